What follows belongs to an exercise in optimizing a design on an open flow for small area, a short achievable clock period and few clock cycles; a production flow would make more cautious choices. Only simulation tests tie the RTL to the original design; equivalence was not proved. Order is by start time. A run may have started before the one above it ended, and the first run may already hold edits. The series may have gaps, and a smaller design here may also do less where the tests do not look.

==> flow/design.v <==
module lemire_core (
    input  wire        clk,
    input  wire        rst,
    input  wire        cmd_valid,
    output wire        cmd_ready,
    input  wire [31:0] cmd,
    input  wire [63:0] op0,
    input  wire [63:0] op1,
    output wire        rsp_valid,
    input  wire        rsp_ready,
    output wire [3:0]  err,
    output wire [63:0] res0,
    output wire [63:0] res1,
    output wire        eng_req,
    input  wire        eng_valid,
    input  wire [31:0] eng_data
);
    localparam [3:0] OP_EXTMUL = 4'h1;
    localparam [3:0] OP_DRAW   = 4'h2;
    localparam [3:0] OP_TOUNS  = 4'h3;
    localparam [3:0] OP_TOSGN  = 4'h4;
    localparam [3:0] OP_NEWGEN = 4'h5;
    localparam [3:0] OP_NEXT   = 4'h6;
    localparam [3:0] OP_RDREG  = 4'h7;
    localparam [3:0] ERR_OK      = 4'd0;
    localparam [3:0] ERR_ILLEGAL = 4'd1;
    localparam [3:0] ERR_RANGE   = 4'd2;
    localparam [3:0] ERR_NOGEN   = 4'd4;
    localparam [1:0] VAR_NR = 2'd0;
    localparam [1:0] VAR_RU = 2'd1;
    localparam [1:0] PH_IDLE = 2'd0;
    localparam [1:0] PH_FILL = 2'd1;
    localparam [1:0] PH_EVAL = 2'd2;
    localparam [1:0] PH_DIV  = 2'd3;
    localparam [1:0] CUR_DRAW   = 2'd0;
    localparam [1:0] CUR_NEXT   = 2'd1;
    localparam [1:0] CUR_NEWGEN = 2'd2;
    localparam [63:0] CAP_VALUE = 64'd1;    
    reg [63:0] reg_a, reg_b, reg_dist, reg_thr, reg_upper, reg_lower;
    reg        gv, thrv;
    reg [5:0]  cfg;             
    wire [1:0] cfg_var = cfg[3:2];
    wire       cfg_w64 = cfg[4];
    wire       cfg_sgn = cfg[5];
    reg [1:0]  phase;
    reg [1:0]  cur;
    reg        cw64;            
    reg [1:0]  cnt;             
    reg [63:0] acc;             
    reg [63:0] div_rem;
    reg [6:0]  div_cnt;
    reg        rspv;
    reg [3:0]  rsp_err;
    reg [63:0] rsp_res0, rsp_res1;
    assign cmd_ready = (phase == PH_IDLE) && !rspv;
    assign rsp_valid = rspv;
    assign err       = rsp_err;
    assign res0      = rsp_res0;
    assign res1      = rsp_res1;
    assign eng_req   = (phase == PH_FILL);
    wire cmd_fire = cmd_valid && cmd_ready;
    wire [3:0] f_op  = cmd[3:0];
    wire [1:0] f_mul = cmd[5:4];
    wire [1:0] f_var = cmd[7:6];
    wire       f_w   = cmd[8];
    wire       f_sg  = cmd[9];
    wire       f_chk = cmd[10];
    wire [3:0] f_reg = cmd[14:11];
    reg legal;
    always @(*) begin
        legal = 1'b0;
        if (cmd[31:15] == 17'd0) begin
            case (f_op)
                OP_EXTMUL: legal = (cmd[14:6] == 9'd0) && (f_mul != 2'd3);
                OP_DRAW:   legal = (cmd[14:9] == 6'd0) && (cmd[7:4] == 4'd0);
                OP_TOUNS,
                OP_TOSGN:  legal = (cmd[14:10] == 5'd0) && (cmd[7:4] == 4'd0);
                OP_NEWGEN: legal = (f_reg == 4'd0) && (f_mul != 2'd3) && (f_var != 2'd3);
                OP_NEXT:   legal = (cmd[14:4] == 11'd0);
                OP_RDREG:  legal = (cmd[10:4] == 7'd0) &&
                                   ((f_reg <= 4'd5) || (f_reg == 4'd8) ||
                                    (f_reg == 4'd9) || (f_reg == 4'd10));
                default:   legal = 1'b0;
            endcase
        end
    end
    function [63:0] mask_w;
        input [63:0] v;
        input        w64;
        begin
            mask_w = w64 ? v : {32'd0, v[31:0]};
        end
    endfunction
    function [63:0] transpose;
        input [63:0] v;
        input        w64;
        input        sg;
        reg   [63:0] m;
        begin
            m = mask_w(v, w64);
            if (sg) begin
                if (w64) m[63] = ~m[63];
                else     m[31] = ~m[31];
            end
            transpose = m;
        end
    endfunction
    wire [63:0] ng_ua   = transpose(op0, f_w, f_sg);
    wire [63:0] ng_ub   = transpose(op1, f_w, f_sg);
    wire [63:0] ng_dist = mask_w(ng_ub - ng_ua + 64'd1, f_w);
    wire [63:0] nx_dist = mask_w(reg_b - reg_a + 64'd1, cfg_w64);
    wire [63:0]  mul_a = (phase == PH_IDLE) ? op0 : acc;
    wire [63:0]  mul_b = (phase == PH_IDLE) ? op1 : reg_dist;
    wire [127:0] mul_p = mul_a * mul_b;
    wire [63:0] ev_upper = cfg_w64 ? mul_p[127:64] : {32'd0, mul_p[63:32]};
    wire [63:0] ev_lower = cfg_w64 ? mul_p[63:0]   : {32'd0, mul_p[31:0]};
    function [63:0] sample;
        input [63:0] a;
        input [63:0] off;
        input        w64;
        input        sg;
        begin
            sample = transpose(a + off, w64, sg);
        end
    endfunction
    reg [63:0] rd_val;
    always @(*) begin
        case (f_reg)
            4'd0:    rd_val = reg_a;
            4'd1:    rd_val = reg_b;
            4'd2:    rd_val = reg_dist;
            4'd3:    rd_val = reg_thr;
            4'd4:    rd_val = reg_upper;
            4'd5:    rd_val = reg_lower;
            4'd8:    rd_val = {54'd0, cfg, 4'd0};
            4'd9:    rd_val = {62'd0, thrv, gv};
            4'd10:   rd_val = CAP_VALUE;
            default: rd_val = 64'd0;
        endcase
    end
    wire [64:0] div_dbl  = {div_rem, 1'b0};
    wire [64:0] div_diff = div_dbl - {1'b0, reg_dist};
    wire [63:0] div_next = div_diff[64] ? div_dbl[63:0] : div_diff[63:0];
    task respond;
        input [3:0]  e;
        input [63:0] r0;
        input [63:0] r1;
        begin
            rspv     <= 1'b1;
            rsp_err  <= e;
            rsp_res0 <= r0;
            rsp_res1 <= r1;
            phase    <= PH_IDLE;
        end
    endtask
    task start_draw;
        input w64;
        begin
            cw64  <= w64;
            acc   <= 64'd0;
            cnt   <= w64 ? 2'd2 : 2'd1;
            phase <= PH_FILL;
        end
    endtask
    task start_div;
        input [63:0] d;
        input        w64;
        begin
            div_rem <= (d == 64'd1) ? 64'd0 : 64'd1;
            div_cnt <= w64 ? 7'd64 : 7'd32;
            phase   <= PH_DIV;
        end
    endtask
    always @(posedge clk) begin
        if (rst) begin
            phase <= PH_IDLE;
            rspv  <= 1'b0;
            gv    <= 1'b0;
            thrv  <= 1'b0;
            cfg   <= 6'd0;
            cnt   <= 2'd0;
            acc   <= 64'd0;
        end else begin
            if (rspv && rsp_ready)
                rspv <= 1'b0;
            case (phase)
            PH_IDLE: if (cmd_fire) begin
                if (!legal) begin
                    respond(ERR_ILLEGAL, 64'd0, 64'd0);
                end else begin
                    case (f_op)
                    OP_EXTMUL: begin
                        reg_upper <= mul_p[127:64];
                        reg_lower <= mul_p[63:0];
                        respond(ERR_OK, mul_p[63:0], mul_p[127:64]);
                    end
                    OP_DRAW: begin
                        cur <= CUR_DRAW;
                        start_draw(f_w);
                    end
                    OP_TOUNS, OP_TOSGN: begin
                        respond(ERR_OK, transpose(op0, f_w, f_sg), 64'd0);
                    end
                    OP_NEWGEN: begin
                        if (ng_ua > ng_ub && f_chk) begin
                            respond(ERR_RANGE, 64'd0, 64'd0);
                        end else begin
                            reg_a    <= ng_ua;
                            reg_b    <= ng_ub;
                            reg_dist <= ng_dist;
                            cfg      <= cmd[9:4];
                            gv       <= 1'b1;
                            reg_thr  <= 64'd0;
                            thrv     <= 1'b0;
                            if (f_var == VAR_RU && ng_dist != 64'd0) begin
                                cur <= CUR_NEWGEN;
                                start_div(ng_dist, f_w);
                            end else begin
                                respond(ERR_OK, 64'd0, 64'd0);
                            end
                        end
                    end
                    OP_NEXT: begin
                        if (!gv) begin
                            respond(ERR_NOGEN, 64'd0, 64'd0);
                        end else begin
                            if (cfg_var == VAR_NR) begin
                                reg_dist <= nx_dist;
                                thrv     <= 1'b0;
                            end
                            cur <= CUR_NEXT;
                            start_draw(cfg_w64);
                        end
                    end
                    OP_RDREG: begin
                        respond(ERR_OK, rd_val, 64'd0);
                    end
                    default: respond(ERR_ILLEGAL, 64'd0, 64'd0);
                    endcase
                end
            end
            PH_FILL: if (eng_valid) begin
                if (cw64) acc <= {acc[31:0], eng_data};
                else      acc <= {32'd0, eng_data};
                cnt <= cnt - 2'd1;
                if (cnt == 2'd1)
                    phase <= PH_EVAL;
            end
            PH_EVAL: begin
                if (cur == CUR_DRAW) begin
                    respond(ERR_OK, acc, 64'd0);
                end else if (reg_dist == 64'd0) begin
                    respond(ERR_OK, transpose(acc, cfg_w64, cfg_sgn), 64'd0);
                end else begin
                    reg_upper <= ev_upper;
                    reg_lower <= ev_lower;
                    if (!thrv && ev_lower >= reg_dist) begin
                        respond(ERR_OK, sample(reg_a, ev_upper, cfg_w64, cfg_sgn), 64'd0);
                    end else if (!thrv) begin
                        start_div(reg_dist, cfg_w64);
                    end else if (ev_lower >= reg_thr) begin
                        respond(ERR_OK, sample(reg_a, ev_upper, cfg_w64, cfg_sgn), 64'd0);
                    end else begin
                        start_draw(cfg_w64);
                    end
                end
            end
            PH_DIV: begin
                if (div_cnt != 7'd0) begin
                    div_rem <= div_next;
                    div_cnt <= div_cnt - 7'd1;
                end else begin
                    reg_thr <= div_rem;
                    thrv    <= 1'b1;
                    if (cur == CUR_NEWGEN) begin
                        respond(ERR_OK, 64'd0, 64'd0);
                    end else if (reg_lower >= div_rem) begin
                        respond(ERR_OK, sample(reg_a, reg_upper, cfg_w64, cfg_sgn), 64'd0);
                    end else begin
                        start_draw(cfg_w64);
                    end
                end
            end
            endcase
        end
    end
endmodule
==> flow/run.sh <==
#!/bin/bash
# synth_recipe.tcl (not shown) runs the flow's synth.tcl, then flattens the netlist and writes it again
# the make line also repeats each setting of config.mk as NAME=value (left out here)
make -C /OpenROAD-flow-scripts/flow DESIGN_CONFIG=/design/flow/config.mk WORK_HOME=/design/flow/orfs CLKGATE_MAP_FILE= SYNTH_SCRIPT=/design/flow/synth_recipe.tcl finish
==> flow/config.mk <==
export PLATFORM = sky130hd
export DESIGN_NAME = lemire_core
export DESIGN_NICKNAME = lemire_core
export VERILOG_FILES = /design/flow/design.v
export SDC_FILE = /design/flow/constraint.sdc
export NUM_CORES = 4
export LEC_CHECK = 0
export CAP_MARGIN = 20
export CORE_MARGIN = 2
export CORE_UTILIZATION = 40
export SETUP_SLACK_MARGIN = 0.5
export SLEW_MARGIN = 20
==> flow/constraint.sdc <==
create_clock -name core_clock -period 18.0 [get_ports {clk}]
set_input_delay 3.6000 -clock core_clock [delete_from_list [all_inputs] [get_ports {clk}]]
set_output_delay 3.6000 -clock core_clock [all_outputs]
set_load 0.01 [all_outputs]
==> reports/results.tsv, run 1 <==
metric	value	unit
status	finished clean	
setup_tns	0	ps
number of global-route vias before repair	164817	
largest family of logic cells by synthesized area	adder cells	
DP Cell Count	27746	
Initial Util	40.17	%
cell row count	248	
# H-tree levels	3	
via count	164044	
die area	463800	um^2
final std cells w/o fill	28034	
post-layout min period	17440	ps
number of flops mapped to enable cells by yosys	589	
CTS tree	built	
GRT Overall Usage	42.13	%
area share of the largest cell type after synthesis	41.95	%
Hold Path Class	flip-flop to flip-flop	
first-pass GRT wire length	1341	mm
mapped cell area	183300	um^2
CP Launch Type	input port	
Die X	681.0	um
Adder-Cell Fraction of Synth Area	51.21	%
final setup vio count	0	
ys flop type	edfxtp_1	
worst slew pin tran	1323	ps
Synth area leaders	fa_1, edfxtp_1, ha_1	
Mapped Avg Cell Area	8.722	um^2
hold buffers post-CTS	0	
CTS Root Cell	clkbuf_16	
largest net degree at the start of global routing	129	
Pins Over Slew Limit	0	
Final Cycle Share	96.86	%
Critical Path RT	18620	ps
post-synth top area cell	fa_1	
Unique masters post-synth	105	
initial antenna violation count	132	
Max Buffers Root-to-Sink	3	
maximum clock frequency	57.36	MHz
Largest stage delay, worst path	810	ps
Post-Syn Nets	26416	
Simple-Gate Fraction of Synth Area	14.36	%
Fin Clk Skew	93.91	ps
xor/xnor share of the synthesized area	2.006	%
I/O pin count	332	
Die Ht	681.0	um
gpl congestion	1.075	
sequential share of the synthesized area	10.49	%
max_cap viols	0	
Syn-to-layout area delta	13.76	%
Sinks on Clock Net	666	
Core Area	456400	um^2
final hold viol count	0	
DRT iter0 DRCs	20479	
Synth Warn #	1	
Detailed Place HPWL	827.7	mm
Routed WL	981.5	mm
most common cell in the netlist	inv_1	
DRT met1 WL	376.4	mm
Critical Path Sink Type	flip-flop	
Crit Path Max Fanout	18	
post-route ant nets	0	
detailed-route vias per instance	5.852	
drt pass-1 iters	8	
Max stage delay cell, worst path	nor2_1	
Top Layer Used	met5	
TritonCTS buffer count	90	
synthesis-stage register bit count	666	
wire per inst	35.01	um
Skew-Pair Late Insertion Delay	810	ps
Met3 Routed Length	106.7	mm
layout cell share with drive strength beyond 1	8.997	%
synth cell count leaders	inv_1, fa_1, nand2_1	
Setup Crit Path Kind	input port to flip-flop	
Residual DRC	0	
mux cell area share after synthesis	1.183	%
Nets	27128	
Post-Synthesis Cells	21020	
met2 WL	412.5	mm
fin area	208600	um^2
Slew HR	10.88	%
Critical Path AT	18060	ps
GR Overflow Total	0	
I/O Buffers	330	
async set or reset register ratio after synthesis	0	%
post-synthesis compound-gate area fraction	9.605	%
Worst-path clk slew	60	ps
RSZ-0062 raised after global routing	false	
placed cell areas	204900	um^2
## worst max-delay path: cells and delay by family
kind            cells  cell delay (ps)
fa+ha+maj          12             5630
xor+xnor            1              350
simple gates        5             1500
buf+inv            17             3390
compound gates     18             3470
## layout make-up
cell class              count  area, um^2
diodes                    102       255.2
clock buffers             117        2509
clock inverters            50       603.1
fillers                 45329      247900
inverters                4209       15800
multi-input cells       14947      145600
flip-flops and latches    666       19230
well taps                6125        7664
repair buffers           1818       16900
## final timing paths
kind	startpoint	to	slack, ps	depth (start not counted)
max	op1[21]	acc[0]	560	53
max reg2reg	phase[1]	acc[0]	2040	51
min	cnt[1]	cnt[1]	460	2
min reg2reg	cnt[1]	cnt[1]	460	2
## layout by cell type (no fill, tap or decap), types with 102 or more instances in the layout
cell type / n
a31oi_1: 129
clkdlybuf4s50_1: 326
ha_1: 1353
nand3_1: 130
o21ai_0: 501
inv_1: 4203
xnor2_1: 245
nand2_1: 3519
nor2_1: 1919
buf_12: 191
diode_2: 102
xor2_1: 174
fa_1: 3842
buf_4: 1296
a22oi_1: 199
edfxtp_1: 589
nand4_1: 183
a21oi_1: 674
a21o_1: 377
## registers in the layout (all words and copies together), names as in the netlist
register / cells
reg_lower: 64
gv: 1
rsp_res1: 64
rsp_res0: 64
cnt: 2
thrv: 1
rsp_err: 3
cur: 2
reg_thr: 64
div_rem: 64
acc: 64
reg_a: 64
rspv: 1
div_cnt: 7
phase: 2
reg_dist: 64
reg_upper: 64
cw64: 1
reg_b: 64
cfg: 6
## routing by layer
layer,up-vias,global-route usage [%]
met5,-,0.2395
met4,46,29.95
met3,2193,11.57
met2,9890,61.27
met1,85389,54.07
li1,66526,-
## stage by stage
stage	hold slack [ps]	util [%]	worst slack [ps]
finish	461.2	45.69	564.8
global route	488.4	45.64	507.3
CTS	462.7	45.56	641.9
detailed placement	454.8	44.88	-341.8
global placement	446.8	44.87	-427.9
floorplan	436.3	-	1528
## what timing repair did
action,CTS,global route
resized for setup,1,16
setup buffers,0,17
endpoints found under the setup margin,3,147
## kinds of logic (layout without fill, tap and decap cells)
family	count (synthesis)	after routing
XOR/XNOR	420	420
multiplexers	207	207
AO/OA/AOI/OAI	2727	2727
other	1	103
buffers and inverters	5407	6194
adder cells (fa/ha/maj)	5199	5199
flip-flops	666	666
AND/OR/NAND/NOR	6393	6393
Testbench counts, summed over its fixed seeds: cycles 29,643.
Power of run 1 is not shown: default switching activity piles up to over one toggle a cycle in this logic, so the estimate is an artifact.
--- run 2: outline of the changes from run 1 ---
flow/design.v: 287 -> 8121 lines; modules unchanged: 0
  lemire_core: edited, 287 -> 332 lines
  lemire_mac: new, 7771 lines, shown in part
  lc_fa: new, 4 lines
  lc_fa1: new, 4 lines
  lc_ha: new, 4 lines
  lc_x: new, 3 lines
  lc_ao: new, 3 lines
==> module lemire_core as of run 2 <==
module lemire_core (
    input  wire        clk,
    input  wire        rst,
    input  wire        cmd_valid,
    output wire        cmd_ready,
    input  wire [31:0] cmd,
    input  wire [63:0] op0,
    input  wire [63:0] op1,
    output wire        rsp_valid,
    input  wire        rsp_ready,
    output wire [3:0]  err,
    output wire [63:0] res0,
    output wire [63:0] res1,
    output wire        eng_req,
    input  wire        eng_valid,
    input  wire [31:0] eng_data
);
    localparam [3:0] OP_EXTMUL = 4'h1;
    localparam [3:0] OP_DRAW   = 4'h2;
    localparam [3:0] OP_TOUNS  = 4'h3;
    localparam [3:0] OP_TOSGN  = 4'h4;
    localparam [3:0] OP_NEWGEN = 4'h5;
    localparam [3:0] OP_NEXT   = 4'h6;
    localparam [3:0] OP_RDREG  = 4'h7;
    localparam [3:0] ERR_OK      = 4'd0;
    localparam [3:0] ERR_ILLEGAL = 4'd1;
    localparam [3:0] ERR_RANGE   = 4'd2;
    localparam [3:0] ERR_NOGEN   = 4'd4;
    localparam [1:0] VAR_NR = 2'd0;
    localparam [1:0] VAR_RU = 2'd1;
    localparam [2:0] S_IDLE = 3'd0;    
    localparam [2:0] S_RSP  = 3'd1;    
    localparam [2:0] S_CHK  = 3'd2;    
    localparam [2:0] S_WORD = 3'd3;    
    localparam [2:0] S_EX2  = 3'd4;    
    localparam [1:0] RK_RD   = 2'd0;   
    localparam [1:0] RK_R    = 2'd1;   
    localparam [1:0] RK_NEXT = 2'd2;   
    reg [63:0] reg_a, reg_dm1, reg_upper, reg_lower;
    reg        gv, thrv;
    reg [5:0]  cfg;             
    wire [1:0] cfg_var = cfg[3:2];
    wire       cfg_w64 = cfg[4];
    wire       cfg_sgn = cfg[5];
    reg [63:0] thr_rem;
    reg [6:0]  thr_cnt;
    reg        thr_init, thr_run;
    reg        thr_nz;          
    wire       thr_done = !thr_init && !thr_run;
    reg [2:0]  st;
    reg        wc_next, wc_w64, wc_second;    
    reg [63:0] reg_r;           
    reg [31:0] reg_t;           
    reg [1:0]  rk;
    reg [3:0]  rerr;
    reg [3:0]  rreg;
    reg        rhi;             
    wire [3:0] f_op  = cmd[3:0];
    wire [1:0] f_mul = cmd[5:4];
    wire [1:0] f_var = cmd[7:6];
    wire       f_w   = cmd[8];
    wire       f_sg  = cmd[9];
    wire       f_chk = cmd[10];
    wire [3:0] f_reg = cmd[14:11];
    reg legal;
    always @(*) begin
        legal = 1'b0;
        if (cmd[31:15] == 17'd0) begin
            case (f_op)
                OP_EXTMUL: legal = (cmd[14:6] == 9'd0) && (f_mul != 2'd3);
                OP_DRAW:   legal = (cmd[14:9] == 6'd0) && (cmd[7:4] == 4'd0);
                OP_TOUNS,
                OP_TOSGN:  legal = (cmd[14:10] == 5'd0) && (cmd[7:4] == 4'd0);
                OP_NEWGEN: legal = (f_reg == 4'd0) && (f_mul != 2'd3) && (f_var != 2'd3);
                OP_NEXT:   legal = (cmd[14:4] == 11'd0);
                OP_RDREG:  legal = (cmd[10:4] == 7'd0) &&
                                   ((f_reg <= 4'd5) || (f_reg == 4'd8) ||
                                    (f_reg == 4'd9) || (f_reg == 4'd10));
                default:   legal = 1'b0;
            endcase
        end
    end
    function [63:0] mask_w;
        input [63:0] v;
        input        w64;
        begin
            mask_w = w64 ? v : {32'd0, v[31:0]};
        end
    endfunction
    function [63:0] transpose;
        input [63:0] v;
        input        w64;
        input        sg;
        reg   [63:0] m;
        begin
            m = mask_w(v, w64);
            if (sg) begin
                if (w64) m[63] = ~m[63];
                else     m[31] = ~m[31];
            end
            transpose = m;
        end
    endfunction
    wire [63:0] ng_ua   = transpose(op0, f_w, f_sg);
    wire [63:0] ng_ub   = transpose(op1, f_w, f_sg);
    wire [64:0] ng_diff = {1'b0, ng_ub} - {1'b0, ng_ua};
    wire        ng_bad  = ng_diff[64];                      
    wire [63:0] ng_dm1  = mask_w(ng_diff[63:0], f_w);       
    wire        ng_dz   = f_w ? (ng_dm1 == {64{1'b1}}) : (ng_dm1[31:0] == {32{1'b1}});
    wire dist_zero = cfg_w64 ? (reg_dm1 == {64{1'b1}}) : (reg_dm1[31:0] == {32{1'b1}});
    wire        lo_ge_d = (reg_lower > reg_dm1);
    wire        lo_ge_t = (reg_lower >= thr_rem);
    wire        chk_ok  = lo_ge_d || (thr_done && lo_ge_t);
    wire        chk_rej = !lo_ge_d && thr_done && !lo_ge_t;
    wire        rd_wait = (rk == RK_RD) && (rreg == 4'd3) && thr_nz && !thr_done;
    assign rsp_valid = ((st == S_RSP) && !rd_wait) || ((st == S_CHK) && chk_ok);
    assign cmd_ready = (st == S_IDLE) || (rsp_valid && rsp_ready);
    wire   cmd_fire  = cmd_valid && cmd_ready;
    wire        sum_y_a = (rk == RK_NEXT) || (rreg == 4'd1);
    wire        sum_x_u = (rk == RK_NEXT);
    wire        sum_ci  = (rk != RK_NEXT) && (rreg == 4'd2);
    wire [63:0] sum_y   = sum_y_a ? reg_a : 64'd0;
    wire [63:0] sum_x   = sum_x_u ? reg_upper : reg_dm1;
    wire [64:0] sum_all = {sum_y, 1'b1} + {sum_x, sum_ci};
    wire [63:0] sum_m   = mask_w(sum_all[64:1], cfg_w64);
    wire [63:0] nx_res  = {sum_m[63] ^ (cfg_sgn && cfg_w64), sum_m[62:32],
                           sum_m[31] ^ (cfg_sgn && !cfg_w64), sum_m[30:0]};
    reg [63:0] rd_val;
    always @(*) begin
        case (rreg)
            4'd0:    rd_val = reg_a;
            4'd1:    rd_val = sum_m;
            4'd2:    rd_val = sum_m;
            4'd3:    rd_val = thr_nz ? thr_rem : 64'd0;
            4'd4:    rd_val = reg_upper;
            4'd5:    rd_val = reg_lower;
            4'd8:    rd_val = {54'd0, cfg, 4'd0};
            4'd9:    rd_val = {62'd0, thrv, gv};
            4'd10:   rd_val = 64'd1;
            default: rd_val = 64'd0;
        endcase
    end
    assign err  = rerr;
    assign res0 = (rk == RK_NEXT) ? nx_res : (rk == RK_R) ? reg_r : rd_val;
    assign res1 = rhi ? reg_upper : 64'd0;
    wire dec_ext  = legal && (f_op == OP_EXTMUL);
    wire dec_draw = legal && (f_op == OP_DRAW);
    wire dec_next = legal && (f_op == OP_NEXT) && gv;
    wire acc_word = cmd_fire && (dec_draw || dec_next);
    wire ext_sel  = cmd_valid && (f_op == OP_EXTMUL) &&
                    ((st == S_IDLE) || (st == S_RSP) || (st == S_CHK));
    wire redraw   = (st == S_CHK) && chk_rej;
    wire redraw_now = redraw && !ext_sel;
    wire ctx_next   = (st == S_WORD) ? wc_next   : 1'b1;
    wire ctx_w64    = (st == S_WORD) ? wc_w64    : cfg_w64;
    wire ctx_second = (st == S_WORD) ? wc_second : 1'b0;
    assign eng_req = (st == S_WORD) || redraw_now;
    wire   eng_fire = eng_req && eng_valid;
    wire   ctx_mul  = ctx_next && !dist_zero;           
    wire add_sel = (st == S_EX2) || ((st == S_WORD) && wc_second);
    wire [31:0]  mul_a = (st == S_EX2) ? reg_t : ext_sel ? op0[63:32] : eng_data;
    wire [63:0]  mul_b = (st == S_EX2) ? reg_r : ext_sel ? op1 : reg_dm1;
    wire [95:0]  mul_c = add_sel ? {reg_upper[31:0], reg_lower} : 96'd0;
    wire [31:0]  mul_x = ((st == S_EX2) || ext_sel) ? 32'd0 : eng_data;
    wire [127:0] mul_m;
    lemire_mac u_mac (.a(mul_a), .b(mul_b), .c(mul_c), .x(mul_x), .m(mul_m));
    reg [63:0] d_smear;
    reg [6:0]  d_pos;
    integer i, k;
    always @(*) begin
        d_smear[63] = reg_dm1[63];
        for (i = 62; i >= 0; i = i - 1)
            d_smear[i] = d_smear[i+1] | reg_dm1[i];
    end
    wire [63:0] d_oh   = d_smear & ~{1'b0, d_smear[63:1]};
    wire        d_pow2 = (reg_dm1 == d_smear);
    always @(*) begin
        for (k = 0; k < 6; k = k + 1) begin
            d_pos[k] = 1'b0;
            for (i = 0; i < 64; i = i + 1)
                if ((i >> k) & 1) d_pos[k] = d_pos[k] | d_oh[i];
        end
        d_pos[6] = 1'b0;
    end
    wire [64:0] thr_dbl  = {thr_rem, 1'b0};
    wire [64:0] thr_diff = thr_dbl + {1'b1, ~reg_dm1};      
    wire [63:0] thr_next = thr_diff[64] ? thr_dbl[63:0] : thr_diff[63:0];
    always @(posedge clk) begin
        if (rst) begin
            st       <= S_IDLE;
            gv       <= 1'b0;
            thrv     <= 1'b0;
            thr_nz   <= 1'b0;
            cfg      <= 6'd0;
            thr_init <= 1'b0;
            thr_run  <= 1'b0;
        end else begin
            if (thr_init) begin
                thr_init <= 1'b0;
                thr_rem  <= d_pow2 ? 64'd0 : d_oh;
                thr_cnt  <= (cfg_w64 ? 7'd64 : 7'd32) - d_pos;
                thr_run  <= !d_pow2;
            end else if (thr_run) begin
                thr_rem  <= thr_next;
                thr_cnt  <= thr_cnt - 7'd1;
                if (thr_cnt == 7'd1)
                    thr_run <= 1'b0;
            end
            if (st == S_RSP && rsp_valid && rsp_ready)
                st <= S_IDLE;
            if (st == S_CHK) begin
                if (!lo_ge_d && !thrv) begin
                    thrv   <= 1'b1;
                    thr_nz <= 1'b1;
                end
                if (chk_ok)
                    st <= rsp_ready ? S_IDLE : S_RSP;
            end
            if (st == S_EX2) begin
                reg_upper <= mul_m[127:64];
                reg_lower <= mul_m[63:0];
                st        <= S_RSP;
            end
            if (cmd_fire) begin
                rk   <= RK_RD;
                rerr <= ERR_OK;
                rreg <= 4'd15;
                rhi  <= 1'b0;
                st   <= S_RSP;
                if (!legal) begin
                    rerr <= ERR_ILLEGAL;
                end else begin
                    case (f_op)
                    OP_EXTMUL: begin
                        reg_upper <= mul_m[127:64];
                        reg_lower <= mul_m[63:0];
                        reg_r     <= op1;
                        reg_t     <= op0[31:0];
                        rreg      <= 4'd5;
                        rhi       <= 1'b1;
                        st        <= S_EX2;
                    end
                    OP_TOUNS, OP_TOSGN: begin
                        reg_r <= transpose(op0, f_w, f_sg);
                        rk    <= RK_R;
                    end
                    OP_NEWGEN: begin
                        if (ng_bad && f_chk) begin
                            rerr <= ERR_RANGE;
                        end else begin
                            reg_a    <= ng_ua;
                            reg_dm1  <= ng_dm1;
                            cfg      <= cmd[9:4];
                            gv       <= 1'b1;
                            thrv     <= (f_var == VAR_RU) && !ng_dz;
                            thr_nz   <= (f_var == VAR_RU) && !ng_dz;
                            thr_init <= 1'b1;
                            thr_run  <= 1'b0;
                        end
                    end
                    OP_NEXT: begin
                        if (!gv) begin
                            rerr <= ERR_NOGEN;
                        end else if (cfg_var == VAR_NR) begin
                            thrv <= 1'b0;
                        end
                    end
                    OP_RDREG: begin
                        rreg <= f_reg;
                    end
                    default: ;
                    endcase
                end
            end
            if (acc_word) begin
                st        <= S_WORD;
                wc_next   <= dec_next;
                wc_w64    <= dec_next ? cfg_w64 : f_w;
                wc_second <= 1'b0;
            end
            if (redraw && !redraw_now) begin
                st        <= S_WORD;
                wc_next   <= 1'b1;
                wc_w64    <= cfg_w64;
                wc_second <= 1'b0;
            end
            if (eng_req) begin
                if (!eng_valid) begin
                    st        <= S_WORD;
                    wc_next   <= ctx_next;
                    wc_w64    <= ctx_w64;
                    wc_second <= ctx_second;
                end else if (ctx_mul) begin
                    if (ctx_w64) begin
                        reg_upper <= mul_m[127:64];
                        reg_lower <= mul_m[63:0];
                    end else begin
                        reg_upper <= {32'd0, mul_m[63:32]};
                        reg_lower <= {32'd0, mul_m[31:0]};
                    end
                    if (ctx_w64 && !ctx_second) begin
                        st        <= S_WORD;
                        wc_next   <= 1'b1;
                        wc_w64    <= 1'b1;
                        wc_second <= 1'b1;
                    end else begin
                        st   <= S_CHK;
                        rk   <= RK_NEXT;
                        rerr <= ERR_OK;
                    end
                end else begin
                    if (!ctx_w64)
                        reg_r <= {32'd0, eng_data[31] ^ (ctx_next && cfg_sgn), eng_data[30:0]};
                    else if (!ctx_second)
                        reg_r[63:32] <= {eng_data[31] ^ (ctx_next && cfg_sgn), eng_data[30:0]};
                    else
                        reg_r[31:0] <= eng_data;
                    if (ctx_w64 && !ctx_second) begin
                        st        <= S_WORD;
                        wc_next   <= ctx_next;
                        wc_w64    <= 1'b1;
                        wc_second <= 1'b1;
                    end else begin
                        st   <= S_RSP;
                        rk   <= RK_R;
                        rerr <= ERR_OK;
                    end
                end
            end
        end
    end
endmodule
==> module lemire_mac as of run 2, first 45 of 7771 lines <==
module lemire_mac (
    input  wire [31:0]  a,
    input  wire [63:0]  b,
    input  wire [95:0]  c,
    input  wire [31:0]  x,
    output wire [127:0] m
);
    wire [34:0] ax = {2'b00, a, 1'b0};
    wire one0 = ax[1] ^ ax[0];
    wire two0 = (ax[2] & ~ax[1] & ~ax[0]) | (~ax[2] & ax[1] & ax[0]);
    wire neg0 = ax[2] & ~(ax[1] & ax[0]);
    wire nneg0 = ~neg0;
    wire one1 = ax[3] ^ ax[2];
    wire two1 = (ax[4] & ~ax[3] & ~ax[2]) | (~ax[4] & ax[3] & ax[2]);
    wire neg1 = ax[4] & ~(ax[3] & ax[2]);
    wire nneg1 = ~neg1;
    wire one2 = ax[5] ^ ax[4];
    wire two2 = (ax[6] & ~ax[5] & ~ax[4]) | (~ax[6] & ax[5] & ax[4]);
    wire neg2 = ax[6] & ~(ax[5] & ax[4]);
    wire nneg2 = ~neg2;
    wire one3 = ax[7] ^ ax[6];
    wire two3 = (ax[8] & ~ax[7] & ~ax[6]) | (~ax[8] & ax[7] & ax[6]);
    wire neg3 = ax[8] & ~(ax[7] & ax[6]);
    wire nneg3 = ~neg3;
    wire one4 = ax[9] ^ ax[8];
    wire two4 = (ax[10] & ~ax[9] & ~ax[8]) | (~ax[10] & ax[9] & ax[8]);
    wire neg4 = ax[10] & ~(ax[9] & ax[8]);
    wire nneg4 = ~neg4;
    wire one5 = ax[11] ^ ax[10];
    wire two5 = (ax[12] & ~ax[11] & ~ax[10]) | (~ax[12] & ax[11] & ax[10]);
    wire neg5 = ax[12] & ~(ax[11] & ax[10]);
    wire nneg5 = ~neg5;
    wire one6 = ax[13] ^ ax[12];
    wire two6 = (ax[14] & ~ax[13] & ~ax[12]) | (~ax[14] & ax[13] & ax[12]);
    wire neg6 = ax[14] & ~(ax[13] & ax[12]);
    wire nneg6 = ~neg6;
    wire one7 = ax[15] ^ ax[14];
    wire two7 = (ax[16] & ~ax[15] & ~ax[14]) | (~ax[16] & ax[15] & ax[14]);
    wire neg7 = ax[16] & ~(ax[15] & ax[14]);
    wire nneg7 = ~neg7;
    wire one8 = ax[17] ^ ax[16];
    wire two8 = (ax[18] & ~ax[17] & ~ax[16]) | (~ax[18] & ax[17] & ax[16]);
    wire neg8 = ax[18] & ~(ax[17] & ax[16]);
    wire nneg8 = ~neg8;
    wire one9 = ax[19] ^ ax[18];
==> module lc_fa as of run 2 <==
module lc_fa (input wire a, input wire b, input wire ci, output wire s, output wire co);
    assign s  = a ^ b ^ ci;
    assign co = (a & b) | (ci & (a ^ b));
endmodule
==> module lc_fa1 as of run 2 <==
module lc_fa1 (input wire a, input wire b, output wire s, output wire co);
    assign s  = ~(a ^ b);
    assign co = a | b;
endmodule
==> module lc_ha as of run 2 <==
module lc_ha (input wire a, input wire b, output wire s, output wire co);
    assign s  = a ^ b;
    assign co = a & b;
endmodule
==> module lc_x as of run 2 <==
module lc_x (input wire a, input wire b, output wire y);
    assign y = a ^ b;
endmodule
==> module lc_ao as of run 2 <==
module lc_ao (input wire a, input wire b, input wire c, input wire d, output wire y);
    assign y = (a & b) | (c & d);
endmodule
--- a/flow/config.mk
+++ b/flow/config.mk
@@ -10,3 +10,4 @@
 export CORE_UTILIZATION = 40
 export SETUP_SLACK_MARGIN = 0.5
 export SLEW_MARGIN = 20
+export SYNTH_HIERARCHICAL = 1
==> reports/results.tsv, run 2 <==
metric	value	unit	change
CTS tree	built		
Post-Syn Nets	11530		-56%
gpl congestion	1.081		+0.59%
RSZ-0062 raised after global routing	false		
most frequent cells in the layout	a22o_1, xor2_1, fa_1		
Skew-Pair Late Insertion Delay	750	ps	-60 ps
synthesis-stage register bit count	451		-32%
CP most frequent cell	fa_1		
GRT Overall Usage	42.22	%	+0.090 points
detailed-route vias per instance	6.903		+18%
ys flop type	edfxtp_1		
hold buffers post-CTS	0		unchanged
Post-Synthesis Cells	9764		-54%
Unique masters post-synth	111		+5.7%
maximum clock frequency	62.33	MHz	+8.7%
post-synth top area cell	fa_1		
Worst Min Path Start	rerr[3]		
Critical Path Sink Type	flip-flop		
I/O Buffers	331		+0.30%
status	finished clean		
number of flops mapped to enable cells by yosys	437		-26%
Initial Util	40.24	%	+0.076 points
routing usage on met3	12.45	%	+0.88 points
post-route ant nets	0		unchanged
first-pass GRT wire length	696.5	mm	-48%
final setup vio count	0		unchanged
area share of the largest cell type after synthesis	22.83	%	-19 points
max_cap viols	0		unchanged
initial antenna violation count	50		-62%
CP Launch Type	input port		
Nets	11895		-56%
Synth Warn #	7		+6
Mapped Avg Cell Area	9.376	um^2	+7.5%
Sinks on Clock Net	451		-32%
largest net degree at the start of global routing	136		+5.4%
number of global-route vias before repair	88424		-46%
Max Buffers Root-to-Sink	3		unchanged
via count	91319		-44%
cell row count	175		-29%
I/O pin count	332		unchanged
delay-heaviest family, CP	compound AO/OA/AOI/OAI gates		
synth cell count leaders	a22o_1, xor2_1, fa_1		
Post-CTS Setup Bufs	0		unchanged
pre-CTS setup slack	1747	ps	+2089 ps
Slew HR	11.30	%	+0.42 points
mapped cell area	91550	um^2	-50%
layout cell share with drive strength beyond 1	6.249	%	-2.7 points
Crit Path Max Fanout	28		+10
Worst-path clk slew	60	ps	about the same
Pins Over Slew Limit	0		unchanged
Critical Path AT	16500	ps	-1560 ps
Syn-to-layout area delta	12.10	%	
GR Util met1	52.04	%	-2.0 points
worst path bufs/invs	3		-14
commonest non-fill, non-tap cell in the layout	a22o_1		
Hold Path Class	flip-flop to flip-flop		
Die X	482.4	um	-29%
async set or reset register ratio after synthesis	0	%	unchanged
Synth area leaders	fa_1, edfxtp_1, a22o_1		
Final Cycle Share	89.14	%	-7.7 points
GR Overflow Total	0		unchanged
setup_tns	0	ps	unchanged
Top Usage Layer GRT	met2		
Critical Path RT	18460	ps	-160 ps
Largest stage delay, worst path	880	ps	+70 ps
Residual DRC	0		unchanged
Die Ht	482.4	um	-29%
PnR worst setup slack	1955	ps	+1391 ps
post-layout min period	16040	ps	-1391 ps
Core Area	227500	um^2	-50%
Fin Clk Skew	101.3	ps	+7.357 ps
# H-tree levels	2		-1
worst slew pin tran	1324	ps	+1.460 ps
cts repair resizes	0		-1
Detailed Place HPWL	406.8	mm	-51%
met2 usage in global routing	63.14	%	+1.9 points
drt pass-1 iters	12		+4
Max stage delay cell, worst path	clkinv_2		
Crit. Startpoint	cmd[2]		
wire per inst	38.38	um	+9.6%
Critical R2R Launch	st[1]		
Setup Crit Path Kind	input port to flip-flop		
Routed WL	507.6	mm	-48%
CTS Root Cell	clkbuf_16		
TritonCTS buffer count	58		-36%
DRT iter0 DRCs	13619		-33%
sequential share of the synthesized area	14.64	%	+4.2 points
final hold viol count	0		unchanged
most common cell in the netlist	a22o_1		
die area	232700	um^2	-50%
-- run 2: cell count changes in the layout (fill, tap and decap cells not counted), sizes merged, moves of 952 or more --
cell / delta
inv: -3805
fa: -2798
a22o: +1144
buf: -1162
xor2: +952
nor2: -1491
nand2: -2725
-- run 2: cell families (layout without fill, tap and decap cells) --
logic type / Yosys count / in the layout / share of synthesized area (%)
buffers and inverters: 771 / 1184 / 3.264
muxes: 101 / 101 / 1.149
adders and majority gates: 1569 / 1569 / 30.00
and+or+nand+nor: 2345 / 2345 / 12.71
xor gates and xnor gates: 1321 / 1321 / 12.64
DFF: 451 / 451 / 14.64
AOI/OAI and AO/OA: 3206 / 3206 / 25.60
other: 0 / 42 / 0
-- run 2: area by class of cell --
class | count | area [um^2]
antenna | 42 | 105.1
clock inverter | 43 | 450.4
timing repair buffer | 658 | 5851
tap | 3009 | 3765
fill | 22131 | 124900
sequential | 451 | 13400
multi-input combinational | 8542 | 75980
clock buffer | 65 | 1478
inverter | 418 | 1595
-- run 2: metal layers --
metal	vias up	part of all wire (%)
li1	36920	-
met4	24	8.5
met2	6896	43
met3	1622	12
met5	-	0.038
met1	45857	37
-- run 2: Yosys stat by module (local to each module, per instance) --
| module | copies in the design | cells |
|---|---|---|
| lemire_mac | 1 | 1466 |
| lc_x | 1024 | 1 |
| lc_fa | 1040 | 1 |
| lemire_core | 1 | 5073 |
| lc_ao | 1040 | 1 |
| lc_ha | 46 | 1 |
| lc_fa1 | 15 | 5 |
-- run 2: metrics by stage --
step	hold slack, ps	cell area, um^2	instances	util (%)
after CTS	572.0	102500	13186	45.07
after detailed placement	553.1	100600	13078	44.22
after global placement	548.4	100600	13078	44.22
after global routing	580.0	102500	13187	45.07
final	578.5	102600	13228	45.11
after floorplan	464.3	91560	9764	-
-- run 2: path summary, 6_finish.rpt --
path | slack [ps] | cells past startpoint | end
setup / recovery | 1960 | 31 | reg_upper[58]
hold / removal | 580 | 1 | rerr[3]
setup reg to reg | 5300 | 31 | reg_upper[58]
hold reg to reg | 580 | 1 | rerr[3]
Testbench counts for the RTL of run 2, summed over its fixed seeds: cycles 6,204.
Power of run 2 is left out for the same reason.
--- run 3: outline of the changes from run 2 ---
flow/design.v: 8121 -> 9657 lines; modules unchanged: 5
  lemire_core: edited, 332 -> 387 lines
  lemire_mac: edited, 7771 -> 9245 lines, shown in part
  lc_g: new, 3 lines
  lc_gp: new, 4 lines
==> module lemire_core as of run 3 <==
module lemire_core (
    input  wire        clk,
    input  wire        rst,
    input  wire        cmd_valid,
    output wire        cmd_ready,
    input  wire [31:0] cmd,
    input  wire [63:0] op0,
    input  wire [63:0] op1,
    output wire        rsp_valid,
    input  wire        rsp_ready,
    output wire [3:0]  err,
    output wire [63:0] res0,
    output wire [63:0] res1,
    output wire        eng_req,
    input  wire        eng_valid,
    input  wire [31:0] eng_data
);
    localparam [3:0] OP_EXTMUL = 4'h1;
    localparam [3:0] OP_DRAW   = 4'h2;
    localparam [3:0] OP_TOUNS  = 4'h3;
    localparam [3:0] OP_TOSGN  = 4'h4;
    localparam [3:0] OP_NEWGEN = 4'h5;
    localparam [3:0] OP_NEXT   = 4'h6;
    localparam [3:0] OP_RDREG  = 4'h7;
    localparam [3:0] ERR_OK      = 4'd0;
    localparam [3:0] ERR_ILLEGAL = 4'd1;
    localparam [3:0] ERR_RANGE   = 4'd2;
    localparam [3:0] ERR_NOGEN   = 4'd4;
    localparam [1:0] VAR_NR = 2'd0;
    localparam [1:0] VAR_RU = 2'd1;
    localparam [2:0] S_IDLE = 3'd0;    
    localparam [2:0] S_RSP  = 3'd1;    
    localparam [2:0] S_CHK  = 3'd2;    
    localparam [2:0] S_WORD = 3'd3;    
    localparam [2:0] S_EX1  = 3'd4;    
    localparam [2:0] S_EX2  = 3'd5;    
    localparam [2:0] S_RD   = 3'd6;    
    localparam [1:0] RK_RD   = 2'd0;   
    localparam [1:0] RK_R    = 2'd1;   
    localparam [1:0] RK_NEXT = 2'd2;   
    reg [63:0] reg_a, reg_dm1, reg_upper, reg_lower;
    reg        ul_w32;          
    reg        ul_pa;           
    reg        gv, thrv;
    reg [5:0]  cfg;             
    wire [1:0] cfg_var = cfg[3:2];
    wire       cfg_w64 = cfg[4];
    wire       cfg_sgn = cfg[5];
    reg [63:0] thr_rem;
    reg [6:0]  thr_cnt;
    reg        thr_init, thr_run;
    reg        thr_nz;          
    wire       thr_done = !thr_init && !thr_run;
    reg [2:0]  st;
    reg        wc_next, wc_w64, wc_second;    
    reg [63:0] reg_r;           
    reg [31:0] reg_t;           
    reg [31:0] reg_e;           
    reg [16:0] enc_one, enc_two, enc_neg;     
    reg        e_ok;            
    reg        mx_en;           
    reg        mc_en;           
    reg [1:0]  rk;
    reg [3:0]  rerr;
    reg [3:0]  rreg;
    reg        rhi;             
    wire [3:0] f_op  = cmd[3:0];
    wire [1:0] f_mul = cmd[5:4];
    wire [1:0] f_var = cmd[7:6];
    wire       f_w   = cmd[8];
    wire       f_sg  = cmd[9];
    wire       f_chk = cmd[10];
    wire [3:0] f_reg = cmd[14:11];
    reg legal;
    always @(*) begin
        legal = 1'b0;
        if (cmd[31:15] == 17'd0) begin
            case (f_op)
                OP_EXTMUL: legal = (cmd[14:6] == 9'd0) && (f_mul != 2'd3);
                OP_DRAW:   legal = (cmd[14:9] == 6'd0) && (cmd[7:4] == 4'd0);
                OP_TOUNS,
                OP_TOSGN:  legal = (cmd[14:10] == 5'd0) && (cmd[7:4] == 4'd0);
                OP_NEWGEN: legal = (f_reg == 4'd0) && (f_mul != 2'd3) && (f_var != 2'd3);
                OP_NEXT:   legal = (cmd[14:4] == 11'd0);
                OP_RDREG:  legal = (cmd[10:4] == 7'd0) &&
                                   ((f_reg <= 4'd5) || (f_reg == 4'd8) ||
                                    (f_reg == 4'd9) || (f_reg == 4'd10));
                default:   legal = 1'b0;
            endcase
        end
    end
    function [63:0] mask_w;
        input [63:0] v;
        input        w64;
        begin
            mask_w = w64 ? v : {32'd0, v[31:0]};
        end
    endfunction
    function [63:0] transpose;
        input [63:0] v;
        input        w64;
        input        sg;
        reg   [63:0] m;
        begin
            m = mask_w(v, w64);
            if (sg) begin
                if (w64) m[63] = ~m[63];
                else     m[31] = ~m[31];
            end
            transpose = m;
        end
    endfunction
    function [50:0] booth;
        input [31:0] v;
        reg   [34:0] ax;
        integer      j;
        begin
            ax = {2'b00, v, 1'b0};
            for (j = 0; j < 17; j = j + 1) begin
                booth[j]      = ax[2*j+1] ^ ax[2*j];
                booth[17 + j] = (ax[2*j+2] & ~ax[2*j+1] & ~ax[2*j]) |
                                (~ax[2*j+2] & ax[2*j+1] & ax[2*j]);
                booth[34 + j] = ax[2*j+2] & ~(ax[2*j+1] & ax[2*j]);
            end
        end
    endfunction
    wire [63:0] ng_ua   = transpose(op0, f_w, f_sg);
    wire [63:0] ng_diff = op1 - op0;
    wire        ng_gt31 = (op0[30:0] > op1[30:0]);
    wire        ng_gt63 = (op0[62:0] > op1[62:0]);
    wire        ng_bad  = f_w ? ((op0[63] != op1[63]) ? (op0[63] ^ f_sg) : ng_gt63)
                              : ((op0[31] != op1[31]) ? (op0[31] ^ f_sg) : ng_gt31);
    wire [63:0] ng_dm1  = mask_w(ng_diff[63:0], f_w);       
    wire        ng_dz   = f_w ? (ng_dm1 == {64{1'b1}}) : (ng_dm1[31:0] == {32{1'b1}});
    wire dist_zero = cfg_w64 ? (reg_dm1 == {64{1'b1}}) : (reg_dm1[31:0] == {32{1'b1}});
    wire [63:0] arch_upper = ul_w32 ? {32'd0, reg_lower[63:32]} : reg_upper;
    wire [63:0] arch_lower = ul_w32 ? {32'd0, reg_lower[31:0]}  : reg_lower;
    wire        lo_ge_d = (arch_lower > reg_dm1);
    wire        lo_ge_t = (arch_lower >= thr_rem);
    wire        chk_ok  = lo_ge_d || (thr_done && lo_ge_t);
    wire        chk_rej = !lo_ge_d && thr_done && !lo_ge_t;
    wire        rd_wait = (rk == RK_RD) && (rreg == 4'd3) && thr_nz && !thr_done;
    assign rsp_valid = ((st == S_RSP) && !rd_wait) || ((st == S_CHK) && chk_ok);
    assign cmd_ready = (st == S_IDLE) || (rsp_valid && rsp_ready);
    wire   cmd_fire  = cmd_valid && cmd_ready;
    wire [63:0] nx_res  = {arch_upper[63] ^ (cfg_sgn && cfg_w64), arch_upper[62:32],
                           arch_upper[31] ^ (cfg_sgn && !cfg_w64), arch_upper[30:0]};
    wire        sum_rd  = (st == S_RD);
    wire        sum_sub = !sum_rd || (rreg == 4'd4);
    wire [63:0] sum_y   = (sum_rd && rreg == 4'd1) ? reg_a :
                          (sum_sub && ul_pa)       ? ~reg_a : 64'd0;
    wire [63:0] sum_x   = (sum_rd && rreg != 4'd4) ? reg_dm1 : arch_upper;
    wire        sum_ci  = (sum_rd && rreg == 4'd2) || (sum_sub && ul_pa);
    wire [64:0] sum_all = {sum_y, 1'b1} + {sum_x, sum_ci};
    wire        sum_w64 = (sum_rd && rreg != 4'd4) ? cfg_w64 : !ul_w32;
    wire [63:0] sum_m   = mask_w(sum_all[64:1], sum_w64);
    reg [63:0] rd_val;
    always @(*) begin
        case (rreg)
            4'd0:    rd_val = reg_a;
            4'd3:    rd_val = thr_nz ? thr_rem : 64'd0;
            4'd5:    rd_val = arch_lower;
            4'd8:    rd_val = {54'd0, cfg, 4'd0};
            4'd9:    rd_val = {62'd0, thrv, gv};
            4'd10:   rd_val = 64'd1;
            default: rd_val = 64'd0;
        endcase
    end
    assign err  = rerr;
    assign res0 = (rk == RK_NEXT) ? nx_res : (rk == RK_R) ? reg_r : rd_val;
    assign res1 = rhi ? reg_upper : 64'd0;
    wire dec_ext  = legal && (f_op == OP_EXTMUL);
    wire dec_draw = legal && (f_op == OP_DRAW);
    wire dec_next = legal && (f_op == OP_NEXT) && gv;
    wire acc_word = cmd_fire && (dec_draw || dec_next);
    wire acc_ext  = cmd_fire && dec_ext;
    wire redraw   = (st == S_CHK) && chk_rej;
    wire ctx_next   = (st == S_WORD) ? wc_next   : 1'b1;
    wire ctx_w64    = (st == S_WORD) ? wc_w64    : cfg_w64;
    wire ctx_second = (st == S_WORD) ? wc_second : 1'b0;
    wire ctx_mul    = ctx_next && !dist_zero;         
    assign eng_req = ((st == S_WORD) && (e_ok || !ctx_mul)) || (redraw && e_ok);
    wire   eng_fire = eng_req && eng_valid;
    wire   mul_word = eng_fire && ctx_mul;
    wire ex = (st == S_EX1) || (st == S_EX2);
    wire [95:0]  mul_c = mc_en ? {reg_upper[31:0], reg_lower} :
                         mx_en ? {32'd0, reg_a} : 96'd0;
    wire [31:0]  mul_x = mx_en ? reg_e : 32'd0;
    wire [127:0] mul_m;
    lemire_mac u_mac (.one_i(enc_one), .two_i(enc_two), .neg_i(enc_neg),
                      .b(reg_r), .c(mul_c), .x(mul_x), .m(mul_m));
    wire [31:0] enc_src = acc_ext ? op0[63:32] : (st == S_EX1) ? reg_t : eng_data;
    wire [50:0] enc_nxt = booth(enc_src);
    reg [63:0] d_smear;
    reg [6:0]  d_pos;
    integer i, k;
    always @(*) begin
        d_smear[63] = reg_dm1[63];
        for (i = 62; i >= 0; i = i - 1)
            d_smear[i] = d_smear[i+1] | reg_dm1[i];
    end
    wire [63:0] d_oh   = d_smear & ~{1'b0, d_smear[63:1]};
    wire        d_pow2 = (reg_dm1 == d_smear);
    always @(*) begin
        for (k = 0; k < 6; k = k + 1) begin
            d_pos[k] = 1'b0;
            for (i = 0; i < 64; i = i + 1)
                if ((i >> k) & 1) d_pos[k] = d_pos[k] | d_oh[i];
        end
        d_pos[6] = 1'b0;
    end
    wire [64:0] thr_dbl  = {thr_rem, 1'b0};
    wire [64:0] thr_diff = thr_dbl + {1'b1, ~reg_dm1};      
    wire [63:0] thr_next = thr_diff[64] ? thr_dbl[63:0] : thr_diff[63:0];
    always @(posedge clk) begin
        reg_e   <= eng_data;
        enc_one <= enc_nxt[16:0];
        enc_two <= enc_nxt[33:17];
        enc_neg <= enc_nxt[50:34];
        e_ok    <= eng_valid && !eng_fire && !acc_ext && (st != S_EX1) && !rst;
    end
    always @(posedge clk) begin
        if (rst) begin
            st       <= S_IDLE;
            gv       <= 1'b0;
            thrv     <= 1'b0;
            thr_nz   <= 1'b0;
            cfg      <= 6'd0;
            thr_init <= 1'b0;
            thr_run  <= 1'b0;
            mx_en    <= 1'b0;
            mc_en    <= 1'b0;
        end else begin
            if (thr_init) begin
                thr_init <= 1'b0;
                thr_rem  <= d_pow2 ? 64'd0 : d_oh;
                thr_cnt  <= (cfg_w64 ? 7'd64 : 7'd32) - d_pos;
                thr_run  <= !d_pow2;
            end else if (thr_run) begin
                thr_rem  <= thr_next;
                thr_cnt  <= thr_cnt - 7'd1;
                if (thr_cnt == 7'd1)
                    thr_run <= 1'b0;
            end
            if (st == S_RSP && rsp_valid && rsp_ready)
                st <= S_IDLE;
            if (st == S_CHK) begin
                if (!lo_ge_d && !thrv) begin
                    thrv   <= 1'b1;
                    thr_nz <= 1'b1;
                end
                if (chk_ok)
                    st <= rsp_ready ? S_IDLE : S_RSP;
            end
            if (ex || mul_word) begin
                reg_upper <= mul_m[127:64];
                reg_lower <= mul_m[63:0];
                ul_w32    <= !ex && !ctx_w64;
                ul_pa     <= !ex;
            end
            if (ex) begin
                st        <= (st == S_EX1) ? S_EX2 : S_RSP;
                mc_en     <= (st == S_EX1);
            end
            if (st == S_RD) begin
                reg_r <= sum_m;
                rk    <= RK_R;
                st    <= S_RSP;
            end
            if (cmd_fire) begin
                rk   <= RK_RD;
                rerr <= ERR_OK;
                rreg <= 4'd15;
                rhi  <= 1'b0;
                st   <= S_RSP;
                if (!legal) begin
                    rerr <= ERR_ILLEGAL;
                end else begin
                    case (f_op)
                    OP_EXTMUL: begin
                        reg_r     <= op1;
                        reg_t     <= op0[31:0];
                        rreg      <= 4'd5;
                        rhi       <= 1'b1;
                        st        <= S_EX1;
                        mx_en     <= 1'b0;
                        mc_en     <= 1'b0;
                    end
                    OP_TOUNS, OP_TOSGN: begin
                        reg_r <= transpose(op0, f_w, f_sg);
                        rk    <= RK_R;
                    end
                    OP_NEWGEN: begin
                        if (ng_bad && f_chk) begin
                            rerr <= ERR_RANGE;
                        end else begin
                            reg_a    <= ng_ua;
                            reg_dm1  <= ng_dm1;
                            if (ul_pa) begin
                                if (ul_w32)
                                    reg_lower[63:32] <= sum_m[31:0];
                                else
                                    reg_upper <= sum_m;
                                ul_pa <= 1'b0;
                            end
                            cfg      <= cmd[9:4];
                            gv       <= 1'b1;
                            thrv     <= (f_var == VAR_RU) && !ng_dz;
                            thr_nz   <= (f_var == VAR_RU) && !ng_dz;
                            thr_init <= 1'b1;
                            thr_run  <= 1'b0;
                        end
                    end
                    OP_NEXT: begin
                        if (!gv) begin
                            rerr <= ERR_NOGEN;
                        end else begin
                            reg_r <= reg_dm1;
                            if (cfg_var == VAR_NR)
                                thrv <= 1'b0;
                        end
                    end
                    OP_RDREG: begin
                        rreg <= f_reg;
                        if (f_reg == 4'd1 || f_reg == 4'd2 || f_reg == 4'd4)
                            st <= S_RD;
                    end
                    default: ;
                    endcase
                end
            end
            if (acc_word) begin
                st        <= S_WORD;
                wc_next   <= dec_next;
                wc_w64    <= dec_next ? cfg_w64 : f_w;
                wc_second <= 1'b0;
                mx_en     <= 1'b1;
                mc_en     <= 1'b0;
            end
            if (redraw && !eng_fire) begin
                st        <= S_WORD;
                wc_next   <= 1'b1;
                wc_w64    <= cfg_w64;
                wc_second <= 1'b0;
                mc_en     <= 1'b0;
            end
            if (eng_req) begin
                if (!eng_valid) begin
                    st        <= S_WORD;
                    wc_next   <= ctx_next;
                    wc_w64    <= ctx_w64;
                    wc_second <= ctx_second;
                end else if (ctx_mul) begin
                    if (ctx_w64 && !ctx_second) begin
                        st        <= S_WORD;
                        wc_next   <= 1'b1;
                        wc_w64    <= 1'b1;
                        wc_second <= 1'b1;
                        mc_en     <= 1'b1;
                    end else begin
                        st    <= S_CHK;
                        rk    <= RK_NEXT;
                        rerr  <= ERR_OK;
                        mc_en <= 1'b0;
                    end
                end else begin
                    if (!ctx_w64)
                        reg_r <= {32'd0, eng_data[31] ^ (ctx_next && cfg_sgn), eng_data[30:0]};
                    else if (!ctx_second)
                        reg_r[63:32] <= {eng_data[31] ^ (ctx_next && cfg_sgn), eng_data[30:0]};
                    else
                        reg_r[31:0] <= eng_data;
                    if (ctx_w64 && !ctx_second) begin
                        st        <= S_WORD;
                        wc_next   <= ctx_next;
                        wc_w64    <= 1'b1;
                        wc_second <= 1'b1;
                    end else begin
                        st   <= S_RSP;
                        rk   <= RK_R;
                        rerr <= ERR_OK;
                    end
                end
            end
        end
    end
endmodule
==> module lemire_mac, changes in run 3, first 52 of 1613 lines <==
@@ -1,78 +1,79 @@
 module lemire_mac (
-    input  wire [31:0]  a,
+    input  wire [16:0]  one_i,
+    input  wire [16:0]  two_i,
+    input  wire [16:0]  neg_i,
     input  wire [63:0]  b,
     input  wire [95:0]  c,
     input  wire [31:0]  x,
     output wire [127:0] m
 );
-    wire [34:0] ax = {2'b00, a, 1'b0};
-    wire one0 = ax[1] ^ ax[0];
-    wire two0 = (ax[2] & ~ax[1] & ~ax[0]) | (~ax[2] & ax[1] & ax[0]);
-    wire neg0 = ax[2] & ~(ax[1] & ax[0]);
+    wire one0 = one_i[0];
+    wire two0 = two_i[0];
+    wire neg0 = neg_i[0];
     wire nneg0 = ~neg0;
-    wire one1 = ax[3] ^ ax[2];
-    wire two1 = (ax[4] & ~ax[3] & ~ax[2]) | (~ax[4] & ax[3] & ax[2]);
-    wire neg1 = ax[4] & ~(ax[3] & ax[2]);
+    wire one1 = one_i[1];
+    wire two1 = two_i[1];
+    wire neg1 = neg_i[1];
     wire nneg1 = ~neg1;
-    wire one2 = ax[5] ^ ax[4];
-    wire two2 = (ax[6] & ~ax[5] & ~ax[4]) | (~ax[6] & ax[5] & ax[4]);
-    wire neg2 = ax[6] & ~(ax[5] & ax[4]);
+    wire one2 = one_i[2];
+    wire two2 = two_i[2];
+    wire neg2 = neg_i[2];
     wire nneg2 = ~neg2;
-    wire one3 = ax[7] ^ ax[6];
-    wire two3 = (ax[8] & ~ax[7] & ~ax[6]) | (~ax[8] & ax[7] & ax[6]);
-    wire neg3 = ax[8] & ~(ax[7] & ax[6]);
+    wire one3 = one_i[3];
+    wire two3 = two_i[3];
+    wire neg3 = neg_i[3];
     wire nneg3 = ~neg3;
-    wire one4 = ax[9] ^ ax[8];
-    wire two4 = (ax[10] & ~ax[9] & ~ax[8]) | (~ax[10] & ax[9] & ax[8]);
-    wire neg4 = ax[10] & ~(ax[9] & ax[8]);
+    wire one4 = one_i[4];
+    wire two4 = two_i[4];
+    wire neg4 = neg_i[4];
     wire nneg4 = ~neg4;
-    wire one5 = ax[11] ^ ax[10];
-    wire two5 = (ax[12] & ~ax[11] & ~ax[10]) | (~ax[12] & ax[11] & ax[10]);
-    wire neg5 = ax[12] & ~(ax[11] & ax[10]);
+    wire one5 = one_i[5];
+    wire two5 = two_i[5];
==> module lc_g as of run 3 <==
module lc_g (input wire gh, input wire ph, input wire gl, output wire g);
    assign g = gh | (ph & gl);
endmodule
==> module lc_gp as of run 3 <==
module lc_gp (input wire gh, input wire ph, input wire gl, input wire pl, output wire g, output wire p);
    assign g = gh | (ph & gl);
    assign p = ph & pl;
endmodule
==> reports/results.tsv, run 3 <==
metric	value	unit	change
Nets	12389		+4.2%
gpl congestion	1.080		-0.15%
GRT Overall Usage	42.48	%	+0.26 points
Sinks on Clock Net	537		+19%
Multi-input gate area	78700	um^2	+3.6%
Post-CTS Setup Bufs	0		unchanged
pre-CTS setup slack	8463	ps	+6716 ps
Setup Crit Path Kind	flip-flop to output pin		
Fin Clk Skew	74.89	ps	-26.38 ps
Met3 Routed Length	60.80	mm	+1.5%
DRT met1 WL	216.0	mm	+15%
Core Area	240500	um^2	+5.7%
Crit path depth	13		-58%
Slew HR	8.210	%	-3.1 points
final hold viol count	0		unchanged
DRT iter0 DRCs	15120		+11%
commonest non-fill, non-tap cell in the layout	xor2_1		
Pins Over Slew Limit	0		unchanged
PnR worst setup slack	7974	ps	+6018 ps
Routed WL	534.5	mm	+5.3%
Residual DRC	0		unchanged
setup_tns	0	ps	unchanged
delay-heaviest family, CP	simple AND/OR/NAND/NOR gates		
RSZ-0062 raised after global routing	false		
Synth Warn #	7		unchanged
cts repair resizes	0		unchanged
Worst-path clk slew	70	ps	about the same
mapped cell area	96680	um^2	+5.6%
Initial Util	40.19	%	-0.047 points
Max Buffers Root-to-Sink	3		unchanged
CP Launch Type	flip-flop		
via count	94063		+3.0%
Largest stage delay, worst path	970	ps	+90 ps
Post-Syn Nets	12009		+4.2%
post-route ant nets	0		unchanged
# H-tree levels	3		+1
Crit Path Max Fanout	104		+270%
most frequent cells in the layout	xor2_1, a22o_1, fa_1		
first-pass GRT wire length	736.9	mm	+5.8%
final setup vio count	0		unchanged
worst slew pin tran	1362	ps	+38.20 ps
number of global-route vias before repair	91252		+3.2%
Critical R2R Launch	enc_neg[3]		
FF+latch area	15260	um^2	+14%
Top Layer Used	met5		
R2R setup slack	9120	ps	+3820 ps
I/O Buffers	331		unchanged
wire per inst	38.62	um	+0.64%
maximum clock frequency	99.74	MHz	+60%
Post-Synthesis Cells	10181		+4.3%
Detailed Place HPWL	433.8	mm	+6.6%
Die Ht	495.6	um	+2.7%
layout cell share with drive strength beyond 1	6.836	%	+0.59 points
met2 WL	223.1	mm	+3.3%
worst path bufs/invs	3		unchanged
Skew-Pair Late Insertion Delay	740	ps	about the same
GR Overflow Total	0		unchanged
TritonCTS buffer count	72		+24%
Syn-to-layout area delta	11.69	%	
Mapped Avg Cell Area	9.496	um^2	+1.3%
CTS Root Cell	clkbuf_16		
post-layout min period	10030	ps	-6018 ps
hold buffers post-CTS	0		unchanged
Hold Path Class	flip-flop to flip-flop		
fillcell total	23220		+4.9%
status	finished clean		
Critical Path RT	14400	ps	-4060 ps
critical path, cell by cell	buf_12 > nor2b_1 > ha_1 > nand4_1 > nor4_1 > nand4_1 > a211oi_1 > or4_1 > a2bb2oi_1 > nand3b_1 > a21o_1 > inv_1 > clkdlybuf4s50_1		
Critical Path Sink Type	output pin		
FF-to-FF path depth	22		-29%
detailed-route vias per instance	6.796		-1.5%
largest net degree at the start of global routing	105		-23%
Final Cycle Share	55.70	%	-33 points
CTS tree	built		
Crit. Startpoint	ul_w32		
r2r endpoint	reg_upper[22]		
Critical Path AT	6430	ps	-10070 ps
Max stage delay cell, worst path	nor4_1		
Die X	495.6	um	+2.7%
crit path to	eng_req		
I/O pin count	332		unchanged
cell row count	180		+2.9%
drt pass-1 iters	17		+5
max_cap viols	0		unchanged
CP most frequent cell	nand4_1		
initial antenna violation count	59		+18%
die area	245600	um^2	+5.6%
-- run 3: worst min-delay path: stages, from the launching register on --
cell,delay [ps]
dfxtp_1,320
a31oi_1,140
nor3_1,50
-- run 3: layer usage --
layer | global-route usage (%) | up-vias
li1 | - | 38282
met1 | 57.44 | 48006
met2 | 61.48 | 6540
met3 | 11.27 | 1197
met4 | 23.31 | 38
met5 | 0.2124 | -
-- run 3: through the flow --
| step | instances | hold slack [ps] | area [um^2] | utilization [%] |
|---|---|---|---|---|
| floorplan | 10181 | 443.4 | 96680 | - |
| global placement | 13659 | 530.7 | 105300 | 43.78 |
| detailed placement | 13670 | 526.3 | 105400 | 43.82 |
| CTS | 13803 | 537.0 | 107900 | 44.84 |
| global route | 13810 | 544.3 | 107900 | 44.86 |
| finish | 13840 | 557.8 | 108000 | 44.89 |
-- run 3: how the worst min path moves through the flow --
stage,start,to,slack [ps],cells after the start
floorplan,cfg[0],cfg[0],440,1
global placement,thr_run,thr_run,530,2
detailed placement,thr_run,thr_run,530,2
CTS,thr_run,thr_run,540,2
global route,thr_run,thr_run,540,2
finish,thr_run,thr_run,560,2
-- run 3: layout make-up --
cell class	count	area share [%]
flip-flops and latches	537	14.13
diodes	35	0.08111
repair buffers	664	5.381
clock inverters	40	0.3859
inverters	449	1.568
clock buffers	93	1.885
multi-input cells	8837	72.88
well taps	3185	3.690
Testbench counts for the RTL of run 3, summed over its fixed seeds: cycles 7,491.
Power of run 3 is left out for the same reason.
==> run 4: changes to the inputs <==
--- a/flow/design.v
+++ b/flow/design.v
@@ -41,6 +41,7 @@
     reg [63:0] reg_a, reg_dm1, reg_upper, reg_lower;
     reg        ul_w32;          
     reg        ul_pa;           
+    reg        fix_pend;        
     reg        gv, thrv;
     reg [5:0]  cfg;             
     wire [1:0] cfg_var = cfg[3:2];
@@ -54,7 +55,6 @@
     reg [2:0]  st;
     reg        wc_next, wc_w64, wc_second;    
     reg [63:0] reg_r;           
-    reg [31:0] reg_t;           
     reg [31:0] reg_e;           
     reg [16:0] enc_one, enc_two, enc_neg;     
     reg        e_ok;            
@@ -126,17 +126,26 @@
     endfunction
     wire [63:0] ng_ua   = transpose(op0, f_w, f_sg);
     wire [63:0] ng_diff = op1 - op0;
-    wire        ng_gt31 = (op0[30:0] > op1[30:0]);
-    wire        ng_gt63 = (op0[62:0] > op1[62:0]);
+    wire        ng_gt_lo, ng_eq_lo, ng_gt_hi, ng_eq_hi;
+    lemire_cmp #(.N(31)) u_ngl (.a(op0[30:0]),  .b(op1[30:0]),  .gt(ng_gt_lo), .eq(ng_eq_lo));
+    lemire_cmp #(.N(32)) u_ngh (.a(op0[62:31]), .b(op1[62:31]), .gt(ng_gt_hi), .eq(ng_eq_hi));
+    wire        ng_gt63 = ng_gt_hi || (ng_eq_hi && ng_gt_lo);
     wire        ng_bad  = f_w ? ((op0[63] != op1[63]) ? (op0[63] ^ f_sg) : ng_gt63)
-                              : ((op0[31] != op1[31]) ? (op0[31] ^ f_sg) : ng_gt31);
+                              : ((op0[31] != op1[31]) ? (op0[31] ^ f_sg) : ng_gt_lo);
     wire [63:0] ng_dm1  = mask_w(ng_diff[63:0], f_w);       
     wire        ng_dz   = f_w ? (ng_dm1 == {64{1'b1}}) : (ng_dm1[31:0] == {32{1'b1}});
     wire dist_zero = cfg_w64 ? (reg_dm1 == {64{1'b1}}) : (reg_dm1[31:0] == {32{1'b1}});
     wire [63:0] arch_upper = ul_w32 ? {32'd0, reg_lower[63:32]} : reg_upper;
     wire [63:0] arch_lower = ul_w32 ? {32'd0, reg_lower[31:0]}  : reg_lower;
-    wire        lo_ge_d = (arch_lower > reg_dm1);
-    wire        lo_ge_t = (arch_lower >= thr_rem);
+    wire        cd_gt_lo, cd_eq_lo, cd_gt_hi, cd_eq_hi;
+    wire        ct_gt_lo, ct_eq_lo, ct_gt_hi, ct_eq_hi;
+    lemire_cmp #(.N(32)) u_cdl (.a(reg_lower[31:0]),  .b(reg_dm1[31:0]),  .gt(cd_gt_lo), .eq(cd_eq_lo));
+    lemire_cmp #(.N(32)) u_cdh (.a(reg_lower[63:32]), .b(reg_dm1[63:32]), .gt(cd_gt_hi), .eq(cd_eq_hi));
+    lemire_cmp #(.N(32)) u_ctl (.a(reg_lower[31:0]),  .b(thr_rem[31:0]),  .gt(ct_gt_lo), .eq(ct_eq_lo));
+    lemire_cmp #(.N(32)) u_cth (.a(reg_lower[63:32]), .b(thr_rem[63:32]), .gt(ct_gt_hi), .eq(ct_eq_hi));
+    wire        lo_ge_d = ul_w32 ? cd_gt_lo : (cd_gt_hi || (cd_eq_hi && cd_gt_lo));
+    wire        lo_ge_t = ul_w32 ? (ct_gt_lo || ct_eq_lo) :
+                          (ct_gt_hi || (ct_eq_hi && (ct_gt_lo || ct_eq_lo)));
     wire        chk_ok  = lo_ge_d || (thr_done && lo_ge_t);
     wire        chk_rej = !lo_ge_d && thr_done && !lo_ge_t;
     wire        rd_wait = (rk == RK_RD) && (rreg == 4'd3) && thr_nz && !thr_done;
@@ -146,14 +155,18 @@
     wire [63:0] nx_res  = {arch_upper[63] ^ (cfg_sgn && cfg_w64), arch_upper[62:32],
                            arch_upper[31] ^ (cfg_sgn && !cfg_w64), arch_upper[30:0]};
     wire        sum_rd  = (st == S_RD);
+    wire        sum_on  = sum_rd || fix_pend;
     wire        sum_sub = !sum_rd || (rreg == 4'd4);
     wire [63:0] sum_y   = (sum_rd && rreg == 4'd1) ? reg_a :
                           (sum_sub && ul_pa)       ? ~reg_a : 64'd0;
     wire [63:0] sum_x   = (sum_rd && rreg != 4'd4) ? reg_dm1 : arch_upper;
     wire        sum_ci  = (sum_rd && rreg == 4'd2) || (sum_sub && ul_pa);
-    wire [64:0] sum_all = {sum_y, 1'b1} + {sum_x, sum_ci};
+    wire [64:0] ad_y    = sum_on ? {1'b0, sum_y} : {thr_rem, 1'b0};
+    wire [64:0] ad_x    = sum_on ? {1'b0, sum_x} : {1'b1, ~reg_dm1};
+    wire        ad_ci   = sum_on && sum_ci;
+    wire [65:0] ad_all  = {ad_y, 1'b1} + {ad_x, ad_ci};
     wire        sum_w64 = (sum_rd && rreg != 4'd4) ? cfg_w64 : !ul_w32;
-    wire [63:0] sum_m   = mask_w(sum_all[64:1], sum_w64);
+    wire [63:0] sum_m   = mask_w(ad_all[64:1], sum_w64);
     reg [63:0] rd_val;
     always @(*) begin
         case (rreg)
@@ -189,7 +202,7 @@
     wire [127:0] mul_m;
     lemire_mac u_mac (.one_i(enc_one), .two_i(enc_two), .neg_i(enc_neg),
                       .b(reg_r), .c(mul_c), .x(mul_x), .m(mul_m));
-    wire [31:0] enc_src = acc_ext ? op0[63:32] : (st == S_EX1) ? reg_t : eng_data;
+    wire [31:0] enc_src = acc_ext ? op0[63:32] : (st == S_EX1) ? reg_lower[31:0] : eng_data;
     wire [50:0] enc_nxt = booth(enc_src);
     reg [63:0] d_smear;
     reg [6:0]  d_pos;
@@ -210,7 +223,7 @@
         d_pos[6] = 1'b0;
     end
     wire [64:0] thr_dbl  = {thr_rem, 1'b0};
-    wire [64:0] thr_diff = thr_dbl + {1'b1, ~reg_dm1};      
+    wire [64:0] thr_diff = ad_all[65:1];                     
     wire [63:0] thr_next = thr_diff[64] ? thr_dbl[63:0] : thr_diff[63:0];
     always @(posedge clk) begin
         reg_e   <= eng_data;
@@ -230,18 +243,30 @@
             thr_run  <= 1'b0;
             mx_en    <= 1'b0;
             mc_en    <= 1'b0;
+            fix_pend <= 1'b0;
         end else begin
             if (thr_init) begin
                 thr_init <= 1'b0;
                 thr_rem  <= d_pow2 ? 64'd0 : d_oh;
                 thr_cnt  <= (cfg_w64 ? 7'd64 : 7'd32) - d_pos;
                 thr_run  <= !d_pow2;
-            end else if (thr_run) begin
+            end else if (thr_run && !sum_on) begin
                 thr_rem  <= thr_next;
                 thr_cnt  <= thr_cnt - 7'd1;
                 if (thr_cnt == 7'd1)
                     thr_run <= 1'b0;
             end
+            if (fix_pend) begin
+                reg_a    <= reg_r;
+                fix_pend <= 1'b0;
+                if (ul_pa) begin
+                    if (ul_w32)
+                        reg_lower[63:32] <= sum_m[31:0];
+                    else
+                        reg_upper <= sum_m;
+                    ul_pa <= 1'b0;
+                end
+            end
             if (st == S_RSP && rsp_valid && rsp_ready)
                 st <= S_IDLE;
             if (st == S_CHK) begin
@@ -279,7 +304,7 @@
                     case (f_op)
                     OP_EXTMUL: begin
                         reg_r     <= op1;
-                        reg_t     <= op0[31:0];
+                        reg_lower[31:0] <= op0[31:0];
                         rreg      <= 4'd5;
                         rhi       <= 1'b1;
                         st        <= S_EX1;
@@ -294,15 +319,9 @@
                         if (ng_bad && f_chk) begin
                             rerr <= ERR_RANGE;
                         end else begin
-                            reg_a    <= ng_ua;
+                            reg_r    <= ng_ua;
+                            fix_pend <= 1'b1;
                             reg_dm1  <= ng_dm1;
-                            if (ul_pa) begin
-                                if (ul_w32)
-                                    reg_lower[63:32] <= sum_m[31:0];
-                                else
-                                    reg_upper <= sum_m;
-                                ul_pa <= 1'b0;
-                            end
                             cfg      <= cmd[9:4];
                             gv       <= 1'b1;
                             thrv     <= (f_var == VAR_RU) && !ng_dz;
@@ -385,6 +404,15 @@
         end
     end
 endmodule
+module lemire_cmp #(parameter N = 32) (
+    input  wire [N-1:0] a,
+    input  wire [N-1:0] b,
+    output wire         gt,
+    output wire         eq
+);
+    assign gt = (a > b);
+    assign eq = (a == b);
+endmodule
 module lemire_mac (
     input  wire [16:0]  one_i,
     input  wire [16:0]  two_i,
==> reports/results.tsv, run 4 <==
metric	value	unit	change
Initial Util	40.17	%	about the same
Hold Path Class	flip-flop to flip-flop		
DP Cell Count	13159		-3.7%
Skew-Pair Late Insertion Delay	750	ps	about the same
final hold viol count	0		unchanged
# H-tree levels	2		-1
number of global-route vias before repair	88766		-2.7%
Nets	11946		-3.6%
TritonCTS buffer count	61		-15%
CTS Root Cell	clkbuf_16		
hold buffers post-CTS	0		unchanged
largest net degree at the start of global routing	192		+83%
layout cell share with drive strength beyond 1	6.783	%	-0.053 points
most frequent cells in the layout	xor2_1, a22o_1, fa_1		
initial antenna violation count	56		-5.1%
gpl congestion	1.054		-2.4%
die area	237200	um^2	-3.4%
placed cell areas	101600	um^2	-3.6%
Residual DRC	0		unchanged
Worst-path clk slew	70	ps	about the same
Mapped Avg Cell Area	9.479	um^2	-0.18%
wire per inst	37.41	um	-3.1%
Final Cycle Share	50.66	%	-5.0 points
I/O pin count	332		unchanged
fillcell total	22425		-3.4%
worst slew pin tran	1337	ps	-25.93 ps
commonest non-fill, non-tap cell in the layout	xor2_1		
CP Launch Type	flip-flop		
post-layout min period	9120	ps	-906.8 ps
maximum clock frequency	109.7	MHz	+9.9%
Synth Warn #	7		unchanged
GRT Overall Usage	40.83	%	-1.7 points
Critical Path RT	14400	ps	about the same
post-route ant nets	0		unchanged
Crit Path Max Fanout	10		-90%
Die X	487.0	um	-1.7%
setup_tns	0	ps	unchanged
drt pass-1 iters	10		-7
DRT iter0 DRCs	14847		-1.8%
Critical Path AT	5520	ps	-910 ps
I/O Buffers	331		unchanged
Post-Synthesis Cells	9845		-3.3%
Post-CTS Setup Bufs	0		unchanged
Core Area	232300	um^2	-3.4%
Die Ht	487.0	um	-1.7%
Syn-to-layout area delta	11.35	%	
max_cap viols	0		unchanged
Pins Over Slew Limit	0		unchanged
GR Overflow Total	0		unchanged
Post-Syn Nets	11610		-3.3%
Critical Path Sink Type	output pin		
cell row count	177		-1.7%
Setup Crit Path Kind	flip-flop to output pin		
Slew HR	9.957	%	+1.7 points
Sinks on Clock Net	505		-6.0%
Routed WL	497.7	mm	-6.9%
RSZ-0062 raised after global routing	false		
via count	91674		-2.5%
final std cells w/o fill	13304		-3.9%
first-pass GRT wire length	692.8	mm	-6.0%
mapped cell area	93320	um^2	-3.5%
final setup vio count	0		unchanged
cts repair resizes	0		unchanged
status	finished clean		
Max Buffers Root-to-Sink	3		unchanged
Fin Clk Skew	42.48	ps	-32.41 ps
Detailed Place HPWL	383.9	mm	-11%
fin area	103900	um^2	-3.8%
detailed-route vias per instance	6.891		+1.4%
CTS tree	built		
run 4: path summary, 6_finish.rpt:
check              startpoint  cells after the start  slack, ps             to
hold / removal        thr_run                      2        560        thr_run
setup / recovery  reg_dm1[60]                     12       8880        eng_req
hold reg to reg       thr_run                      2        560        thr_run
setup reg to reg   enc_neg[4]                     20       8940  reg_upper[32]
run 4: cell type report:
type / instances / area [um^2] / area share [%]
multi-input cells: 8507 / 76150 / 73.28
flip-flops and latches: 505 / 14290 / 13.75
repair buffers: 646 / 5731 / 5.515
well taps: 3043 / 3807 / 3.664
inverters: 460 / 1729 / 1.664
clock buffers: 73 / 1698 / 1.634
clock inverters: 40 / 431.7 / 0.4154
diodes: 30 / 75.07 / 0.07225
run 4: per-layer routing:
layer	vias up	GRT usage [%]	share of wire, %
li1	37003	-	-
met1	45890	52.81	38
met3	1538	12.79	13
met5	-	0	0.024
met2	7225	58.37	41
met4	18	26.83	8.0
run 4: per-stage QoR:
step / util [%] / setup slack, ps / hold WS [ps]
global route: 44.70 / 8789 / 586.8
CTS: 44.66 / 9117 / 564.2
global placement: 43.74 / 8315 / 547.9
finish: 44.73 / 8880 / 562.2
floorplan: - / 7535 / 431.2
detailed placement: 43.75 / 8532 / 546.1
run 4: worst max-delay path, cell delays in order, from the launching register on:
cell,delay [ps]
edfxtp_1,930
inv_1,140
ha_1,330
nand4_2,200
nor4_4,500
and3_1,320
a31oi_1,110
inv_1,90
o21ai_0,230
or3_1,460
nand4b_1,300
a21oi_1,410
clkdlybuf4s50_1,740
Testbench counts for the RTL of run 4, summed over its fixed seeds: cycles 7,491.
Power of run 4 is left out for the same reason.
==> run 5: changes to the inputs <==
--- a/flow/design.v
+++ b/flow/design.v
@@ -316,10 +316,10 @@
                         rk    <= RK_R;
                     end
                     OP_NEWGEN: begin
+                        reg_r <= ng_ua;              
                         if (ng_bad && f_chk) begin
                             rerr <= ERR_RANGE;
                         end else begin
-                            reg_r    <= ng_ua;
                             fix_pend <= 1'b1;
                             reg_dm1  <= ng_dm1;
                             cfg      <= cmd[9:4];
==> reports/results.tsv, run 5 <==
metric	value	unit	change
post-route ant nets	0		unchanged
Sinks on Clock Net	505		unchanged
gpl congestion	1.065		+1.0%
Post-Synthesis Cells	9776		-0.70%
minimum hold slack	518.2	ps	-44.06 ps
max_cap viols	0		unchanged
layout cell share with drive strength beyond 1	6.901	%	+0.12 points
Syn-to-layout area delta	11.35	%	about the same
worst slew pin tran	1301	ps	-36.00 ps
worst hold stages	0		-2
R2R setup slack	9080	ps	+140 ps
CTS Root Cell	clkbuf_16		
CP Launch Type	flip-flop		
largest net degree at the start of global routing	90		-53%
setup_tns	0	ps	unchanged
Post-Syn Nets	11541		-0.59%
Slew HR	12.38	%	+2.4 points
r2r endpoint	reg_upper[55]		
Residual DRC	0		unchanged
Setup Crit Path Kind	flip-flop to output pin		
maximum clock frequency	104.4	MHz	-4.8%
# H-tree levels	2		unchanged
post-layout min period	9582	ps	+462.2 ps
FF-to-FF path depth	21		+5.0%
detailed-route vias per instance	6.940		+0.71%
Detailed Place HPWL	373.0	mm	-2.9%
TritonCTS buffer count	56		-8.2%
Crit Path Max Fanout	8		-2
number of global-route vias before repair	88889		+0.14%
Skew-Pair Late Insertion Delay	730	ps	-20 ps
Critical Path Sink Type	output pin		
most frequent cells in the layout	xor2_1, a22o_1, fa_1		
die area	236400	um^2	-0.35%
DRT iter0 DRCs	15206		+2.4%
Die Ht	486.2	um	-0.17%
Worst Min Path Start	reg_r[3]		
initial antenna violation count	59		+5.4%
first-pass GRT wire length	692.6	mm	about the same
RSZ-0062 raised after global routing	false		
Post-CTS Setup Bufs	0		unchanged
via count	92024		+0.38%
Worst-path clk slew	80	ps	about the same
Core Area	231900	um^2	-0.19%
Synth Warn #	7		unchanged
GRT Overall Usage	40.80	%	about the same
Die X	486.2	um	-0.17%
wire per inst	37.39	um	about the same
hold buffers post-CTS	0		unchanged
I/O Buffers	331		unchanged
Fin Clk Skew	41.29	ps	-1.184 ps
Pins Over Slew Limit	0		unchanged
Routed WL	495.7	mm	-0.39%
I/O pin count	332		unchanged
Nets	11889		-0.48%
status	finished clean		
cts repair resizes	0		unchanged
final setup vio count	0		unchanged
commonest non-fill, non-tap cell in the layout	xor2_1		
Mapped Avg Cell Area	9.512	um^2	+0.35%
CTS tree	built		
final hold viol count	0		unchanged
Initial Util	40.11	%	-0.064 points
Critical Path RT	14400	ps	about the same
Critical Path AT	5980	ps	+460 ps
WHS Endpoint	reg_a[3]		
Max Buffers Root-to-Sink	3		unchanged
Hold Path Class	flip-flop to flip-flop		
Final Cycle Share	53.23	%	+2.6 points
GR Overflow Total	0		unchanged
Critical R2R Launch	enc_neg[7]		
mapped cell area	92990	um^2	-0.35%
drt pass-1 iters	14		+4
cell row count	177		unchanged
-- run 5: changes by cell type in the layout (fill, tap and decap cells not counted), sizes merged, moves of 19 or more --
| cell | previous run | this run |
|---|---|---|
| a32oi | 24 | 0 |
| nand2 | 597 | 559 |
| o22ai | 14 | 69 |
| a31oi | 42 | 74 |
| a21oi | 537 | 485 |
| o221ai | 4 | 28 |
| nand4 | 114 | 93 |
| inv | 463 | 483 |
| o21ai | 479 | 433 |
| a21o | 563 | 582 |
-- run 5: how the worst max path moves through the flow --
stage / from / endpoint / slack [ps] / cells past startpoint
after detailed placement: op0[0] / thrv / 8680 / 17
after CTS: reg_lower[12] / eng_req / 8820 / 13
final: reg_lower[11] / eng_req / 8420 / 13
after global routing: reg_dm1[11] / eng_req / 8370 / 15
after floorplan: rst / reg_upper[0] / 7540 / 4
after global placement: op0[0] / thrv / 8630 / 17
-- run 5: worst max-delay path, stage by stage, from the launching register on --
cell and delay (ps):
edfxtp_1 600, ha_1 440, nand4_1 120, nor3_1 350
a21boi_2 260, o41ai_2 100, a31oi_1 770, o21ai_0 200
o21ai_1 510, or3_1 290, nor2_1 80, o21ai_0 460
nand2_1 370, clkdlybuf4s50_1 660
-- run 5: layout make-up --
class	count	area [um^2]
Timing Repair Buffer	663	5806
Antenna cell	45	112.6
Clock buffer	74	1595
Multi-Input combinational cell	8419	75750
Clock inverter	32	386.6
Inverter	479	1800
Fill cell	22350	128300
Tap cell	3043	3807
Sequential cell	505	14300
-- run 5: per-layer routing --
metal	up-vias	wire, um	share of wire, %	GRT usage (%)
li1	36788	-	-	-
met1	45873	184500	37	52.05
met2	7564	203000	41	57.94
met3	1767	66000	13	13.47
met4	32	42060	8.5	28.49
met5	-	212	0.043	0.1633
-- run 5: metrics by stage --
| stage | setup slack, ps | std cells | util [%] | area (um^2) |
|---|---|---|---|---|
| detailed placement | 8681 | 13107 | 43.74 | 101400 |
| global route | 8375 | 13222 | 44.62 | 103500 |
| CTS | 8821 | 13213 | 44.59 | 103400 |
| finish | 8418 | 13260 | 44.66 | 103600 |
| global placement | 8632 | 13107 | 43.73 | 101400 |
| floorplan | 7536 | 9776 | - | 92990 |
Testbench counts for the RTL of run 5, summed over its fixed seeds: cycles 7,491.
Power of run 5 is left out for the same reason.
==> run 6: changes to the inputs <==
--- a/flow/design.v
+++ b/flow/design.v
@@ -192,7 +192,7 @@
     wire ctx_w64    = (st == S_WORD) ? wc_w64    : cfg_w64;
     wire ctx_second = (st == S_WORD) ? wc_second : 1'b0;
     wire ctx_mul    = ctx_next && !dist_zero;         
-    assign eng_req = ((st == S_WORD) && (e_ok || !ctx_mul)) || (redraw && e_ok);
+    assign eng_req = (st == S_WORD) && (e_ok || !ctx_mul);
     wire   eng_fire = eng_req && eng_valid;
     wire   mul_word = eng_fire && ctx_mul;
     wire ex = (st == S_EX1) || (st == S_EX2);
@@ -202,7 +202,9 @@
     wire [127:0] mul_m;
     lemire_mac u_mac (.one_i(enc_one), .two_i(enc_two), .neg_i(enc_neg),
                       .b(reg_r), .c(mul_c), .x(mul_x), .m(mul_m));
-    wire [31:0] enc_src = acc_ext ? op0[63:32] : (st == S_EX1) ? reg_lower[31:0] : eng_data;
+    wire        ext_pres = cmd_valid && (f_op == OP_EXTMUL) &&
+                           ((st == S_IDLE) || (st == S_RSP) || (st == S_CHK));
+    wire [31:0] enc_src = ext_pres ? op0[63:32] : (st == S_EX1) ? reg_lower[31:0] : eng_data;
     wire [50:0] enc_nxt = booth(enc_src);
     reg [63:0] d_smear;
     reg [6:0]  d_pos;
@@ -230,7 +232,7 @@
         enc_one <= enc_nxt[16:0];
         enc_two <= enc_nxt[33:17];
         enc_neg <= enc_nxt[50:34];
-        e_ok    <= eng_valid && !eng_fire && !acc_ext && (st != S_EX1) && !rst;
+        e_ok    <= eng_valid && !eng_fire && !ext_pres && (st != S_EX1) && !rst;
     end
     always @(posedge clk) begin
         if (rst) begin
@@ -356,7 +358,7 @@
                 mx_en     <= 1'b1;
                 mc_en     <= 1'b0;
             end
-            if (redraw && !eng_fire) begin
+            if (redraw) begin
                 st        <= S_WORD;
                 wc_next   <= 1'b1;
                 wc_w64    <= cfg_w64;
==> reports/results.tsv, run 6 <==
metric	value	unit	change
gpl congestion	1.055		-0.97%
# H-tree levels	2		unchanged
CP most frequent cell	o21ai_0		
Largest stage delay, worst path	1020	ps	+250 ps
Skew-Pair Late Insertion Delay	760	ps	+30 ps
Final Cycle Share	52.18	%	-1.1 points
FF-to-FF path depth	23		+9.5%
CTS Root Cell	clkbuf_16		
layout cell share with drive strength beyond 1	6.721	%	-0.18 points
mapped cell area	92850	um^2	-0.16%
CTS tree	built		
post-route ant nets	0		unchanged
initial antenna violation count	65		+10%
Post-Syn Nets	11519		-0.19%
setup_tns	0	ps	unchanged
Post-CTS Setup Bufs	0		unchanged
delay-heaviest family, CP	compound AO/OA/AOI/OAI gates		
detailed-route vias per instance	6.870		-1.0%
Initial Util	40.31	%	+0.20 points
maximum clock frequency	106.5	MHz	+2.0%
worst hold stages	3		+3
Critical Path AT	5790	ps	-190 ps
DP Cell Count	13027		-0.61%
Core Area	230300	um^2	-0.66%
fillcell total	22267		-0.37%
worst path bufs/invs	2		+1
hold buffers post-CTS	0		unchanged
Multi-input gate area	75770	um^2	about the same
commonest non-fill, non-tap cell in the layout	xor2_1		
status	finished clean		
GRT Overall Usage	41.22	%	+0.42 points
cell row count	176		-0.56%
final hold viol count	0		unchanged
Max Buffers Root-to-Sink	3		unchanged
Fin Clk Skew	78.54	ps	+37.25 ps
CP Launch Type	flip-flop		
most frequent cells in the layout	xor2_1, a22o_1, fa_1		
Crit Path Max Fanout	10		+2
wire per inst	38.03	um	+1.7%
r2r endpoint	thr_rem[13]		
worst slew pin tran	1333	ps	+32.13 ps
Critical Path Sink Type	output pin		
Post-Synthesis Cells	9754		-0.23%
Pins Over Slew Limit	0		unchanged
WHS Endpoint	thrv		
FF+latch area	14300	um^2	unchanged
RSZ-0062 raised after global routing	false		
Sinks on Clock Net	505		unchanged
critical path, cell by cell	inv_1 > ha_1 > nand4_2 > nor3_1 > a21boi_2 > o41ai_2 > a31oi_1 > o21ai_0 > o21ai_0 > a21oi_1 > or3_1 > nand2_1 > a21o_1 > clkdlybuf4s50_1		
Max stage delay cell, worst path	edfxtp_1		
die area	236000	um^2	-0.16%
Die Ht	485.8	um	about the same
Worst Min Path Start	thrv		
Hold Path Class	flip-flop to flip-flop		
largest net degree at the start of global routing	87		-3.3%
Die X	485.8	um	about the same
GR Overflow Total	0		unchanged
drt pass-1 iters	13		-1
Syn-to-layout area delta	11.32	%	about the same
Critical Path RT	14400	ps	about the same
Critical R2R Launch	rreg[1]		
Top Layer Used	met5		
final setup vio count	0		unchanged
number of global-route vias before repair	88752		-0.15%
R2R setup slack	9110	ps	+30 ps
Setup Crit Path Kind	flip-flop to output pin		
Met3 Routed Length	66.67	mm	+1.0%
I/O Buffers	331		unchanged
Mapped Avg Cell Area	9.519	um^2	about the same
cts repair resizes	0		unchanged
I/O pin count	332		unchanged
Detailed Place HPWL	377.2	mm	+1.1%
max_cap viols	0		unchanged
met2 WL	206.8	mm	+1.9%
DRT iter0 DRCs	13318		-12%
Slew HR	10.74	%	-1.6 points
Worst-path clk slew	70	ps	about the same
first-pass GRT wire length	694.7	mm	+0.31%
Nets	11829		-0.50%
final std cells w/o fill	13180		-0.60%
Routed WL	501.2	mm	+1.1%
DRT met1 WL	184.6	mm	about the same
Residual DRC	0		unchanged
TritonCTS buffer count	61		+8.9%
pre-CTS setup slack	8603	ps	-78.76 ps
Synth Warn #	7		unchanged
via count	90548		-1.6%
post-layout min period	9392	ps	-189.6 ps
PnR worst setup slack	8608	ps	+189.6 ps
-- run 6: how the worst max path moves through the flow --
stage                     end  slack [ps]  cells after the start           from
CTS                 cmd_ready        8970                     14    reg_dm1[13]
detailed placement  reg_r[40]        8600                     12         cmd[3]
global placement    reg_r[40]        8640                     12         cmd[3]
finish              cmd_ready        8610                     14    reg_dm1[13]
floorplan              thr_nz        7460                     18         op1[2]
global route        cmd_ready        8770                     12  reg_lower[24]
-- run 6: cell type report --
class,instances,share of cell area [%]
Antenna cell,37,0.08958
Timing Repair Buffer,621,5.309
Tap cell,3026,3.663
Clock buffer,74,1.646
Clock inverter,42,0.5048
Inverter,453,1.648
Multi-Input combinational cell,8422,73.31
Sequential cell,505,13.83
-- run 6: worst register-to-register path: cells and delay by family, from the launching register on --
kind / cells / cell delay [ps]
flops: 1 / 680
simple gates: 6 / 1750
buf+inv: 4 / 1920
compound gates: 12 / 4050
fa+ha+maj: 1 / 340
-- run 6: per-layer routing --
layer | up-vias | global-route usage (%)
met3 | 1788 | 14.96
met2 | 7061 | 59.18
met5 | - | 0.3878
li1 | 36478 | -
met4 | 46 | 28.97
met1 | 45175 | 51.06
-- run 6: metrics by stage --
stage                     hold WS (ps)  util, %  instance area, um^2
after floorplan                  461.4        -                92850
after global placement           573.8    43.83               101000
after detailed placement         568.7    43.84               101000
after CTS                        585.4    44.81               103200
after global routing             602.8    44.83               103300
final                            598.7    44.87               103400
Testbench counts for the RTL of run 6, summed over its fixed seeds: cycles 7,511.
Power of run 6 is left out for the same reason.

[what the ideal ports hide]
Ports are ideal in the flow. The routed layouts listed here were re-timed in OpenROAD. Step 1 (the two cells are an assumption about what drives the block):
set clk [get_ports {clk}]
set_driving_cell -lib_cell sky130_fd_sc_hd__clkbuf_16 $clk
set_driving_cell -lib_cell sky130_fd_sc_hd__buf_2 [delete_from_list [all_inputs] $clk]
Step 2 adds t to the input delays and takes it off the output delays; t is the mean of the earliest and latest rising clock arrival at the registers after step 1. Input paths then give back, and output paths get back, about the clock's delay inside the block. Three values: ideal ports, drivers, drivers and shift; two values: the first two.
run | shift t [ns] | setup WS [ns] | worst register clock-pin slew, ns
run 1 | 0.859 | 0.565 / 0.634 / -0.225 | 0.07 / 0.07
run 2 | 0.788 | 1.955 / 2.014 / 1.225 | 0.08 / 0.08
run 3 | 0.793 | 7.974 / 7.888 / 8.266 | 0.07 / 0.07
run 4 | 0.821 | 8.880 / 8.792 / 8.285 | 0.07 / 0.07
run 5 | 0.803 | 8.418 / 8.324 / 8.553 | 0.08 / 0.08
run 6 | 0.809 | 8.608 / 8.523 / 8.453 | 0.08 / 0.08
Met with ideal ports but missed after step 2: setup timing in run 1. The setup slack of run 1, which loses most, moves by +0.069 ns with the drivers and by -0.790 ns with both steps.
